This is an optimization exercise on Yosys and OpenROAD, whose aim is small area, a short achievable clock period and few clock cycles per item, not a production implementation.
Where RTL was checked, it was by simulation tests only, not by an equivalence proof against the original.
Order is by start time. A run may have started before the one above it ended, and the first run may already hold edits.
Not every run is shown, and edits may drop behaviour that the tests do not exercise.
Function not checked in run 1: the RTL went through the layout flow alone.
The clock port is modelled as an ideal driver; clocking choices that lean on that would not hold on a real chip.
No activity file was given, so power comes from the tool's default toggle rates.

**flow/run.sh**
```bash
#!/bin/bash
# synth_recipe.tcl (not shown) runs the flow's synth.tcl, then flattens the netlist and writes it again
# the make line also repeats each setting of config.mk as NAME=value (left out here)
make -C /OpenROAD-flow-scripts/flow DESIGN_CONFIG=/design/flow/config.mk WORK_HOME=/design/flow/orfs CLKGATE_MAP_FILE= SYNTH_SCRIPT=/design/flow/synth_recipe.tcl finish
```
**flow/config.mk**
```make
export PLATFORM = sky130hd
export DESIGN_NAME = alpha_line
export DESIGN_NICKNAME = alpha_line
export VERILOG_FILES = /design/flow/design.v
export SDC_FILE = /design/flow/constraint.sdc
export NUM_CORES = 4
export LEC_CHECK = 0
export CAP_MARGIN = 20
export CORE_MARGIN = 2
export CORE_UTILIZATION = 40
export SLEW_MARGIN = 20
```
**flow/constraint.sdc**
```tcl
create_clock -name core_clock -period 80.0 [get_ports {clk}]
set_input_delay 16.0000 -clock core_clock [delete_from_list [all_inputs] [get_ports {clk}]]
set_output_delay 16.0000 -clock core_clock [all_outputs]
set_load 0.01 [all_outputs]
```
**flow/design.v**
```verilog
module alpha_line (
    input  wire         clk,
    input  wire         rst,         
    input  wire         cmd_valid,
    output wire         cmd_ready,
    input  wire [127:0] cmd,
    output reg          rsp_valid,
    input  wire         rsp_ready,
    output wire [47:0]  rsp,
    output reg          ev_valid,
    output reg  [1:0]   ev_kind,
    output reg  [63:0]  ev_data
);
    localparam integer DISP_W = 240;
    localparam integer DISP_H = 240;
    localparam [7:0] OP_NOP   = 8'h00;
    localparam [7:0] OP_SETFG = 8'h10;
    localparam [7:0] OP_SETBG = 8'h11;
    localparam [7:0] OP_FILL  = 8'h20;
    localparam [7:0] OP_LINE  = 8'h21;
    localparam [7:0] OP_PAIR  = 8'h24;
    localparam [3:0] CAUSE_ILLEGAL  = 4'd1;
    localparam [3:0] CAUSE_RESERVED = 4'd2;
    localparam [3:0] CAUSE_RANGE    = 4'd3;
    localparam [3:0] CAUSE_REGION   = 4'd4;
    localparam [1:0] EV_BEGIN  = 2'd0;
    localparam [1:0] EV_WRITE  = 2'd1;
    localparam [1:0] EV_REPEAT = 2'd2;
    localparam [1:0] EV_IDLE   = 2'd3;
    function [5:0] isqrt6;
        input [11:0] n;
        reg   [5:0]  r;
        reg   [5:0]  c;
        integer      i;
        begin
            r = 6'd0;
            for (i = 5; i >= 0; i = i - 1) begin
                c = r | (6'd1 << i);
                if ({6'd0, c} * {6'd0, c} <= n)
                    r = c;
            end
            isqrt6 = r;
        end
    endfunction
    function [15:0] mulch;
        input [5:0] p;
        input [5:0] a;
        reg   [11:0] sq;
        begin
            sq    = {6'd0, p} * {6'd0, p};
            mulch = {6'd0, sq[11:2]} * {10'd0, a};
        end
    endfunction
    function [5:0] scale;
        input [5:0] c;
        input [5:0] a;
        reg   [15:0] m;
        begin
            m     = mulch(c, a);
            scale = isqrt6(m[15:4]);
        end
    endfunction
    function [5:0] blendch;
        input [5:0] f;
        input [5:0] b;
        input [5:0] a;
        reg   [15:0] s;
        begin
            s       = mulch(f, a) + mulch(b, 6'd63 - a);
            blendch = isqrt6(s[15:4]);
        end
    endfunction
    function [15:0] pack;
        input [5:0] r;
        input [5:0] g;
        input [5:0] b;
        pack = {r[5:1], g, b[5:1]};
    endfunction
    function [15:0] mulpx;
        input [15:0] px;
        input [5:0]  alpha;
        begin
            if (alpha == 6'd63)
                mulpx = px;
            else
                mulpx = pack(scale({px[15:11], 1'b0}, alpha),
                             scale(px[10:5], alpha),
                             scale({px[4:0], 1'b0}, alpha));
        end
    endfunction
    function [15:0] blendpx;
        input [15:0] fg;
        input [15:0] bg;
        input [5:0]  alpha;
        begin
            if (bg == 16'h0000)
                blendpx = mulpx(fg, alpha);
            else if (alpha == 6'd63)
                blendpx = fg;
            else if (alpha == 6'd0)
                blendpx = bg;
            else
                blendpx = pack(blendch({fg[15:11], 1'b0}, {bg[15:11], 1'b0}, alpha),
                               blendch(fg[10:5], bg[10:5], alpha),
                               blendch({fg[4:0], 1'b0}, {bg[4:0], 1'b0}, alpha));
        end
    endfunction
    wire [7:0]  op  = cmd[127:120];
    wire [23:0] rsv = cmd[119:96];
    wire [15:0] f0  = cmd[95:80];
    wire [15:0] f1  = cmd[79:64];
    wire [15:0] f2  = cmd[63:48];
    wire [15:0] f3  = cmd[47:32];
    wire [15:0] f4  = cmd[31:16];
    wire [15:0] f5  = cmd[15:0];
    reg       legal;
    reg [2:0] n_slots;
    reg       range_bad;
    always @(*) begin
        legal     = 1'b1;
        n_slots   = 3'd0;
        range_bad = 1'b0;
        case (op)
            OP_NOP:   n_slots = 3'd0;
            OP_SETFG: n_slots = 3'd1;
            OP_SETBG: n_slots = 3'd1;
            OP_FILL:  n_slots = 3'd5;
            OP_LINE:  n_slots = 3'd6;
            OP_PAIR: begin
                n_slots   = 3'd4;
                range_bad = (f2 > 16'd3);
            end
            default:  legal = 1'b0;
        endcase
    end
    wire reserved_bad = (rsv != 24'd0)
                     || (n_slots < 3'd1 && f0 != 16'd0)
                     || (n_slots < 3'd2 && f1 != 16'd0)
                     || (n_slots < 3'd3 && f2 != 16'd0)
                     || (n_slots < 3'd4 && f3 != 16'd0)
                     || (n_slots < 3'd5 && f4 != 16'd0)
                     || (n_slots < 3'd6 && f5 != 16'd0);
    localparam [3:0] S_IDLE      = 4'd0;
    localparam [3:0] S_FILL_REP  = 4'd1;    
    localparam [3:0] S_FILL_END  = 4'd2;    
    localparam [3:0] S_STEP      = 4'd3;    
    localparam [3:0] S_W0        = 4'd4;
    localparam [3:0] S_W1        = 4'd5;
    localparam [3:0] S_PIDLE     = 4'd6;
    reg [3:0]  state;
    reg [15:0] status;
    reg [15:0] fg_reg;
    reg [15:0] bg_reg;
    reg [7:0]  cur_op;
    reg [15:0] fill_colour;
    reg [31:0] fill_left;
    reg        is_pair;
    reg [15:0] ln_x0, ln_y0;
    reg        ln_steep;
    reg        ln_smaj_neg, ln_smin_neg;
    reg [16:0] ln_dmaj, ln_dmin;
    reg [16:0] ln_d;
    reg [16:0] ln_m;
    reg [16:0] ln_i;
    reg [15:0] ln_min, ln_max;
    reg        ln_painted;
    reg [5:0]  pair_alpha;
    reg [15:0] c_first, c_second;
    assign cmd_ready = (state == S_IDLE) && !rsp_valid;
    assign rsp       = {status, 16'd0, 16'd0};
    wire accept = cmd_valid && cmd_ready;
    wire        dx_neg = f2[15];
    wire        dy_neg = f3[15];
    wire [16:0] adx    = dx_neg ? (17'd0 - {f2[15], f2}) : {1'b0, f2};
    wire [16:0] ady    = dy_neg ? (17'd0 - {f3[15], f3}) : {1'b0, f3};
    wire        steep  = ady > adx;
    wire [16:0] fill_xe = {1'b0, f0} + {1'b0, f2};
    wire [16:0] fill_ye = {1'b0, f1} + {1'b0, f3};
    wire        fill_empty = (f2 == 16'd0) || (f3 == 16'd0);
    wire        fill_off   = (fill_xe > DISP_W) || (fill_ye > DISP_H);
    wire [21:0] alpha_num = ln_d * 17'd63;
    wire [21:0] alpha_q   = alpha_num / {5'd0, ln_dmaj};
    wire [5:0]  step_alpha = is_pair ? pair_alpha : alpha_q[5:0];
    wire signed [18:0] sx0   = {3'b000, ln_x0};
    wire signed [18:0] sy0   = {3'b000, ln_y0};
    wire signed [18:0] s_maj = ln_smaj_neg ? -$signed({2'b00, ln_i}) : $signed({2'b00, ln_i});
    wire signed [18:0] s_min = ln_smin_neg ? -$signed({2'b00, ln_m}) : $signed({2'b00, ln_m});
    wire signed [18:0] px_x  = ln_steep ? (sx0 + s_min) : (sx0 + s_maj);
    wire signed [18:0] px_y  = ln_steep ? (sy0 + s_maj) : (sy0 + s_min);
    wire signed [18:0] stepm = ln_smin_neg ? -19'sd1 : 19'sd1;
    wire signed [18:0] nb_x  = ln_steep ? (px_x + stepm) : px_x;
    wire signed [18:0] nb_y  = ln_steep ? px_y : (px_y + stepm);
    wire signed [18:0] rx0   = (nb_x < px_x) ? nb_x : px_x;
    wire signed [18:0] rx1   = (nb_x < px_x) ? px_x : nb_x;
    wire signed [18:0] ry0   = (nb_y < px_y) ? nb_y : px_y;
    wire signed [18:0] ry1   = (nb_y < px_y) ? px_y : nb_y;
    wire pair_off = (rx0 < 0) || (ry0 < 0) || (rx1 >= DISP_W) || (ry1 >= DISP_H);
    wire [15:0] c_line = blendpx(fg_reg, bg_reg, 6'd63 - step_alpha);
    wire [15:0] c_nb   = blendpx(fg_reg, bg_reg, step_alpha);
    wire step_done  = !is_pair && (ln_i > {1'b0, ln_max});
    wire step_skip  = !is_pair && (ln_i < {1'b0, ln_min});
    wire [16:0] d_add   = ln_d + ln_dmin;
    wire        d_wrap  = d_add >= ln_dmaj;
    wire [16:0] d_next  = d_wrap ? (d_add - ln_dmaj) : d_add;
    wire [16:0] m_next  = d_wrap ? (ln_m + 17'd1) : ln_m;
    task emit;
        input [1:0]  kind;
        input [63:0] data;
        begin
            ev_valid <= 1'b1;
            ev_kind  <= kind;
            ev_data  <= data;
        end
    endtask
    always @(posedge clk) begin
        if (rst) begin
            state     <= S_IDLE;
            status    <= 16'd0;
            fg_reg    <= 16'hFFFF;
            bg_reg    <= 16'h0000;
            rsp_valid <= 1'b0;
            ev_valid  <= 1'b0;
            ev_kind   <= 2'd0;
            ev_data   <= 64'd0;
        end else begin
            ev_valid <= 1'b0;
            if (rsp_valid && rsp_ready)
                rsp_valid <= 1'b0;
            case (state)
                S_IDLE: begin
                    if (accept) begin
                        cur_op <= op;
                        if (status[0]) begin
                            rsp_valid <= 1'b1;
                        end else if (!legal) begin
                            status    <= {op, CAUSE_ILLEGAL, 3'b000, 1'b1};
                            rsp_valid <= 1'b1;
                        end else if (reserved_bad) begin
                            status    <= {op, CAUSE_RESERVED, 3'b000, 1'b1};
                            rsp_valid <= 1'b1;
                        end else if (range_bad) begin
                            status    <= {op, CAUSE_RANGE, 3'b000, 1'b1};
                            rsp_valid <= 1'b1;
                        end else begin
                            case (op)
                                OP_SETFG: begin
                                    fg_reg    <= f0;
                                    rsp_valid <= 1'b1;
                                end
                                OP_SETBG: begin
                                    bg_reg    <= f0;
                                    rsp_valid <= 1'b1;
                                end
                                OP_FILL: begin
                                    if (fill_empty) begin
                                        emit(EV_IDLE, 64'd0);
                                        rsp_valid <= 1'b1;
                                    end else if (fill_off) begin
                                        emit(EV_IDLE, 64'd0);
                                        status    <= {op, CAUSE_REGION, 3'b000, 1'b1};
                                        rsp_valid <= 1'b1;
                                    end else begin
                                        emit(EV_BEGIN, {f0, f1, fill_xe[15:0] - 16'd1, fill_ye[15:0] - 16'd1});
                                        fill_colour <= f4;
                                        fill_left   <= f2 * f3;
                                        state       <= S_FILL_REP;
                                    end
                                end
                                OP_PAIR: begin
                                    is_pair     <= 1'b1;
                                    ln_x0       <= f0;
                                    ln_y0       <= f1;
                                    ln_steep    <= !f2[1];
                                    ln_smin_neg <= f2[0];
                                    ln_smaj_neg <= 1'b0;
                                    ln_i        <= 17'd0;
                                    ln_m        <= 17'd0;
                                    pair_alpha  <= (f3 > 16'd63) ? 6'd63 : f3[5:0];
                                    state       <= S_STEP;
                                end
                                OP_LINE: begin
                                    is_pair     <= 1'b0;
                                    ln_x0       <= f0;
                                    ln_y0       <= f1;
                                    ln_steep    <= steep;
                                    ln_dmaj     <= steep ? ady : adx;
                                    ln_dmin     <= steep ? adx : ady;
                                    ln_smaj_neg <= steep ? dy_neg : dx_neg;
                                    ln_smin_neg <= steep ? dx_neg : dy_neg;
                                    ln_d        <= 17'd0;
                                    ln_m        <= 17'd0;
                                    ln_i        <= 17'd0;
                                    ln_min      <= f4;
                                    ln_max      <= f5;
                                    ln_painted  <= 1'b0;
                                    if (adx == 17'd0 && ady == 17'd0) begin
                                        emit(EV_IDLE, 64'd0);
                                        rsp_valid <= 1'b1;
                                    end else
                                        state <= S_STEP;
                                end
                                default: rsp_valid <= 1'b1;    
                            endcase
                        end
                    end
                end
                S_FILL_REP: begin
                    if (fill_left >= 32'd256) begin
                        emit(EV_REPEAT, {40'd0, 8'd0, fill_colour});
                        fill_left <= fill_left - 32'd256;
                        if (fill_left == 32'd256)
                            state <= S_FILL_END;
                    end else begin
                        emit(EV_REPEAT, {40'd0, fill_left[7:0], fill_colour});
                        state <= S_FILL_END;
                    end
                end
                S_FILL_END: begin
                    emit(EV_IDLE, 64'd0);
                    rsp_valid <= 1'b1;
                    state     <= S_IDLE;
                end
                S_STEP: begin
                    if (step_done) begin
                        if (!ln_painted)
                            emit(EV_IDLE, 64'd0);
                        rsp_valid <= 1'b1;
                        state     <= S_IDLE;
                    end else if (step_skip) begin
                        ln_d <= d_next;
                        ln_m <= m_next;
                        ln_i <= ln_i + 17'd1;
                    end else if (pair_off) begin
                        emit(EV_IDLE, 64'd0);
                        status    <= {cur_op, CAUSE_REGION, 3'b000, 1'b1};
                        rsp_valid <= 1'b1;
                        state     <= S_IDLE;
                    end else begin
                        emit(EV_BEGIN, {rx0[15:0], ry0[15:0], rx1[15:0], ry1[15:0]});
                        if (ln_smin_neg) begin
                            c_first  <= c_nb;
                            c_second <= c_line;
                        end else begin
                            c_first  <= c_line;
                            c_second <= c_nb;
                        end
                        state <= S_W0;
                    end
                end
                S_W0: begin
                    emit(EV_WRITE, {48'd0, c_first});
                    state <= S_W1;
                end
                S_W1: begin
                    emit(EV_WRITE, {48'd0, c_second});
                    state <= S_PIDLE;
                end
                S_PIDLE: begin
                    emit(EV_IDLE, 64'd0);
                    if (is_pair) begin
                        rsp_valid <= 1'b1;
                        state     <= S_IDLE;
                    end else begin
                        ln_painted <= 1'b1;
                        ln_d       <= d_next;
                        ln_m       <= m_next;
                        ln_i       <= ln_i + 17'd1;
                        state      <= S_STEP;
                    end
                end
                default: state <= S_IDLE;
            endcase
        end
    end
endmodule
```
==> results_dict.tcl, run 1 <==
set metrics [dict create \
    coreArea_sq_um 229900 \
    drtIter0Drc 6404 \
    top_register "ev_data" \
    worstSetupPathType "flip-flop to flip-flop" \
    holdCritStartpoint "ev_kind[1]" \
    drv_cap 0 \
    crit_path_max_fanout 32 \
    port_buffers 212 \
    p_sw_share_pct 47.05 \
    dieHeight_microns 484.7 \
    fin_crit_ns 74.38 \
    fmax_mhz 13.45 \
    setup_viol 0 \
    syn_area_sq_um 92410 \
    synth-seq-cells 363 \
    ant_nets 0 \
    clock_skew_ns 0.06336 \
    globalRouteOverflowTotal 0 \
    finalHoldViolCount 0 \
    drv_slew 0 \
    place.gp.congestion 0.9395 \
    synth_ff_type "edfxtp_1" \
    p_int_mw 0.8791 \
    cts_tree "done" \
    synth_area_leaders "ha_1 21%, fa_1 17%, edfxtp_1 8.1%" \
    nets 13730 \
    clockBufferDepth 3 \
    dr.pass1.iters 7 \
    leakage_nw 46.98 \
    cts_hold_buf 0 \
    largestRegisters "ev_data x64, fill_left x32" \
    relSlewSlack_pct 14.60 \
    cts.sinks 363 \
    syn_avg_cell_area_sq_um 8.253 \
    hold_ws_ns 0.4773 \
    synth_cell_types 120 \
    initial_core_util_pct 40.20 \
    clkTransAtPathRegs_ns 0.07 \
    grt_use_total_pct 25.09 \
    root_buffer "clkbuf_16" \
    power.switching_mw 0.7812 \
    critical-path-max-stage-delay_ns 0.68 \
    areaGrowthSynthToFinish_pct 7.957 \
    rows 176 \
    seq_area_frac_synth_pct 10.55 \
    die_x_microns 484.7 \
    antenna_found_initial 6 \
    post-route-period-util_pct 92.97 \
    cts_made_buffers 44 \
    worstSkewPairLatency_ns 0.66 \
    viasPerCell 5.726 \
    p_per_area_nw_per_um2 16.64 \
    rr_startpoint "ln_d[1]" \
    worstMarginPinSlew_ns 1.270 \
    design.die.area_sq_um 234900 \
    rsz0062_at_grt "no" \
    p_comb_share_pct 73.7 \
    ir_drop_uv 50.11 \
    grt_pass1_vias 82100 \
    fin_tns_setup_ns 0 \
    place_hpwl_microns 239500 \
    wire_per_inst_microns 21.12 \
    yosysTopAreaCell "ha_1" \
    fin_util_pct 43.40 \
    p_clk_share_pct 12.6 \
    grt_max_degree 82 \
    synth_top_cell_area_share_pct 21.38 \
    hold_class "flip-flop to flip-flop" \
    ys_warn_count 1 \
    drc 0 \
    cpMostUsedCell "ha_1" \
    setup.worst_path.start_class "flip-flop" \
    cpMaxStageDelayCell "a2111oi_1" \
    grt_pass1_wl_microns 470200 \
    arrival_ns 74.70 \
    layout-drive-gt1-share_pct 4.692 \
    status "no timing/DRC/antenna violations" \
    synthArstFlopShare_pct 0 \
    synthCells 11200 \
    drt-total-wl_microns 302000 \
    seqPwrFrac_pct 13.7 \
    startpoint "ln_d[1]" \
    end_kind "flip-flop" \
    required_ns 80.32 \
    pin_count 249 \
    h-tree-depth 2 \
    synth_edf_count 248 \
    dr_total_vias 81890 \
    largest_reg_flops 64 \
]
[stage by stage]
stage / instances / setup slack (ns) / power (mW) / area (sq um)
2_1_floorplan: 11240 / 9.917 / 1.143 / 92570
3_3_place_gp: 14220 / 6.435 / 1.406 / 98210
3_5_place_dp: 14220 / 4.324 / 1.447 / 98240
4_1_cts: 14300 / 4.094 / 1.666 / 99690
5_1_grt: 14300 / 0.02824 / 1.832 / 99760
6_report: 14300 / 5.623 / 1.660 / 99770
[synth_stat cells (40+ instances only)]
cell and n:
o31ai_1 79, nor2b_1 131, ha_1 1579, clkbuf_1 333
nor3_1 255, or3_1 79, fa_1 774, nand3_1 160
nor4_1 70, a31oi_1 70, nand2b_1 116, inv_1 1409
xnor2_1 488, buf_1 49, dfxtp_1 115, o21ai_0 343
o21a_1 172, and3_1 67, nor2_1 913, o21bai_1 109
xor2_1 248, a221oi_1 46, nand2_1 1025, a21o_1 242
nand4_1 90, mux2_2 83, a211oi_1 97, and2_1 254
o211ai_1 76, mux2i_1 149, buf_4 42, edfxtp_1 248
a21oi_1 637, or2_2 68, a211o_1 40
[area by class of cell]
type / instances / area, sq um
Multi-Input combinational cell: 9008 / 75890
Timing Repair Buffer: 403 / 3553
Inverter: 1421 / 5334
Sequential cell: 363 / 9749
Clock buffer: 54 / 1170
Fill cell: 22780 / 130100
Clock inverter: 26 / 279.0
Tap cell: 3026 / 3786
Antenna cell: 1 / 2.502
[cell families (layout without fill, tap and decap cells)]
family                     after synthesis  after routing  synth area share [%]
AOI/OAI and AO/OA                     2259           2259                 16.30
xor gates and xnor gates               742            742                 7.122
adders and majority gates             2353           2353                 38.15
buffers and inverters                 1869           1904                 7.826
DFF                                    363            363                 10.55
muxes                                  235            235                 2.666
other                                    2             45              0.008127
and+or+nand+nor                       3375           3375                 17.38
[layer usage]
| layer | global-route usage [%] | up-vias | part of all wire, % | routed length, microns |
|---|---|---|---|---|
| li1 | - | 38420 | - | - |
| met1 | 33.85 | 40120 | 44 | 132800 |
| met2 | 40.97 | 2806 | 45 | 136100 |
| met3 | 3.231 | 539 | 6.8 | 20490 |
| met4 | 9.158 | 8 | 4.2 | 12540 |
| met5 | 0 | - | 0.017 | 51 |
[path summary, 6_finish.rpt]
check | cells past startpoint | end | slack (ns)
min | 2 | ev_kind[1] | 0.48
min reg2reg | 2 | ev_kind[1] | 0.48
max reg2reg | 303 | c_first[5] | 5.62
max | 303 | c_first[5] | 5.62
[worst max-delay path, delay by kind of cell, from the launching register on]
kind	cells	cell delay (ns)
compound gates	155	36.62
fa+ha+maj	49	16.80
simple gates	62	12.37
buf+inv	19	3.04
mux	9	2.74
xor+xnor	9	1.82
flops	1	0.43
[layout by cell type (no fill, tap or decap), types with 95 or more instances in the layout]
| cell type | n |
|---|---|
| a211oi_1 | 95 |
| a21o_1 | 239 |
| a21oi_1 | 632 |
| and2_1 | 253 |
| buf_4 | 192 |
| clkdlybuf4s50_1 | 211 |
| dfxtp_1 | 115 |
| edfxtp_1 | 248 |
| fa_1 | 774 |
| ha_1 | 1579 |
| inv_1 | 1408 |
| mux2i_1 | 147 |
| nand2_1 | 1025 |
| nand2b_1 | 116 |
| nand3_1 | 159 |
| nor2_1 | 906 |
| nor2b_1 | 131 |
| nor3_1 | 253 |
| o21a_1 | 170 |
| o21ai_0 | 340 |
| o21bai_1 | 109 |
| xnor2_1 | 483 |
| xor2_1 | 247 |
[power groups by stage]
stage	registers [mW]	clock network (mW)	logic, mW
finish	0.228	0.209	1.22
global route	0.228	0.218	1.39
CTS	0.228	0.212	1.23
detailed placement	0.232	0	1.22
global placement	0.232	0	1.17
floorplan	0.231	0	0.912
[what timing repair did]
action | 4_1_cts | 5_1_grt
endpoints found under the setup margin | 0 | 2
setup buffers | 0 | 0
gates resized for setup | 0 | 20
endpoints found under the hold margin | 0 | 0
==> run 2, diff against run 1 <==
==> flow/design.v (replaced) <==
module alpha_line (
    input  wire         clk,
    input  wire         rst,         
    input  wire         cmd_valid,
    output wire         cmd_ready,
    input  wire [127:0] cmd,
    output wire         rsp_valid,
    input  wire         rsp_ready,
    output wire [47:0]  rsp,
    output wire         ev_valid,
    output wire [1:0]   ev_kind,
    output wire [63:0]  ev_data
);
    localparam [1:0] EV_BEGIN  = 2'd0;
    localparam [1:0] EV_WRITE  = 2'd1;
    localparam [1:0] EV_REPEAT = 2'd2;
    localparam [1:0] EV_IDLE   = 2'd3;
    localparam [3:0] S_IDLE  = 4'd0;
    localparam [3:0] S_PREP  = 4'd1;
    localparam [3:0] S_DIV   = 4'd2;
    localparam [3:0] S_SKIP  = 4'd3;
    localparam [3:0] S_Q0    = 4'd4;
    localparam [3:0] S_Q1    = 4'd5;
    localparam [3:0] S_Q2    = 4'd6;
    localparam [3:0] S_Q3    = 4'd7;
    localparam [3:0] S_FIN   = 4'd8;
    localparam [3:0] S_FILL  = 4'd9;
    localparam [3:0] S_FILLE = 4'd10;
    localparam [3:0] S_FWAIT = 4'd11;
    reg        crdy;
    reg        pend;
    reg [7:0]  op_q;
    reg        rsv_q;
    reg [16:0] cx, cy;           
    reg [15:0] s2, s3, s4, s5;   
    reg [15:0] fg, bg;
    reg        flt;
    reg [2:0]  fcause;
    reg [7:0]  fop;
    reg [1:0]  owed;
    reg        rspv;
    reg [3:0]  st;
    reg [2:0]  cnt;
    reg [15:0] R;
    reg [5:0]  A, q0;
    reg        steep, smaj_n, smin_n;
    reg        painted, more;
    reg [11:0] S1r, S0r;
    reg [4:0]  Rf, Rs, Bs;
    reg [5:0]  Gf, Gs;
    reg        evv;
    reg [1:0]  evk;
    reg [7:0]  e55, e39, e23;
    reg [15:0] e15;
    assign cmd_ready = crdy;
    assign rsp_valid = rspv;
    assign rsp       = {fop, 1'b0, fcause, 3'b000, flt, 32'd0};
    assign ev_valid  = evv;
    assign ev_kind   = evk;
    assign ev_data   = {8'd0, e55, 8'd0, e39, 8'd0, e23, e15};
    wire op_nop  = (op_q == 8'h00);
    wire op_sfg  = (op_q == 8'h10);
    wire op_sbg  = (op_q == 8'h11);
    wire op_fill = (op_q == 8'h20);
    wire op_line = (op_q == 8'h21);
    wire op_pair = (op_q == 8'h24);
    wire op_set  = op_sfg | op_sbg;
    wire legal   = op_nop | op_set | op_fill | op_line | op_pair;
    wire z0 = (cx[15:0] == 16'd0);
    wire z1 = (cy[15:0] == 16'd0);
    wire z2 = (s2 == 16'd0);
    wire z3 = (s3 == 16'd0);
    wire z4 = (s4 == 16'd0);
    wire z5 = (s5 == 16'd0);
    wire resv_bad = rsv_q
                  | (op_nop & ~z0)
                  | ((op_nop | op_set) & ~(z1 & z2 & z3))
                  | ((op_nop | op_set | op_pair) & ~z4)
                  | ((op_nop | op_set | op_pair | op_fill) & ~z5);
    wire range_bad = op_pair & (s2[15:2] != 14'd0);
    wire [2:0] dcause = !legal    ? 3'd1 :
                        resv_bad  ? 3'd2 :
                        range_bad ? 3'd3 : 3'd0;
    wire dfault = (dcause != 3'd0);
    wire [8:0] fxe = {1'b0, cx[7:0]} + {1'b0, s2[7:0]} - 9'd1;
    wire [8:0] fye = {1'b0, cy[7:0]} + {1'b0, s3[7:0]} - 9'd1;
    wire fill_ok = (cx[15:8] == 8'd0) && (s2[15:8] == 8'd0) && !fxe[8] && (fxe[7:4] != 4'hF)
                && (cy[15:8] == 8'd0) && (s3[15:8] == 8'd0) && !fye[8] && (fye[7:4] != 4'hF);
    wire [15:0] adx = s2[15] ? (16'd0 - s2) : s2;
    wire [15:0] ady = s3[15] ? (16'd0 - s3) : s3;
    wire        l_steep = ady > adx;
    wire [15:0] l_dmaj  = l_steep ? ady : adx;
    wire [15:0] l_dmin  = l_steep ? adx : ady;
    wire        cin  = (st == S_PREP) && (s3[5:0] == 6'd0);
    wire [15:0] T    = R + s3 + {15'd0, cin};
    wire [15:0] U    = (st == S_DIV) ? {R[14:0], q0[5]} : T;
    wire [16:0] Ud   = {1'b0, U} - {1'b0, s2};
    wire        c    = !Ud[16];
    wire [15:0] CS   = c ? Ud[15:0] : U;
    wire [6:0]  sumA = {1'b0, A} + {1'b0, q0} + {6'd0, c};
    wire        wrap = (sumA >= 7'd63);
    wire [5:0]  A_nx = sumA[5:0] + {5'd0, wrap};
    wire [16:0] maj_cur = steep ? cy : cx;
    wire [16:0] min_cur = steep ? cx : cy;
    wire [16:0] maj_nx  = maj_cur + (smaj_n ? 17'h1FFFF : 17'h00001);
    wire [16:0] min_nx  = wrap ? (min_cur + (smin_n ? 17'h1FFFF : 17'h00001)) : min_cur;
    wire maj_ok = (maj_cur[16:8] == 9'd0) && (maj_cur[7:4] != 4'hF);
    wire min_ok = (min_cur[16:8] == 9'd0) &&
                  (smin_n ? ((min_cur[7:0] != 8'd0) && (min_cur[7:4] != 4'hF))
                          : (min_cur[7:0] < 8'd239));
    wire pair_ok = maj_ok && min_ok;
    wire [7:0] nb8 = smin_n ? (min_cur[7:0] - 8'd1) : (min_cur[7:0] + 8'd1);
    wire [7:0] lo8 = smin_n ? nb8 : min_cur[7:0];
    wire [7:0] hi8 = smin_n ? min_cur[7:0] : nb8;
    wire ch_g = (st == S_Q0);
    wire ch_b = (st == S_Q1);
    wire [5:0] fch = ch_g ? fg[10:5] : ch_b ? {fg[4:0], 1'b0} : {fg[15:11], 1'b0};
    wire [5:0] bch = ch_g ? bg[10:5] : ch_b ? {bg[4:0], 1'b0} : {bg[15:11], 1'b0};
    wire [11:0] fsq = fch * fch;
    wire [11:0] bsq = bch * bch;
    wire [9:0]  Fq  = fsq[11:2];
    wire [9:0]  Bq  = bsq[11:2];
    wire [5:0] af = smin_n ? A : ~A;
    reg  [15:0] S1;
    integer k;
    always @(*) begin
        S1 = 16'd0;
        for (k = 0; k < 6; k = k + 1)
            S1 = S1 + ({6'd0, (af[k] ? Fq : Bq)} << k);
    end
    wire [10:0] FB  = {1'b0, Fq} + {1'b0, Bq};
    wire [16:0] S0  = ({FB, 6'd0} - {6'd0, FB}) - {1'b0, S1};
    wire a_hi = (af == 6'd63);
    wire a_lo = (af == 6'd0);
    wire [11:0] S1n = a_hi ? fsq : a_lo ? bsq : S1[15:4];
    wire [11:0] S0n = a_hi ? bsq : a_lo ? fsq : S0[15:4];
    function [5:0] isqrt12;
        input [11:0] n;
        reg   [8:0]  rem;
        reg   [8:0]  trial;
        reg   [5:0]  root;
        integer      i;
        begin
            rem  = 9'd0;
            root = 6'd0;
            for (i = 5; i >= 0; i = i - 1) begin
                rem   = {rem[6:0], n[2*i+1], n[2*i]};
                trial = {1'b0, root, 2'b01};
                if (rem >= trial) begin
                    rem  = rem - trial;
                    root = {root[4:0], 1'b1};
                end else
                    root = {root[4:0], 1'b0};
            end
            isqrt12 = root;
        end
    endfunction
    wire [5:0] rF = isqrt12(S1r);
    wire [5:0] rS = isqrt12(S0r);
    wire c1    = (st == S_IDLE) && pend;
    wire xfer  = rspv && rsp_ready;
    reg        respond;
    reg [3:0]  st_n;
    reg        emit;
    reg [1:0]  ek;
    reg [7:0]  d55, d39, d23;
    reg [15:0] d15;
    reg        do_fault;
    reg [2:0]  f_cause;
    reg        step;
    always @(*) begin
        st_n     = st;
        respond  = 1'b0;
        emit     = 1'b0;
        ek       = EV_IDLE;
        d55      = 8'd0;
        d39      = 8'd0;
        d23      = 8'd0;
        d15      = 16'd0;
        do_fault = 1'b0;
        f_cause  = 3'd4;
        step     = 1'b0;
        case (st)
            S_IDLE: if (pend) begin
                if (flt) begin
                    respond = 1'b1;
                end else if (dfault) begin
                    f_cause  = dcause;
                    do_fault = 1'b1;
                end else if (op_fill) begin
                    if (z2 || z3) begin
                        emit = 1'b1;
                        respond = 1'b1;
                    end else if (!fill_ok) begin
                        emit = 1'b1;
                        do_fault = 1'b1;
                    end else begin
                        emit = 1'b1;
                        ek   = EV_BEGIN;
                        d55  = cx[7:0];
                        d39  = cy[7:0];
                        d23  = fxe[7:0];
                        d15  = {8'd0, fye[7:0]};
                        st_n = S_FILL;
                    end
                end else if (op_line) begin
                    if (z2 && z3) begin
                        emit = 1'b1;
                        respond = 1'b1;
                    end else
                        st_n = S_PREP;
                end else if (op_pair) begin
                    st_n = S_SKIP;
                end else begin
                    respond = 1'b1;       
                end
            end
            S_PREP: st_n = S_DIV;
            S_DIV:  if (cnt == 3'd5) st_n = S_SKIP;
            S_SKIP: begin
                if (s4 != 16'd0) begin
                    if (s5 == 16'd0) begin
                        emit = 1'b1;
                        respond = 1'b1;
                        st_n = S_IDLE;
                    end else
                        step = 1'b1;
                end else
                    st_n = S_Q0;
            end
            S_Q0: begin
                emit = painted;
                st_n = S_Q1;
            end
            S_Q1: begin
                emit = 1'b1;
                if (pair_ok) begin
                    ek   = EV_BEGIN;
                    d55  = steep ? lo8 : maj_cur[7:0];
                    d39  = steep ? maj_cur[7:0] : lo8;
                    d23  = steep ? hi8 : maj_cur[7:0];
                    d15  = {8'd0, steep ? maj_cur[7:0] : hi8};
                    step = (s5 != 16'd0);
                    st_n = S_Q2;
                end else
                    do_fault = 1'b1;
            end
            S_Q2: begin
                emit = 1'b1;
                ek   = EV_WRITE;
                d15  = {Rf, Gf, rF[5:1]};
                st_n = S_Q3;
            end
            S_Q3: begin
                emit = 1'b1;
                ek   = EV_WRITE;
                d15  = {Rs, Gs, Bs};
                st_n = more ? S_Q0 : S_FIN;
            end
            S_FIN: begin
                emit = 1'b1;
                respond = 1'b1;
                st_n = S_IDLE;
            end
            S_FILL: begin
                if (s5 != 16'd0) begin
                    emit = T[8];
                    ek   = EV_REPEAT;
                    d15  = s4;
                end else if (R[7:0] != 8'd0) begin
                    emit = 1'b1;
                    ek   = EV_REPEAT;
                    d23  = R[7:0];
                    d15  = s4;
                    st_n = S_FILLE;
                end else begin
                    emit = 1'b1;
                    respond = 1'b1;
                    st_n = S_IDLE;
                end
            end
            S_FILLE: begin
                emit = 1'b1;
                respond = 1'b1;
                st_n = S_IDLE;
            end
            S_FWAIT: begin
                f_cause  = dfault ? dcause : 3'd4;
                do_fault = 1'b1;
            end
            default: st_n = S_IDLE;
        endcase
        if (do_fault) begin
            if (owed == 2'd0) begin
                respond = 1'b1;
                st_n = S_IDLE;
            end else
                st_n = S_FWAIT;
        end
    end
    wire commit = do_fault && (owed == 2'd0);
    wire [1:0] owed_n = owed + {1'b0, respond} - {1'b0, xfer};
    wire st_free = (st_n == S_IDLE) || (st_n == S_FIN) || (st_n == S_FILLE);
    always @(posedge clk) begin
        if (crdy) begin
            op_q  <= cmd[127:120];
            rsv_q <= |cmd[119:96];
        end
        case (st)
            S_IDLE: begin
                cnt     <= 3'd0;
                painted <= 1'b0;
                if (pend && !flt && !dfault) begin
                    if (op_fill) begin
                        R <= 16'd0;
                    end else if (op_line) begin
                        R      <= ~{6'd0, l_dmin[15:6]};
                        q0     <= 6'd0 - l_dmin[5:0];
                        steep  <= l_steep;
                        smaj_n <= l_steep ? s3[15] : s2[15];
                        smin_n <= l_steep ? s2[15] : s3[15];
                    end else if (op_pair) begin
                        A      <= (s3[15:6] != 10'd0) ? 6'd63 : s3[5:0];
                        steep  <= ~s2[1];
                        smin_n <= s2[0];
                    end
                end
            end
            S_PREP: R <= CS;
            S_DIV: begin
                cnt <= cnt + 3'd1;
                q0  <= {q0[4:0], c};
                if (cnt == 3'd5) begin
                    R <= 16'd0;
                    A <= 6'd0;
                end else
                    R <= CS;
            end
            S_FILL: begin
                R <= {8'd0, T[7:0]};
            end
            default: ;
        endcase
        if (step) begin
            R <= CS;
            A <= A_nx;
        end
        if (st == S_Q1)
            more <= (s5 != 16'd0);
        if (st == S_Q1 && pair_ok)
            painted <= 1'b1;
        if (crdy) begin
            cx <= {1'b0, cmd[95:80]};
            cy <= {1'b0, cmd[79:64]};
            s2 <= cmd[63:48];
            s3 <= cmd[47:32];
            s4 <= cmd[31:16];
            s5 <= cmd[15:0];
        end else begin
            if (c1 && !flt && !dfault && op_line && !(z2 && z3)) begin
                s2 <= l_dmaj;
                s3 <= l_dmin;
            end
            if (c1 && !flt && !dfault && op_fill && fill_ok)
                s5 <= s2;
            if (st == S_DIV && cnt == 3'd5)
                s3 <= CS;
            if (step) begin
                if (steep) begin
                    cy <= maj_nx;
                    cx <= min_nx;
                end else begin
                    cx <= maj_nx;
                    cy <= min_nx;
                end
                s5 <= s5 - 16'd1;
                if (s4 != 16'd0)
                    s4 <= s4 - 16'd1;
            end
            if (st == S_FILL && s5 != 16'd0)
                s5 <= s5 - 16'd1;
        end
        S1r <= S1n;
        S0r <= S0n;
        if (st == S_Q0) begin
            Rf <= rF[5:1];
            Rs <= rS[5:1];
        end
        if (st == S_Q1) begin
            Gf <= rF;
            Gs <= rS;
        end
        if (st == S_Q2)
            Bs <= rS[5:1];
        evk <= ek;
        e55 <= d55;
        e39 <= d39;
        e23 <= d23;
        e15 <= d15;
        if (rst) begin
            crdy   <= 1'b1;
            pend   <= 1'b0;
            st     <= S_IDLE;
            owed   <= 2'd0;
            rspv   <= 1'b0;
            evv    <= 1'b0;
            flt    <= 1'b0;
            fcause <= 3'd0;
            fop    <= 8'd0;
            fg     <= 16'hFFFF;
            bg     <= 16'h0000;
        end else begin
            st    <= st_n;
            pend  <= crdy & cmd_valid;
            owed  <= owed_n;
            rspv  <= (owed_n != 2'd0);
            evv   <= emit;
            crdy  <= st_free && !(crdy & cmd_valid) && (owed <= 2'd1);
            if (commit) begin
                flt    <= 1'b1;
                fcause <= f_cause;
                fop    <= op_q;
            end
            if (c1 && !flt && !dfault && op_sfg) fg <= cx[15:0];
            if (c1 && !flt && !dfault && op_sbg) bg <= cx[15:0];
        end
    end
endmodule
==> results_dict.tcl, run 2 <==
set metrics [dict create \
    dieHeight_microns 266.5 \
    viasPerCell 5.602 \
    rsz0062_at_grt "no" \
    required_ns 64.00 \
    design.die.area_sq_um 71020 \
    critical-path-max-stage-delay_ns 0.70 \
    path_cells "clkdlybuf4s50_1" \
    synth_edf_count 167 \
    arrival_ns 1.93 \
    grt_pass1_vias 23270 \
    worstSetupPathType "flip-flop to output pin" \
    crit_family "flip-flops" \
    fin_crit_ns 17.93 \
    ys_warn_count 1 \
    hold_class "flip-flop to flip-flop" \
    synth_most_common_cell "nand2_1" \
    place_hpwl_microns 65380 \
    syn_avg_cell_area_sq_um 8.260 \
    cts_tree "done" \
    finalNonFillerCells 4366 \
    status "no timing/DRC/antenna violations" \
    die_x_microns 266.5 \
    clock_skew_ns 0.04835 \
    nFillCells 6777 \
    synth-seq-cells 290 \
    seq_area_frac_synth_pct 27.13 \
    synthArstFlopShare_pct 0 \
    n_antenna_cell 0 \
    pin_count 249 \
    drtIter0Drc 1987 \
    grt_use_total_pct 23.36 \
    h-tree-depth 2 \
    port_buffers 188 \
    setup_viol 0 \
    preCtsSetupSlack_ns 62.21 \
    hold_ws_ns 0.4490 \
    drv_cap 0 \
    setup.worst_path.start_class "flip-flop" \
    finalWorstSetupSlack_ns 62.07 \
    dr.pass1.iters 6 \
    cts_resized 0 \
    initial_core_util_pct 40.26 \
    fin_tns_setup_ns 0 \
    dr_total_vias 24460 \
    synth_ff_type "edfxtp_1" \
    drv_slew 0 \
    ant_nets 0 \
    grt_pass1_wl_microns 131300 \
    end_kind "output pin" \
    relSlewSlack_pct 18.80 \
    placed_cells 4301 \
    cts_made_buffers 36 \
    wire_per_inst_microns 19.31 \
    path_buf_inv 1 \
    yosysTopAreaCell "edfxtp_1" \
    synth_top_cell_area_share_pct 18.19 \
    worstMarginPinSlew_ns 1.201 \
    cts_hold_buf 0 \
    coreArea_sq_um 68470 \
    crit_path_max_fanout 55 \
    synthTopCellsByCount "344 x nand2_1, 293 x inv_1, 288 x nor2_1" \
    areaGrowthSynthToFinish_pct 13.69 \
    most-common-layout-cells "344 x nand2_1, 293 x inv_1, 287 x nor2_1" \
    clockBufferDepth 3 \
    synth_area_leaders "edfxtp_1 18%, ha_1 11%, dfxtp_1 8.9%" \
    grt_max_degree 81 \
    largestRegisters "cx x17, cy x17" \
    drt-total-wl_microns 84300 \
    rows 96 \
    fmax_mhz 55.77 \
    place.gp.congestion 0.9289 \
    antenna_found_initial 0 \
    nets 3898 \
    finalHoldViolCount 0 \
    drc 0 \
    synthCells 3337 \
    cts.sinks 290 \
    post-route-period-util_pct 22.41 \
    layout-drive-gt1-share_pct 5.138 \
    clkTransAtPathRegs_ns 0.06 \
    synth_cell_types 92 \
    layout_commonest_cell "nand2_1" \
    cpMaxStageDelayCell "dfxtp_4" \
    syn_area_sq_um 27560 \
    root_buffer "clkbuf_16" \
    globalRouteOverflowTotal 0 \
    post_cts_buffers 0 \
    worstSkewPairLatency_ns 0.57 \
]
[run 2: final cells by class]
cell class / count / area (sq um) / area share [%]
Clock inverter: 18 / 209.0 / 0.6668
Inverter: 297 / 1117 / 3.565
Tap cell: 882 / 1104 / 3.522
Clock buffer: 47 / 1030 / 3.286
Timing Repair Buffer: 223 / 2140 / 6.827
Sequential cell: 290 / 7481 / 23.87
Multi-Input combinational cell: 2609 / 18260 / 58.26
[run 2: per-stage QoR]
stage          utilization (%)  instance area, sq um
2_1_floorplan                -                 27790
3_3_place_gp             43.94                 30080
4_1_cts                  45.75                 31320
3_5_place_dp             43.94                 30080
5_1_grt                  45.77                 31340
6_report                 45.77                 31340
[run 2: cells by family after synthesis]
| logic type | Yosys count | share of synthesized area, % |
|---|---|---|
| flip-flops | 290 | 27.13 |
| other | 1 | 0.01360 |
| AND/OR/NAND/NOR | 1028 | 17.63 |
| XOR/XNOR | 211 | 6.705 |
| AO/OA/AOI/OAI | 856 | 19.61 |
| multiplexers | 144 | 5.397 |
| buffers and inverters | 497 | 7.690 |
| adder cells (fa/ha/maj) | 310 | 15.83 |
[run 2: worst paths after layout]
path / slack (ns) / endpoint / depth (start not counted) / start
setup reg to reg: 68.05 / S0r[10] / 39 / st[3]
hold reg to reg: 0.45 / painted / 2 / painted
hold / removal: 0.45 / painted / 2 / painted
setup / recovery: 62.07 / cmd_ready / 1 / crdy
[run 2: layer usage]
metal / up-vias / global-route usage (%) / routed length, microns
li1: 11980 / - / -
met1: 11610 / 31.57 / 38300
met2: 728 / 39.02 / 38830
met3: 139 / 2.159 / 4292
met4: 0 / 8.047 / 2885
met5: - / 0 / 0
[run 2: worst min-delay path, stage by stage, from the launching register on]
cell and delay (ns):
dfxtp_1 0.31, nand2_1 0.05, nand2_1 0.04
Testbench counts for the RTL of run 2, summed over its fixed seeds: cycles 398,202, items 4,800.
Power of run 2 is not shown: the default activity estimate is doubtful for this run.
==> run 3, diff against run 2 <==
--- a/flow/design.v
+++ b/flow/design.v
@@ -27,10 +27,133 @@
     localparam [3:0] S_FILL  = 4'd9;
     localparam [3:0] S_FILLE = 4'd10;
     localparam [3:0] S_FWAIT = 4'd11;
+    function [16:0] add16;           
+        input [15:0] a;
+        input [15:0] b;
+        input        ci;
+        reg          cy;
+        reg   [15:0] s;
+        integer      i;
+        begin
+            cy = ci;
+            for (i = 0; i < 16; i = i + 1) begin
+                s[i] = a[i] ^ b[i] ^ cy;
+                cy   = (a[i] & b[i]) | (cy & (a[i] ^ b[i]));
+            end
+            add16 = {cy, s};
+        end
+    endfunction
+    function [16:0] incdec17;        
+        input [16:0] a;
+        input        dn;
+        reg          cy;
+        reg   [16:0] s;
+        integer      i;
+        begin
+            cy = 1'b1;
+            for (i = 0; i < 17; i = i + 1) begin
+                s[i] = a[i] ^ cy;
+                cy   = cy & (a[i] ^ dn);
+            end
+            incdec17 = s;
+        end
+    endfunction
+    function [15:0] dec16;
+        input [15:0] a;
+        reg          bw;
+        reg   [15:0] s;
+        integer      i;
+        begin
+            bw = 1'b1;
+            for (i = 0; i < 16; i = i + 1) begin
+                s[i] = a[i] ^ bw;
+                bw   = bw & ~a[i];
+            end
+            dec16 = s;
+        end
+    endfunction
+    function [15:0] cneg16;          
+        input [15:0] a;
+        input        s;
+        reg          cy;
+        reg   [15:0] r;
+        reg   [15:0] x;
+        integer      i;
+        begin
+            x  = a ^ {16{s}};
+            cy = s;
+            for (i = 0; i < 16; i = i + 1) begin
+                r[i] = x[i] ^ cy;
+                cy   = cy & x[i];
+            end
+            cneg16 = r;
+        end
+    endfunction
+    function [11:0] sq6;             
+        input [5:0] a;
+        reg   [11:0] acc;
+        reg   [11:0] pp;
+        reg   [11:0] s;
+        reg          cy;
+        integer      i, j;
+        begin
+            acc = 12'd0;
+            for (i = 0; i < 6; i = i + 1)
+                acc[2*i] = a[i];
+            for (i = 0; i < 5; i = i + 1) begin
+                pp = 12'd0;
+                for (j = i + 1; j < 6; j = j + 1)
+                    pp[i+j+1] = a[i] & a[j];
+                cy = 1'b0;
+                for (j = 0; j < 12; j = j + 1) begin
+                    s[j] = acc[j] ^ pp[j] ^ cy;
+                    cy   = (acc[j] & pp[j]) | (cy & (acc[j] ^ pp[j]));
+                end
+                acc = s;
+            end
+            sq6 = acc;
+        end
+    endfunction
+    function [5:0] isqrt12;          
+        input [11:0] n;
+        reg   [7:0]  rem;
+        reg   [5:0]  root;
+        reg   [8:0]  t;
+        reg   [8:0]  tr;
+        reg   [8:0]  d;
+        reg          bw;
+        integer      s, j;
+        begin
+            rem  = 8'd0;
+            root = 6'd0;
+            for (s = 0; s < 6; s = s + 1) begin
+                t  = {rem[6:0], n[11-2*s], n[10-2*s]};
+                tr = {1'b0, root, 2'b01};
+                d  = 9'd0;
+                bw = 1'b0;
+                for (j = 0; j < 9; j = j + 1) begin
+                    if (j < s + 3) begin
+                        d[j] = t[j] ^ tr[j] ^ bw;
+                        bw   = (~t[j] & tr[j]) | (bw & ~(t[j] ^ tr[j]));
+                    end
+                end
+                if (!bw) begin
+                    rem  = d[7:0];
+                    root = {root[4:0], 1'b1};
+                end else begin
+                    rem  = t[7:0];
+                    root = {root[4:0], 1'b0};
+                end
+            end
+            isqrt12 = root;
+        end
+    endfunction
+    reg        rst_q;
     reg        crdy;
+    reg        cen;              
     reg        pend;
     reg [7:0]  op_q;
-    reg        rsv_q;
+    reg [1:0]  rsv_q;
     reg [16:0] cx, cy;           
     reg [15:0] s2, s3, s4, s5;   
     reg [15:0] fg, bg;
@@ -72,7 +195,7 @@
     wire z3 = (s3 == 16'd0);
     wire z4 = (s4 == 16'd0);
     wire z5 = (s5 == 16'd0);
-    wire resv_bad = rsv_q
+    wire resv_bad = (rsv_q != 2'd0)
                   | (op_nop & ~z0)
                   | ((op_nop | op_set) & ~(z1 & z2 & z3))
                   | ((op_nop | op_set | op_pair) & ~z4)
@@ -82,83 +205,68 @@
                         resv_bad  ? 3'd2 :
                         range_bad ? 3'd3 : 3'd0;
     wire dfault = (dcause != 3'd0);
-    wire [8:0] fxe = {1'b0, cx[7:0]} + {1'b0, s2[7:0]} - 9'd1;
-    wire [8:0] fye = {1'b0, cy[7:0]} + {1'b0, s3[7:0]} - 9'd1;
-    wire fill_ok = (cx[15:8] == 8'd0) && (s2[15:8] == 8'd0) && !fxe[8] && (fxe[7:4] != 4'hF)
-                && (cy[15:8] == 8'd0) && (s3[15:8] == 8'd0) && !fye[8] && (fye[7:4] != 4'hF);
-    wire [15:0] adx = s2[15] ? (16'd0 - s2) : s2;
-    wire [15:0] ady = s3[15] ? (16'd0 - s3) : s3;
-    wire        l_steep = ady > adx;
+    wire go     = (st == S_IDLE) && pend && !flt && !dfault;
+    wire [16:0] fxw = add16({8'd0, cx[7:0]}, {8'd0, s2[7:0]}, 1'b0);
+    wire [16:0] fyh = add16({8'd0, cy[7:0]}, {8'd0, s3[7:0]}, 1'b0);
+    wire [15:0] fxe = dec16(fxw[15:0]);
+    wire [15:0] fye = dec16(fyh[15:0]);
+    wire fill_ok = (cx[15:8] == 8'd0) && (s2[15:8] == 8'd0) && !fxw[8]
+                && !((fxw[7:4] == 4'hF) && (fxw[3:0] != 4'h0))
+                && (cy[15:8] == 8'd0) && (s3[15:8] == 8'd0) && !fyh[8]
+                && !((fyh[7:4] == 4'hF) && (fyh[3:0] != 4'h0));
+    wire [15:0] adx = cneg16(s2, s2[15]);
+    wire [15:0] ady = cneg16(s3, s3[15]);
+    wire [16:0] cmpd = add16(adx, ~ady, 1'b1);       
+    wire        l_steep = !cmpd[16];
     wire [15:0] l_dmaj  = l_steep ? ady : adx;
     wire [15:0] l_dmin  = l_steep ? adx : ady;
     wire        cin  = (st == S_PREP) && (s3[5:0] == 6'd0);
-    wire [15:0] T    = R + s3 + {15'd0, cin};
+    wire [15:0] T    = add16(R, s3, cin);
     wire [15:0] U    = (st == S_DIV) ? {R[14:0], q0[5]} : T;
-    wire [16:0] Ud   = {1'b0, U} - {1'b0, s2};
-    wire        c    = !Ud[16];
+    wire [16:0] Ud   = add16(U, ~s2, 1'b1);
+    wire        c    = Ud[16];                        
     wire [15:0] CS   = c ? Ud[15:0] : U;
-    wire [6:0]  sumA = {1'b0, A} + {1'b0, q0} + {6'd0, c};
-    wire        wrap = (sumA >= 7'd63);
-    wire [5:0]  A_nx = sumA[5:0] + {5'd0, wrap};
-    wire [16:0] maj_cur = steep ? cy : cx;
-    wire [16:0] min_cur = steep ? cx : cy;
-    wire [16:0] maj_nx  = maj_cur + (smaj_n ? 17'h1FFFF : 17'h00001);
-    wire [16:0] min_nx  = wrap ? (min_cur + (smin_n ? 17'h1FFFF : 17'h00001)) : min_cur;
-    wire maj_ok = (maj_cur[16:8] == 9'd0) && (maj_cur[7:4] != 4'hF);
-    wire min_ok = (min_cur[16:8] == 9'd0) &&
-                  (smin_n ? ((min_cur[7:0] != 8'd0) && (min_cur[7:4] != 4'hF))
-                          : (min_cur[7:0] < 8'd239));
+    wire [16:0] sA   = add16({10'd0, A}, {10'd0, q0}, c);
+    wire        wrap = sA[6] | (sA[5:0] == 6'h3F);   
+    wire [5:0]  A_nx = sA[5:0] + {5'd0, wrap};
+    wire [16:0] maj_nx = incdec17(cx, smaj_n);
+    wire [16:0] min_nx = wrap ? incdec17(cy, smin_n) : cy;
+    wire maj_ok = (cx[16:8] == 9'd0) && (cx[7:4] != 4'hF);
+    wire min_ok = (cy[16:8] == 9'd0) &&
+                  (smin_n ? ((cy[7:0] != 8'd0) && (cy[7:4] != 4'hF))
+                          : !((cy[7:4] == 4'hE) && (cy[3:0] == 4'hF)) && (cy[7:4] != 4'hF));
     wire pair_ok = maj_ok && min_ok;
-    wire [7:0] nb8 = smin_n ? (min_cur[7:0] - 8'd1) : (min_cur[7:0] + 8'd1);
-    wire [7:0] lo8 = smin_n ? nb8 : min_cur[7:0];
-    wire [7:0] hi8 = smin_n ? min_cur[7:0] : nb8;
+    wire [16:0] nb = incdec17({9'd0, cy[7:0]}, smin_n);
+    wire [7:0] lo8 = smin_n ? nb[7:0] : cy[7:0];
+    wire [7:0] hi8 = smin_n ? cy[7:0] : nb[7:0];
     wire ch_g = (st == S_Q0);
     wire ch_b = (st == S_Q1);
     wire [5:0] fch = ch_g ? fg[10:5] : ch_b ? {fg[4:0], 1'b0} : {fg[15:11], 1'b0};
     wire [5:0] bch = ch_g ? bg[10:5] : ch_b ? {bg[4:0], 1'b0} : {bg[15:11], 1'b0};
-    wire [11:0] fsq = fch * fch;
-    wire [11:0] bsq = bch * bch;
+    wire [11:0] fsq = sq6(fch);
+    wire [11:0] bsq = sq6(bch);
     wire [9:0]  Fq  = fsq[11:2];
     wire [9:0]  Bq  = bsq[11:2];
     wire [5:0] af = smin_n ? A : ~A;
     reg  [15:0] S1;
+    reg  [16:0] acc;
     integer k;
     always @(*) begin
         S1 = 16'd0;
-        for (k = 0; k < 6; k = k + 1)
-            S1 = S1 + ({6'd0, (af[k] ? Fq : Bq)} << k);
+        for (k = 0; k < 6; k = k + 1) begin
+            acc = add16(S1, {6'd0, (af[k] ? Fq : Bq)} << k, 1'b0);
+            S1  = acc[15:0];
+        end
     end
-    wire [10:0] FB  = {1'b0, Fq} + {1'b0, Bq};
-    wire [16:0] S0  = ({FB, 6'd0} - {6'd0, FB}) - {1'b0, S1};
+    wire [16:0] FB   = add16({6'd0, Fq}, {6'd0, Bq}, 1'b0);
+    wire [16:0] FB63 = add16({FB[9:0], 6'd0}, ~{5'd0, FB[10:0]}, 1'b1);
+    wire [16:0] S0   = add16(FB63[15:0], ~S1, 1'b1);
     wire a_hi = (af == 6'd63);
     wire a_lo = (af == 6'd0);
     wire [11:0] S1n = a_hi ? fsq : a_lo ? bsq : S1[15:4];
     wire [11:0] S0n = a_hi ? bsq : a_lo ? fsq : S0[15:4];
-    function [5:0] isqrt12;
-        input [11:0] n;
-        reg   [8:0]  rem;
-        reg   [8:0]  trial;
-        reg   [5:0]  root;
-        integer      i;
-        begin
-            rem  = 9'd0;
-            root = 6'd0;
-            for (i = 5; i >= 0; i = i - 1) begin
-                rem   = {rem[6:0], n[2*i+1], n[2*i]};
-                trial = {1'b0, root, 2'b01};
-                if (rem >= trial) begin
-                    rem  = rem - trial;
-                    root = {root[4:0], 1'b1};
-                end else
-                    root = {root[4:0], 1'b0};
-            end
-            isqrt12 = root;
-        end
-    endfunction
     wire [5:0] rF = isqrt12(S1r);
     wire [5:0] rS = isqrt12(S0r);
-    wire c1    = (st == S_IDLE) && pend;
-    wire xfer  = rspv && rsp_ready;
     reg        respond;
     reg [3:0]  st_n;
     reg        emit;
@@ -236,10 +344,10 @@
                 emit = 1'b1;
                 if (pair_ok) begin
                     ek   = EV_BEGIN;
-                    d55  = steep ? lo8 : maj_cur[7:0];
-                    d39  = steep ? maj_cur[7:0] : lo8;
-                    d23  = steep ? hi8 : maj_cur[7:0];
-                    d15  = {8'd0, steep ? maj_cur[7:0] : hi8};
+                    d55  = steep ? lo8 : cx[7:0];
+                    d39  = steep ? cx[7:0] : lo8;
+                    d23  = steep ? hi8 : cx[7:0];
+                    d15  = {8'd0, steep ? cx[7:0] : hi8};
                     step = (s5 != 16'd0);
                     st_n = S_Q2;
                 end else
@@ -264,7 +372,7 @@
             end
             S_FILL: begin
                 if (s5 != 16'd0) begin
-                    emit = T[8];
+                    emit = c;
                     ek   = EV_REPEAT;
                     d15  = s4;
                 end else if (R[7:0] != 8'd0) begin
@@ -298,19 +406,22 @@
                 st_n = S_FWAIT;
         end
     end
-    wire commit = do_fault && (owed == 2'd0);
-    wire [1:0] owed_n = owed + {1'b0, respond} - {1'b0, xfer};
+    wire commit  = do_fault && (owed == 2'd0);
     wire st_free = (st_n == S_IDLE) || (st_n == S_FIN) || (st_n == S_FILLE);
+    wire [1:0] owed_p  = owed + {1'b0, respond};
+    wire [1:0] owed_t  = owed_p - {1'b0, rspv};
+    wire       rspv_p  = (owed_p != 2'd0);
+    wire       rspv_t  = (owed_t != 2'd0);
     always @(posedge clk) begin
-        if (crdy) begin
+        if (cen) begin
             op_q  <= cmd[127:120];
-            rsv_q <= |cmd[119:96];
+            rsv_q <= {|cmd[119:108], |cmd[107:96]};
         end
         case (st)
             S_IDLE: begin
                 cnt     <= 3'd0;
                 painted <= 1'b0;
-                if (pend && !flt && !dfault) begin
+                if (go) begin
                     if (op_fill) begin
                         R <= 16'd0;
                     end else if (op_line) begin
@@ -337,7 +448,7 @@
                     R <= CS;
             end
             S_FILL: begin
-                R <= {8'd0, T[7:0]};
+                R <= CS;
             end
             default: ;
         endcase
@@ -349,7 +460,7 @@
             more <= (s5 != 16'd0);
         if (st == S_Q1 && pair_ok)
             painted <= 1'b1;
-        if (crdy) begin
+        if (cen) begin
             cx <= {1'b0, cmd[95:80]};
             cy <= {1'b0, cmd[79:64]};
             s2 <= cmd[63:48];
@@ -357,28 +468,29 @@
             s4 <= cmd[31:16];
             s5 <= cmd[15:0];
         end else begin
-            if (c1 && !flt && !dfault && op_line && !(z2 && z3)) begin
+            if (go && (op_line ? l_steep : (op_pair & ~s2[1]))) begin
+                cx <= cy;
+                cy <= cx;
+            end
+            if (go && op_line) begin
                 s2 <= l_dmaj;
                 s3 <= l_dmin;
             end
-            if (c1 && !flt && !dfault && op_fill && fill_ok)
+            if (go && op_fill)
+                s2 <= 16'h0100;
+            if (go && op_fill && fill_ok)
                 s5 <= s2;
             if (st == S_DIV && cnt == 3'd5)
                 s3 <= CS;
             if (step) begin
-                if (steep) begin
-                    cy <= maj_nx;
-                    cx <= min_nx;
-                end else begin
-                    cx <= maj_nx;
-                    cy <= min_nx;
-                end
-                s5 <= s5 - 16'd1;
+                cx <= maj_nx;
+                cy <= min_nx;
+                s5 <= dec16(s5);
                 if (s4 != 16'd0)
-                    s4 <= s4 - 16'd1;
+                    s4 <= dec16(s4);
             end
             if (st == S_FILL && s5 != 16'd0)
-                s5 <= s5 - 16'd1;
+                s5 <= dec16(s5);
         end
         S1r <= S1n;
         S0r <= S0n;
@@ -397,13 +509,10 @@
         e39 <= d39;
         e23 <= d23;
         e15 <= d15;
-        if (rst) begin
-            crdy   <= 1'b1;
-            pend   <= 1'b0;
+        rst_q <= rst;
+        if (rst_q) begin
             st     <= S_IDLE;
             owed   <= 2'd0;
-            rspv   <= 1'b0;
-            evv    <= 1'b0;
             flt    <= 1'b0;
             fcause <= 3'd0;
             fop    <= 8'd0;
@@ -411,18 +520,19 @@
             bg     <= 16'h0000;
         end else begin
             st    <= st_n;
-            pend  <= crdy & cmd_valid;
-            owed  <= owed_n;
-            rspv  <= (owed_n != 2'd0);
-            evv   <= emit;
-            crdy  <= st_free && !(crdy & cmd_valid) && (owed <= 2'd1);
+            owed  <= rsp_ready ? owed_t : owed_p;
             if (commit) begin
                 flt    <= 1'b1;
                 fcause <= f_cause;
                 fop    <= op_q;
             end
-            if (c1 && !flt && !dfault && op_sfg) fg <= cx[15:0];
-            if (c1 && !flt && !dfault && op_sbg) bg <= cx[15:0];
+            if (go && op_sfg) fg <= cx[15:0];
+            if (go && op_sbg) bg <= cx[15:0];
         end
+        pend <= crdy & cmd_valid & ~rst;
+        evv  <= emit & ~rst & ~rst_q;
+        rspv <= (rsp_ready ? rspv_t : rspv_p) & ~rst & ~rst_q;
+        cen  <= ~rst & (rst_q | (st_free & ~(crdy & cmd_valid)));
+        crdy <= ~rst & (rst_q | (st_free & ~(crdy & cmd_valid) & (owed <= 2'd1)));
     end
 endmodule
==> results_dict.tcl, run 3 <==
set metrics [dict create \
    arrival_ns 1.53 \
    grt_max_degree 82 \
    design.die.area_sq_um 60460 \
    required_ns 64.00 \
    synth_xor_area_share_pct 4.491 \
    rr_startpoint "st[2]" \
    status "no timing/DRC/antenna violations" \
    yosysTopAreaCell "edfxtp_1" \
    startpoint "flt" \
    path_buf_inv 1 \
    nets 3068 \
    hold_ws_ns 0.4514 \
    worstMarginPinSlew_ns 1.075 \
    areaGrowthSynthToFinish_pct 15.48 \
    cts_hold_buf 0 \
    path_cells "clkdlybuf4s50_1" \
    cpMaxStageDelayCell "clkdlybuf4s50_1" \
    fin_crit_ns 17.53 \
    finalWorstSetupSlack_ns 62.47 \
    synth_ff_type "edfxtp_1" \
    cts.sinks 293 \
    n_antenna_cell 0 \
    syn_area_sq_um 23400 \
    port_buffers 188 \
    dr.pass1.iters 6 \
    end_kind "output pin" \
    synthTopCellsByCount "267 x inv_1, 237 x nand2_1, 215 x nor2_1" \
    cts_tree "done" \
    drtIter0Drc 1377 \
    drv_slew 0 \
    ir_drop_uv 27.40 \
    drc 0 \
    synth_top_cell_area_share_pct 21.56 \
    synth.area.mux_share_pct 6.357 \
    synth-seq-cells 293 \
    h-tree-depth 2 \
    most-common-layout-cells "267 x inv_1, 237 x nand2_1, 214 x nor2_1" \
    pin_count 249 \
    synth_edf_count 168 \
    holdCritStartpoint "painted" \
    worstSetupPathType "flip-flop to output pin" \
    seq_area_frac_synth_pct 32.25 \
    synth_most_common_cell "inv_1" \
    leakage_nw 11.47 \
    synth_cell_types 91 \
    clkTransAtPathRegs_ns 0.06 \
    power.total_mw 0.9081 \
    setup.worst_path.start_class "flip-flop" \
    synth_area_leaders "edfxtp_1 22%, fa_1 13%, dfxtp_1 11%" \
    fmax_mhz 57.05 \
    worstSkewPairLatency_ns 0.58 \
    dr_total_vias 18620 \
    setup_viol 0 \
    post_cts_buffers 0 \
    preCtsSetupSlack_ns 62.67 \
    wire_per_inst_microns 20.64 \
    drt-total-wl_microns 70800 \
    synthArstFlopShare_pct 0 \
    rows 88 \
    rsz0062_at_grt "no" \
    layout_commonest_cell "inv_1" \
    fin_tns_setup_ns 0 \
    antenna_found_initial 0 \
    initial_core_util_pct 40.48 \
    synth-simple-area-share_pct 13.26 \
    synth-adder-area-share_pct 20.77 \
    grt_pass1_vias 18320 \
    drv_cap 0 \
    fin_util_pct 46.75 \
    synth_comb_area_leader "adder cells" \
    cts_resized 0 \
    ys_warn_count 1 \
    globalRouteOverflowTotal 0 \
    place.gp.congestion 0.9266 \
    coreArea_sq_um 57810 \
    hold_class "flip-flop to flip-flop" \
    ant_nets 0 \
    die_x_microns 245.9 \
    post-route-period-util_pct 21.91 \
    cts_made_buffers 37 \
    relSlewSlack_pct 28.14 \
    finalHoldViolCount 0 \
    crit_path_max_fanout 4 \
    synth-compound-area-share_pct 14.09 \
    p_per_area_nw_per_um2 33.60 \
    place_hpwl_microns 55680 \
    syn_avg_cell_area_sq_um 9.309 \
    viasPerCell 5.428 \
    critical-path-max-stage-delay_ns 0.60 \
    synthCells 2514 \
    clock_skew_ns 0.03825 \
    crit_family "buffers and inverters" \
    clockBufferDepth 3 \
    grt_pass1_wl_microns 109200 \
    grt_use_total_pct 23.48 \
    layout-drive-gt1-share_pct 6.942 \
    root_buffer "clkbuf_16" \
    largestRegisters "cx x17, cy x17" \
    dieHeight_microns 245.9 \
]
[run 3: layout make-up]
cell class                      count  area, sq um
Fill cell                        5517        30780
Multi-Input combinational cell   1808        14070
Clock inverter                     16        153.9
Inverter                          273         1025
Timing Repair Buffer              224         2152
Sequential cell                   293         7552
Tap cell                          765        957.2
Clock buffer                       51         1111
[run 3: report_power, final]
| part | total, mW | switching (mW) | internal, mW |
|---|---|---|---|
| Clock | 0.174 | 0.0700 | 0.104 |
| Sequential | 0.233 | 0.0317 | 0.201 |
| Combinational | 0.501 | 0.286 | 0.215 |
| Total | 0.908 | 0.388 | 0.520 |
[run 3: kinds of logic after synthesis]
logic type,after synthesis
other cells,1
simple gates,662
flops,293
buf+inv,472
fa+ha+maj,299
mux,144
compound gates,523
xor+xnor,120
[run 3: path summary, 6_finish.rpt]
kind	end	slack, ns	cells after the start
worst max-delay path	rsp[32]	62.47	1
worst min-delay path	painted	0.45	2
worst max register to register	S0r[11]	66.38	38
worst min register to register	painted	0.45	2
[run 3: stage by stage]
step / area [sq um] / cells
after floorplan: 23620 / 2573
after global placement: 25750 / 3363
after detailed placement: 25760 / 3363
after CTS: 27030 / 3430
after global routing: 27030 / 3430
final: 27030 / 3430
[run 3: routing by layer]
layer,vias to the layer above,wire length [microns],track usage (%)
met5,-,0,0
met4,0,1848,6.168
met3,108,4682,3.416
met2,622,32480,37.86
met1,9087,31790,32.91
li1,8800,-,-
Testbench counts for the RTL of run 3, summed over its fixed seeds: cycles 398,202, items 4,800.
==> run 4, diff against run 3 <==
==> flow/flow/run.sh (new file) <==
#!/bin/bash
set -euo pipefail
export BUFFER_PORTS_ARGS="-buffer_cell sky130_fd_sc_hd__buf_2"
bash standard.sh > flow_standard.log 2>&1
==> flow/standard.sh (new file) <==
#!/bin/bash
# synth_recipe.tcl (not shown) runs the flow's synth.tcl, then flattens the netlist and writes it again
# the make line also repeats each setting of config.mk as NAME=value (left out here)
make -C /OpenROAD-flow-scripts/flow DESIGN_CONFIG=/design/flow/config.mk WORK_HOME=/design/flow/orfs CLKGATE_MAP_FILE= SYNTH_SCRIPT=/design/flow/synth_recipe.tcl "${@:-finish}"
removed: flow/run.sh
==> results_dict.tcl, run 4 <==
set metrics [dict create \
    ys_warn_count 1 \
    cts.sinks 293 \
    globalRouteOverflowTotal 0 \
    fin_crit_ns 17.13 \
    nFillCells 5559 \
    synth_edf_count 168 \
    path_cells "buf_2" \
    drv_slew 0 \
    crit_path_max_fanout 4 \
    cts_resized 0 \
    coreArea_sq_um 57810 \
    synth_cell_types 91 \
    dr.pass1.iters 6 \
    r2r_slack_ns 66.74 \
    port_buffers 188 \
    place.gp.congestion 0.9262 \
    areaGrowthSynthToFinish_pct 11.55 \
    synth_top_cell_area_share_pct 21.56 \
    setup_viol 0 \
    synth-compound-area-share_pct 14.09 \
    dr_total_vias 18780 \
    grt_pass1_vias 18650 \
    worstMarginPinSlew_ns 1.081 \
    multi_input_area_sq_um 14080 \
    ant_nets 0 \
    cts_hold_buf 0 \
    die_x_microns 245.9 \
    rsz0062_at_grt "no" \
    rows 88 \
    path_buf_inv 1 \
    viasPerCell 5.480 \
    design_area_sq_um 26110 \
    reg2regPathDepth 39 \
    synth_area_leaders "edfxtp_1 22%, fa_1 13%, dfxtp_1 11%" \
    drv_cap 0 \
    synth.area.mux_share_pct 6.357 \
    fmax_mhz 58.38 \
    grt_pass1_wl_microns 109300 \
    design.die.area_sq_um 60460 \
    synth-simple-area-share_pct 13.26 \
    hold_class "flip-flop to flip-flop" \
    ir_drop_uv 27.03 \
    synth_xor_area_share_pct 4.491 \
    drc 0 \
    h-tree-depth 2 \
    initial_core_util_pct 40.48 \
    synthArstFlopShare_pct 0 \
    status "no timing/DRC/antenna violations" \
    grt_max_degree 82 \
    fin_tns_setup_ns 0 \
    leakage_nw 11.59 \
    synthTopCellsByCount "267 x inv_1, 237 x nand2_1, 215 x nor2_1" \
    synth_most_common_cell "inv_1" \
    synth_comb_area_leader "adder cells" \
    most-common-layout-cells "267 x inv_1, 236 x nand2_1, 214 x nor2_1" \
    seq_area_frac_synth_pct 32.25 \
    p_per_area_nw_per_um2 34.87 \
    grt_use_total_pct 23.55 \
    holdCritStartpoint "painted" \
    worstSetupPathType "flip-flop to output pin" \
    setup.worst_path.start_class "flip-flop" \
    clockBufferDepth 3 \
    pin_count 249 \
    critical-path-max-stage-delay_ns 0.38 \
    required_ns 64.00 \
    crit_family "flip-flops" \
    worstSkewPairLatency_ns 0.57 \
    nets 3066 \
    layout-drive-gt1-share_pct 13.89 \
    whs_endpoint "painted" \
    root_buffer "clkbuf_16" \
    synthCells 2514 \
    cts_tree "done" \
    hold_path_depth 2 \
    end_kind "output pin" \
    post-route-period-util_pct 21.41 \
    syn_avg_cell_area_sq_um 9.309 \
    synth_ff_type "edfxtp_1" \
    dieHeight_microns 245.9 \
    layout_commonest_cell "inv_1" \
    arrival_ns 1.13 \
    n_antenna_cell 0 \
    relSlewSlack_pct 27.97 \
    timing.rr.end "S0r[11]" \
    yosysTopAreaCell "edfxtp_1" \
    synth-adder-area-share_pct 20.77 \
    wire_per_inst_microns 20.82 \
    clkTransAtPathRegs_ns 0.06 \
    seqCellArea_sq_um 7552 \
    post_cts_buffers 0 \
    largestRegisters "cx x17, cy x17" \
    rr_startpoint "st[2]" \
    finalHoldViolCount 0 \
    syn_area_sq_um 23400 \
    cts_made_buffers 37 \
    synth-seq-cells 293 \
    post_dp_cell_area_sq_um 24800 \
    cpMaxStageDelayCell "dfxtp_1" \
    antenna_found_initial 3 \
    drt-total-wl_microns 71370 \
    drtIter0Drc 1697 \
    place_hpwl_microns 55640 \
    clock_skew_ns 0.03453 \
]
==> run 4: cell counts after synthesis <==
No cell type changed its count.
==> run 4: worst min-delay path: cells and delay by family, from the launching register on <==
family           cells  cell delay [ns]
flip-flops           1             0.31
AND/OR/NAND/NOR      2             0.09
==> run 4: routing by layer <==
metal	up-vias	GRT usage, %	share of wire (%)
li1	8787	-	-
met1	9155	32.72	44
met2	688	37.65	45
met3	148	3.067	6.6
met4	6	8.289	3.6
met5	-	0	0.063
==> run 4: area by class of cell <==
| class | count | share of cell area (%) |
|---|---|---|
| Inverter | 273 | 3.925 |
| Timing Repair Buffer | 222 | 4.582 |
| Multi-Input combinational cell | 1808 | 53.92 |
| Clock buffer | 53 | 4.582 |
| Tap cell | 765 | 3.666 |
| Clock inverter | 14 | 0.3930 |
| Sequential cell | 293 | 28.93 |
==> run 4: through the flow <==
stage	utilization [%]	std cells	total power [mW]	setup WS [ns]	hold WS (ns)
floorplan	-	2573	0.5956	63.36	0.4232
global placement	42.89	3361	0.7079	63.23	0.4374
detailed placement	42.90	3361	0.7290	63.19	0.4349
CTS	45.15	3428	0.9104	62.85	0.4458
global route	45.16	3428	0.9861	62.84	0.4687
finish	45.16	3428	0.9102	62.87	0.4501
==> run 4: kinds of logic after synthesis <==
kind of cell	count (synthesis)
AO/OA/AOI/OAI	523
XOR/XNOR	120
adder cells (fa/ha/maj)	299
buffers and inverters	472
flip-flops	293
multiplexers	144
other	1
AND/OR/NAND/NOR	662
==> run 4: worst max path at each step <==
stage                   start        to  slack, ns  cells past startpoint
global placement     cmd[114]  rsv_q[1]      63.23                      3
detailed placement        rst      crdy      63.19                      3
global route              flt   rsp[32]      62.84                      1
floorplan           cmd_valid      crdy      63.36                      2
finish                    flt   rsp[32]      62.87                      1
CTS                       flt   rsp[32]      62.85                      1
==> run 4: where the power goes <==
part,switching (mW),leakage [nW],internal (mW)
sequential,0.0335,2.61,0.201
combinational,0.288,8.33,0.211
clock,0.0712,0.645,0.105
total,0.393,11.6,0.517
==> run 5, diff against run 4 <==
--- a/flow/design.v
+++ b/flow/design.v
@@ -166,11 +166,11 @@
     reg [2:0]  cnt;
     reg [15:0] R;
     reg [5:0]  A, q0;
-    reg        steep, smaj_n, smin_n;
+    reg        steep, sx_n, sy_n;
     reg        painted, more;
     reg [11:0] S1r, S0r;
-    reg [4:0]  Rf, Rs, Bs;
-    reg [5:0]  Gf, Gs;
+    reg [5:0]  h1, k1, k2;
+    reg [4:0]  h2, k3;
     reg        evv;
     reg [1:0]  evk;
     reg [7:0]  e55, e39, e23;
@@ -229,16 +229,20 @@
     wire [16:0] sA   = add16({10'd0, A}, {10'd0, q0}, c);
     wire        wrap = sA[6] | (sA[5:0] == 6'h3F);   
     wire [5:0]  A_nx = sA[5:0] + {5'd0, wrap};
-    wire [16:0] maj_nx = incdec17(cx, smaj_n);
-    wire [16:0] min_nx = wrap ? incdec17(cy, smin_n) : cy;
-    wire maj_ok = (cx[16:8] == 9'd0) && (cx[7:4] != 4'hF);
-    wire min_ok = (cy[16:8] == 9'd0) &&
-                  (smin_n ? ((cy[7:0] != 8'd0) && (cy[7:4] != 4'hF))
-                          : !((cy[7:4] == 4'hE) && (cy[3:0] == 4'hF)) && (cy[7:4] != 4'hF));
-    wire pair_ok = maj_ok && min_ok;
-    wire [16:0] nb = incdec17({9'd0, cy[7:0]}, smin_n);
-    wire [7:0] lo8 = smin_n ? nb[7:0] : cy[7:0];
-    wire [7:0] hi8 = smin_n ? cy[7:0] : nb[7:0];
+    wire        mvx    = ~steep | wrap;
+    wire        mvy    = steep | wrap;
+    wire [16:0] x_nx   = mvx ? incdec17(cx, sx_n) : cx;
+    wire [16:0] y_nx   = mvy ? incdec17(cy, sy_n) : cy;
+    wire        smin_n = steep ? sx_n : sy_n;
+    wire x_in  = (cx[16:8] == 9'd0) && (cx[7:4] != 4'hF);           
+    wire y_in  = (cy[16:8] == 9'd0) && (cy[7:4] != 4'hF);
+    wire [7:0] mi8 = steep ? cx[7:0] : cy[7:0];
+    wire [7:0] mj8 = steep ? cy[7:0] : cx[7:0];
+    wire nb_ok = smin_n ? (mi8 != 8'd0) : (mi8 != 8'hEF);
+    wire pair_ok = x_in && y_in && nb_ok;
+    wire [16:0] nb = incdec17({9'd0, mi8}, smin_n);
+    wire [7:0] lo8 = smin_n ? nb[7:0] : mi8;
+    wire [7:0] hi8 = smin_n ? mi8 : nb[7:0];
     wire ch_g = (st == S_Q0);
     wire ch_b = (st == S_Q1);
     wire [5:0] fch = ch_g ? fg[10:5] : ch_b ? {fg[4:0], 1'b0} : {fg[15:11], 1'b0};
@@ -344,10 +348,10 @@
                 emit = 1'b1;
                 if (pair_ok) begin
                     ek   = EV_BEGIN;
-                    d55  = steep ? lo8 : cx[7:0];
-                    d39  = steep ? cx[7:0] : lo8;
-                    d23  = steep ? hi8 : cx[7:0];
-                    d15  = {8'd0, steep ? cx[7:0] : hi8};
+                    d55  = steep ? lo8 : mj8;
+                    d39  = steep ? mj8 : lo8;
+                    d23  = steep ? hi8 : mj8;
+                    d15  = {8'd0, steep ? mj8 : hi8};
                     step = (s5 != 16'd0);
                     st_n = S_Q2;
                 end else
@@ -356,13 +360,13 @@
             S_Q2: begin
                 emit = 1'b1;
                 ek   = EV_WRITE;
-                d15  = {Rf, Gf, rF[5:1]};
+                d15  = {h2, h1, rF[5:1]};
                 st_n = S_Q3;
             end
             S_Q3: begin
                 emit = 1'b1;
                 ek   = EV_WRITE;
-                d15  = {Rs, Gs, Bs};
+                d15  = {k3, k2, k1[5:1]};
                 st_n = more ? S_Q0 : S_FIN;
             end
             S_FIN: begin
@@ -428,12 +432,13 @@
                         R      <= ~{6'd0, l_dmin[15:6]};
                         q0     <= 6'd0 - l_dmin[5:0];
                         steep  <= l_steep;
-                        smaj_n <= l_steep ? s3[15] : s2[15];
-                        smin_n <= l_steep ? s2[15] : s3[15];
+                        sx_n   <= s2[15];
+                        sy_n   <= s3[15];
                     end else if (op_pair) begin
                         A      <= (s3[15:6] != 10'd0) ? 6'd63 : s3[5:0];
                         steep  <= ~s2[1];
-                        smin_n <= s2[0];
+                        sx_n   <= s2[0];
+                        sy_n   <= s2[0];
                     end
                 end
             end
@@ -468,10 +473,6 @@
             s4 <= cmd[31:16];
             s5 <= cmd[15:0];
         end else begin
-            if (go && (op_line ? l_steep : (op_pair & ~s2[1]))) begin
-                cx <= cy;
-                cy <= cx;
-            end
             if (go && op_line) begin
                 s2 <= l_dmaj;
                 s3 <= l_dmin;
@@ -483,8 +484,8 @@
             if (st == S_DIV && cnt == 3'd5)
                 s3 <= CS;
             if (step) begin
-                cx <= maj_nx;
-                cy <= min_nx;
+                cx <= x_nx;
+                cy <= y_nx;
                 s5 <= dec16(s5);
                 if (s4 != 16'd0)
                     s4 <= dec16(s4);
@@ -494,16 +495,11 @@
         end
         S1r <= S1n;
         S0r <= S0n;
-        if (st == S_Q0) begin
-            Rf <= rF[5:1];
-            Rs <= rS[5:1];
-        end
-        if (st == S_Q1) begin
-            Gf <= rF;
-            Gs <= rS;
-        end
-        if (st == S_Q2)
-            Bs <= rS[5:1];
+        h1 <= rF;
+        h2 <= h1[5:1];
+        k1 <= rS;
+        k2 <= k1;
+        k3 <= k2[5:1];
         evk <= ek;
         e55 <= d55;
         e39 <= d39;
==> flow/flow/run.sh (replaced) <==
#!/bin/bash
set -euo pipefail
export BUFFER_PORTS_ARGS="-buffer_cell sky130_fd_sc_hd__buf_1"
bash standard.sh > flow_standard.log 2>&1
--- a/flow/config.mk
+++ b/flow/config.mk
@@ -5,7 +5,10 @@
 export SDC_FILE = /design/flow/constraint.sdc
 export NUM_CORES = 4
 export LEC_CHECK = 0
+export ABC_AREA = 1
 export CAP_MARGIN = 20
 export CORE_MARGIN = 2
 export CORE_UTILIZATION = 40
+export CTS_CLUSTER_DIAMETER = 100
+export CTS_CLUSTER_SIZE = 20
 export SLEW_MARGIN = 20
==> results_dict.tcl, run 5 <==
set metrics [dict create \
    status "no timing/DRC/antenna violations" \
    viasPerCell 5.157 \
    route.met3.wl_microns 3505 \
    cts_tree "done" \
    syn_avg_cell_area_sq_um 8.070 \
    cts_made_buffers 19 \
    cts.sinks 294 \
    preCtsSetupSlack_ns 63.24 \
    post_cts_buffers 0 \
    antenna_found_initial 1 \
    synthTopCellsByCount "575 x nand2_1, 393 x inv_1, 381 x o21ai_0" \
    dr_total_vias 19020 \
    wire_per_inst_microns 17.95 \
    h-tree-depth 1 \
    grt_pass1_vias 18740 \
    grt_use_total_pct 22.29 \
    design.die.area_sq_um 58350 \
    drtIter0Drc 1598 \
    cts_hold_buf 0 \
    worstSetupPathType "flip-flop to output pin" \
    post_dp_cell_area_sq_um 23740 \
    grt_pass1_wl_microns 103800 \
    initial_core_util_pct 40.27 \
    ant_nets 0 \
    place.gp.congestion 0.9321 \
    design_area_sq_um 24310 \
    multi_input_area_sq_um 13130 \
    leakage_nw 10.82 \
    relSlewSlack_pct 19.73 \
    fin_tns_setup_ns 0 \
    synth_top_cell_area_share_pct 18.76 \
    place_hpwl_microns 52990 \
    ys_warn_count 1 \
    crit_path_max_fanout 5 \
    crit_family "flip-flops" \
    arrival_ns 1.15 \
    root_buffer "clkbuf_16" \
    nets 3352 \
    end_kind "output pin" \
    top_layer "met4" \
    layout-drive-gt1-share_pct 3.921 \
    synth_most_common_cell "nand2_1" \
    drv_slew 0 \
    rsz0062_at_grt "no" \
    path_buf_inv 1 \
    finalHoldViolCount 0 \
    met2_length_microns 31210 \
    drt-total-wl_microns 66230 \
    required_ns 64.00 \
    setup_viol 0 \
    largestRegisters "cx x17, cy x17" \
    layout_commonest_cell "nand2_1" \
    post-route-period-util_pct 21.43 \
    drv_cap 0 \
    synth_cell_types 64 \
    most-common-layout-cells "575 x nand2_1, 392 x inv_1, 380 x o21ai_0" \
    synthArstFlopShare_pct 0 \
    clock_skew_ns 0.03151 \
    p_per_area_nw_per_um2 20.98 \
    worstSkewPairLatency_ns 0.54 \
    clockBufferDepth 3 \
    met1Wirelength_microns 29960 \
    drc 0 \
    synthCells 2797 \
    syn_area_sq_um 22570 \
    path_cells "buf_1" \
    dr.pass1.iters 7 \
    power.total_mw 0.5100 \
    seqCellArea_sq_um 7301 \
    globalRouteOverflowTotal 0 \
    fmax_mhz 58.32 \
    critical-path-max-stage-delay_ns 0.39 \
    grt_max_degree 82 \
    port_buffers 188 \
    hold_class "flip-flop to flip-flop" \
    seq_area_frac_synth_pct 32.33 \
    finalWorstSetupSlack_ns 62.85 \
    pin_count 249 \
    setup.worst_path.start_class "flip-flop" \
    synth_ff_type "dfxtp_1" \
    yosysTopAreaCell "edfxtp_1" \
    worstMarginPinSlew_ns 1.193 \
    nFillCells 5728 \
    areaGrowthSynthToFinish_pct 7.694 \
    cts_resized 0 \
    rows 87 \
    synth_area_leaders "edfxtp_1 19%, dfxtp_1 14%, fa_1 13%" \
    die_x_microns 241.6 \
    dieHeight_microns 241.6 \
    synth_edf_count 141 \
    fin_crit_ns 17.15 \
    ir_drop_uv 20.60 \
    clkTransAtPathRegs_ns 0.10 \
    coreArea_sq_um 56060 \
    cpMaxStageDelayCell "dfxtp_1" \
    n_antenna_cell 0 \
    synth-seq-cells 294 \
]
==> run 5: changes by cell type after synthesis, moves of 24 or more <==
cell and change:
edfxtp_1 -27, mux2i_1 -106, nand2_1 +338, mux2_2 -37, inv_1 +126, xnor2_1 -46
o21ai_0 +189, nor2_1 -40, dfxtp_1 +28, nand3_1 +50, o21ai_1 +24
==> run 5: final timing paths <==
check | cells after the start | slack, ns | start | end
setup / recovery | 1 | 62.85 | flt | rsp[32]
hold / removal | 0 | 0.34 | k1[0] | k2[0]
setup reg to reg | 44 | 66.50 | st[2] | S0r[11]
hold reg to reg | 0 | 0.34 | k1[0] | k2[0]
==> run 5: through the flow <==
step	hold WS, ns	utilization [%]	instances
after global routing	0.3517	43.36	3689
after CTS	0.3422	43.36	3689
final	0.3357	43.36	3689
after global placement	0.3143	42.34	3656
after floorplan	0.3096	-	2856
after detailed placement	0.3220	42.35	3656
==> run 5: kinds of logic (layout without fill, tap and decap cells) <==
family          after synthesis  count (layout)  share of synthesized area [%]
xor+xnor                     73              73                          2.832
flops                       294             294                          32.33
other cells                   1              60                        0.01661
buf+inv                     567             644                          10.55
fa+ha+maj                   299             299                          21.53
simple gates                940             940                          17.64
mux                           1               1                        0.04435
compound gates              622             622                          15.06
==> run 5: final cells by class <==
class | instances | share of cell area (%)
Clock inverter | 2 | 0.1029
Sequential cell | 294 | 30.03
Inverter | 405 | 6.254
Clock buffer | 31 | 2.244
Multi-Input combinational cell | 1995 | 54.02
Timing Repair Buffer | 206 | 3.459
Tap cell | 756 | 3.891
==> run 5: power breakdown <==
part / switching [mW] / total [mW] / internal, mW / leakage (nW)
logic: 0.132 / 0.209 / 0.0772 / 7.95
registers: 0.0184 / 0.198 / 0.180 / 2.60
clock network: 0.0552 / 0.103 / 0.0478 / 0.277
==> run 5: per-layer routing <==
| metal | track usage, % | up-vias |
|---|---|---|
| li1 | - | 9293 |
| met1 | 31.04 | 9093 |
| met2 | 37.33 | 552 |
| met3 | 2.231 | 85 |
| met4 | 5.206 | 0 |
| met5 | 0 | - |
Testbench counts for the RTL of run 5, summed over its fixed seeds: cycles 398,202, items 4,800.
==> run 6, diff against run 5 <==
==> flow/flow/run.sh (replaced) <==
#!/bin/bash
set -euo pipefail
export BUFFER_PORTS_ARGS="-buffer_cell sky130_fd_sc_hd__buf_2"
bash standard.sh > flow_standard.log 2>&1
==> results_dict.tcl, run 6 <==
set metrics [dict create \
    status "no timing/DRC/antenna violations" \
    fin_util_pct 43.88 \
    dieHeight_microns 241.6 \
    preCtsSetupSlack_ns 63.22 \
    leakage_nw 11.44 \
    rr_startpoint "st[2]" \
    wire_per_inst_microns 18.15 \
    finalWorstSetupSlack_ns 62.90 \
    ant_nets 0 \
    post_cts_buffers 0 \
    holdCritStartpoint "k1[0]" \
    cts_tree "done" \
    synthTopCellsByCount "575 x nand2_1, 393 x inv_1, 381 x o21ai_0" \
    grt_use_total_pct 22.56 \
    drt-total-wl_microns 66980 \
    timing.rr.end "S0r[11]" \
    drv_cap 0 \
    hold_class "flip-flop to flip-flop" \
    whs_endpoint "k2[0]" \
    finalHoldViolCount 0 \
    worstSkewPairLatency_ns 0.55 \
    yosysTopAreaCell "edfxtp_1" \
    worstSetupPathType "flip-flop to output pin" \
    grt_max_degree 82 \
    path_cells "buf_2" \
    relSlewSlack_pct 26.27 \
    synth_ff_type "dfxtp_1" \
    post-route-period-util_pct 21.37 \
    areaGrowthSynthToFinish_pct 8.968 \
    p_per_area_nw_per_um2 21.08 \
    ys_warn_count 1 \
    path_buf_inv 1 \
    largestRegisters "cx x17, cy x17" \
    layout-drive-gt1-share_pct 10.43 \
    h-tree-depth 1 \
    end_kind "output pin" \
    required_ns 64.00 \
    pin_count 249 \
    cts_resized 0 \
    synthArstFlopShare_pct 0 \
    viasPerCell 5.228 \
    coreArea_sq_um 56060 \
    crit_family "flip-flops" \
    clkTransAtPathRegs_ns 0.08 \
    worstMarginPinSlew_ns 1.096 \
    power.total_mw 0.5186 \
    drc 0 \
    cts_hold_buf 0 \
    clock_skew_ns 0.02598 \
    ir_drop_uv 14.67 \
    nets 3352 \
    place_hpwl_microns 53080 \
    syn_avg_cell_area_sq_um 8.070 \
    synth_most_common_cell "nand2_1" \
    r2r_slack_ns 65.79 \
    globalRouteOverflowTotal 0 \
    rsz0062_at_grt "no" \
    synth_area_leaders "edfxtp_1 19%, dfxtp_1 14%, fa_1 13%" \
    synthCells 2797 \
    layout_commonest_cell "nand2_1" \
    synth-seq-cells 294 \
    root_buffer "clkbuf_16" \
    fmax_mhz 58.49 \
    setup_viol 0 \
    fin_crit_ns 17.10 \
    syn_area_sq_um 22570 \
    arrival_ns 1.10 \
    drv_slew 0 \
    reg2regPathDepth 44 \
    crit_path_max_fanout 5 \
    cts_made_buffers 20 \
    critical-path-max-stage-delay_ns 0.39 \
    design.die.area_sq_um 58350 \
    fin_tns_setup_ns 0 \
    place.gp.congestion 0.9393 \
    antenna_found_initial 2 \
    die_x_microns 241.6 \
    dr_total_vias 19300 \
    port_buffers 188 \
    clockBufferDepth 3 \
    grt_pass1_wl_microns 104800 \
    rows 87 \
    cts.sinks 294 \
    setup.worst_path.start_class "flip-flop" \
    drtIter0Drc 1704 \
    hold_path_depth 0 \
    dr.pass1.iters 8 \
    synth_edf_count 141 \
    cpMaxStageDelayCell "dfxtp_1" \
    grt_pass1_vias 18680 \
    initial_core_util_pct 40.27 \
    synth_top_cell_area_share_pct 18.76 \
    synth_cell_types 64 \
    seq_area_frac_synth_pct 32.33 \
    most-common-layout-cells "575 x nand2_1, 392 x inv_1, 380 x o21ai_0" \
]
==> run 6: worst register-to-register path, delay by kind of cell, from the launching register on <==
family	cells	cell delay [ns]
flops	1	0.41
compound gates	4	1.09
buf+inv	10	1.34
simple gates	4	1.09
fa+ha+maj	24	9.87
xor+xnor	2	0.31
==> run 6: per-layer routing <==
metal | track usage [%] | share of wire [%] | vias up
li1 | - | - | 9311
met1 | 31.45 | 45 | 9303
met2 | 37.58 | 47 | 604
met3 | 2.841 | 5.5 | 77
met4 | 4.713 | 1.9 | 2
met5 | 0 | 0.019 | -
==> run 6: worst max path at each step <==
stage / cells after the start / end / start
2_1_floorplan: 2 / rsv_q[0] / cmd[97]
4_1_cts: 1 / rsp[32] / flt
3_3_place_gp: 3 / rsv_q[1] / cmd[113]
6_report: 1 / rsp[32] / flt
3_5_place_dp: 7 / crdy / cmd_valid
5_1_grt: 1 / rsp[32] / flt
==> run 6: through the flow <==
stage               instances  instance area, sq um  hold WS, ns
finish                   3691                 24600       0.3324
global route             3690                 24590       0.3528
CTS                      3690                 24590       0.3336
detailed placement       3655                 23970       0.3143
global placement         3655                 23970       0.3164
floorplan                2856                 22790       0.3096
==> run 6: area by class of cell <==
| type | count | area [sq um] |
|---|---|---|
| sequential | 294 | 7301 |
| fill | 5712 | 31460 |
| inverter | 405 | 1520 |
| clock inverter | 4 | 56.30 |
| antenna | 1 | 2.502 |
| timing repair buffer | 205 | 1069 |
| clock buffer | 31 | 564.3 |
| tap | 756 | 945.9 |
| multi-input combinational | 1995 | 13140 |
==> run 6: cell families (layout without fill, tap and decap cells) <==
group,Yosys count,after routing,share of synthesized area (%)
simple gates,940,940,17.64
compound gates,622,622,15.06
buf+inv,567,645,10.55
fa+ha+maj,299,299,21.53
flops,294,294,32.33
xor+xnor,73,73,2.832
other cells,1,61,0.01661
mux,1,1,0.04435
==> run 6: power breakdown <==
group / internal (mW) / switching, mW
clock: 0.0504 / 0.0577
sequential: 0.180 / 0.0185
combinational: 0.0789 / 0.133
==> run 7, diff against run 6 <==
==> flow/flow/run.sh (replaced) <==
#!/bin/bash
set -euo pipefail
here=$(pwd)
export BUFFER_PORTS_ARGS="-buffer_cell sky130_fd_sc_hd__buf_1"
export POST_CTS_TCL="$here/flow/bypass_root.tcl"
bash standard.sh > flow_standard.log 2>&1
==> flow/flow/bypass_root.tcl (new file) <==
proc my_bypass_root {} {
  set block [ord::get_db_block]
  set root [$block findInst clkbuf_0_clk]
  if {$root eq "NULL"} { puts "bypass_root: no root buffer"; return }
  set innet [[$root findITerm A] getNet]
  set onet [[$root findITerm X] getNet]
  set loads {}
  foreach l [$onet getITerms] {
    if {[[$l getInst] getName] ne [$root getName]} { lappend loads $l }
  }
  if {[llength $loads] > 4} { puts "bypass_root: [llength $loads] loads, kept"; return }
  foreach l $loads { $l disconnect; $l connect $innet }
  puts "bypass_root: [llength $loads] first-level buffers now on [$innet getName]"
  [$root findITerm A] disconnect
  [$root findITerm X] disconnect
  odb::dbInst_destroy $root
  odb::dbNet_destroy $onet
}
my_bypass_root
estimate_parasitics -placement
==> results_dict.tcl, run 7 <==
set metrics [dict create \
    dieHeight_microns 241.6 \
    crit_path_max_fanout 5 \
    ys_warn_count 1 \
    synth-adder-area-share_pct 21.53 \
    grt_use_total_pct 22.24 \
    setup.worst_path.start_class "flip-flop" \
    syn_avg_cell_area_sq_um 8.070 \
    ir_drop_uv 20.92 \
    synth-seq-cells 294 \
    place.gp.congestion 0.9321 \
    design.die.area_sq_um 58350 \
    synthArstFlopShare_pct 0 \
    port_buffers 188 \
    seq_area_frac_synth_pct 32.33 \
    hold_class "flip-flop to flip-flop" \
    status "no timing/DRC/antenna violations" \
    synth-compound-area-share_pct 15.06 \
    synth_most_common_cell "nand2_1" \
    finalHoldViolCount 0 \
    place_hpwl_microns 52990 \
    fin_tns_setup_ns 0 \
    initial_core_util_pct 40.27 \
    setup_viol 0 \
    arrival_ns 1.01 \
    cts_tree "done" \
    hold_ws_ns 0.3359 \
    synth_cell_types 64 \
    grt_max_degree 82 \
    synth_top_cell_area_share_pct 18.76 \
    placed_cells 3656 \
    layout-drive-gt1-share_pct 3.888 \
    synth_ff_type "dfxtp_1" \
    largestRegisters "cx x17, cy x17" \
    die_x_microns 241.6 \
    crit_family "flip-flops" \
    finalNonFillerCells 3688 \
    grt_pass1_vias 18740 \
    cts.sinks 294 \
    drv_cap 0 \
    p_per_area_nw_per_um2 20.87 \
    worstMarginPinSlew_ns 1.172 \
    p_sw_share_pct 40.32 \
    synthTopCellsByCount "575 x nand2_1, 393 x inv_1, 381 x o21ai_0" \
    p_comb_share_pct 41.3 \
    synth-simple-area-share_pct 17.64 \
    seqPwrFrac_pct 39.0 \
    synthCells 2797 \
    pin_count 249 \
    most-common-layout-cells "575 x nand2_1, 392 x inv_1, 380 x o21ai_0" \
    nets 3351 \
    leakage_nw 10.81 \
    n_antenna_cell 0 \
    synth.area.mux_share_pct 0.04434 \
    globalRouteOverflowTotal 0 \
    drc 0 \
    drv_slew 0 \
    power.total_mw 0.5069 \
    post_dp_cell_area_sq_um 23740 \
    layout_commonest_cell "nand2_1" \
    antenna_found_initial 1 \
    synth_edf_count 141 \
    design_area_sq_um 24280 \
    worstSkewPairLatency_ns 0.40 \
    dr_total_vias 19090 \
    fmax_mhz 58.80 \
    coreArea_sq_um 56060 \
    power.switching_mw 0.2044 \
    post-route-period-util_pct 21.26 \
    p_int_mw 0.3025 \
    viasPerCell 5.177 \
    worstSetupPathType "flip-flop to output pin" \
    critical-path-max-stage-delay_ns 0.39 \
    drt-total-wl_microns 66320 \
    required_ns 64.00 \
    clkTransAtPathRegs_ns 0.10 \
    path_buf_inv 1 \
    areaGrowthSynthToFinish_pct 7.583 \
    syn_area_sq_um 22570 \
    p_clk_share_pct 19.7 \
    yosysTopAreaCell "edfxtp_1" \
    rsz0062_at_grt "no" \
    grt_pass1_wl_microns 103700 \
    drtIter0Drc 1457 \
    dr.pass1.iters 5 \
    ant_nets 0 \
    synth_xor_area_share_pct 2.832 \
    cpMaxStageDelayCell "dfxtp_1" \
    synth_comb_area_leader "adder cells" \
    synth_area_leaders "edfxtp_1 19%, dfxtp_1 14%, fa_1 13%" \
    wire_per_inst_microns 17.98 \
    clock_skew_ns 0.03342 \
    end_kind "output pin" \
    path_cells "buf_1" \
    fin_crit_ns 17.01 \
    rows 87 \
    relSlewSlack_pct 21.12 \
]
run 7: final cells by class:
type,instances,area [sq um]
clock buffer,30,520.5
timing repair buffer,206,840.8
multi-input combinational,1995,13130
sequential,294,7301
inverter,405,1520
clock inverter,2,25.02
tap,756,945.9
fill,5730,31780
run 7: final timing paths:
kind | to | slack [ns] | start | cells past startpoint
worst max-delay path | rsp[32] | 62.99 | flt | 1
worst min-delay path | k2[0] | 0.34 | k1[0] | 0
worst max register to register | S0r[11] | 66.47 | st[2] | 44
worst min register to register | k2[0] | 0.34 | k1[0] | 0
run 7: metrics by stage:
stage / utilization (%) / setup WS [ns]
floorplan: - / 63.40
finish: 43.32 / 62.99
detailed placement: 42.35 / 63.24
global placement: 42.34 / 63.26
global route: 43.32 / 62.96
run 7: layer usage:
layer | GRT usage [%] | part of all wire (%) | vias to the layer above
li1 | - | - | 9291
met1 | 31.01 | 45 | 9135
met2 | 37.33 | 47 | 586
met3 | 2.064 | 5.5 | 80
met4 | 5.170 | 2.3 | 0
met5 | 0 | 0 | -
run 7: power by group through the flow:
stage / Sequential (mW) / Combinational [mW] / Clock (mW)
after global placement: 0.201 / 0.201 / 0
after floorplan: 0.192 / 0.158 / 0
after detailed placement: 0.201 / 0.207 / 0
final: 0.198 / 0.209 / 0.0998
after global routing: 0.199 / 0.244 / 0.106
run 7: cell families (layout without fill, tap and decap cells):
family / count (synthesis) / in the layout
flops: 294 / 294
fa+ha+maj: 299 / 299
mux: 1 / 1
buf+inv: 567 / 643
simple gates: 940 / 940
other cells: 1 / 60
compound gates: 622 / 622
xor+xnor: 73 / 73
==> run 8, diff against run 7 <==
==> flow/flow/run.sh (replaced) <==
#!/bin/bash
set -euo pipefail
here=$(pwd)
export BUFFER_PORTS_ARGS="-buffer_cell sky130_fd_sc_hd__buf_1"
export POST_CTS_TCL="$here/flow/bypass_root.tcl"
export SKIP_REPAIR_TIE_FANOUT=1
bash standard.sh > flow_standard.log 2>&1
==> results_dict.tcl, run 8 <==
set metrics [dict create \
    worstSetupPathType "flip-flop to output pin" \
    ant_nets 0 \
    rr_startpoint "st[2]" \
    ys_warn_count 1 \
    path_cells "buf_1" \
    setup_viol 0 \
    cts.sinks 294 \
    path_buf_inv 1 \
    port_buffers 188 \
    status "no timing/DRC/antenna violations" \
    cts_tree "done" \
    die_x_microns 241.6 \
    required_ns 64.00 \
    nets 3295 \
    initial_core_util_pct 40.27 \
    layout-drive-gt1-share_pct 4.103 \
    dr_total_vias 19050 \
    whs_endpoint "k2[0]" \
    reg2regPathDepth 44 \
    grt_pass1_wl_microns 102800 \
    areaGrowthSynthToFinish_pct 6.962 \
    synth_most_common_cell "nand2_1" \
    place_hpwl_microns 52720 \
    drv_slew 0 \
    grt_max_degree 82 \
    setup.worst_path.start_class "flip-flop" \
    power.total_mw 0.5153 \
    fin_tns_setup_ns 0 \
    fmax_mhz 58.80 \
    grt_util_met1_pct 29.89 \
    synth_ff_type "dfxtp_1" \
    drc 0 \
    fin_crit_ns 17.01 \
    hold_class "flip-flop to flip-flop" \
    timing.rr.end "S0r[11]" \
    drtIter0Drc 1485 \
    holdCritStartpoint "k1[0]" \
    grt.busiest_layer "met2" \
    rows 87 \
    synth_area_leaders "edfxtp_1 19%, dfxtp_1 14%, fa_1 13%" \
    critical-path-max-stage-delay_ns 0.40 \
    clkTransAtPathRegs_ns 0.08 \
    place.gp.congestion 0.9522 \
    synth-seq-cells 294 \
    ir_drop_uv 14.02 \
    end_kind "output pin" \
    rsz0062_at_grt "no" \
    drt-total-wl_microns 65910 \
    antenna_found_initial 3 \
    grt_use_met2_pct 36.70 \
    p_per_area_nw_per_um2 21.34 \
    wire_per_inst_microns 18.14 \
    hold_path_depth 0 \
    grtUsageMet3_pct 3.707 \
    synth_cell_types 64 \
    synth_top_cell_area_share_pct 18.76 \
    largestRegisters "cx x17, cy x17" \
    dieHeight_microns 241.6 \
    syn_avg_cell_area_sq_um 8.070 \
    crit_family "flip-flops" \
    r2r_slack_ns 66.34 \
    design.die.area_sq_um 58350 \
    synthCells 2797 \
    clock_skew_ns 0.02906 \
    worstSkewPairLatency_ns 0.42 \
    grt_use_total_pct 22.15 \
    coreArea_sq_um 56060 \
    dr.pass1.iters 6 \
    finalHoldViolCount 0 \
    yosysTopAreaCell "edfxtp_1" \
    synth_edf_count 141 \
    syn_area_sq_um 22570 \
    globalRouteOverflowTotal 0 \
    leakage_nw 10.66 \
    pin_count 249 \
    cpMaxStageDelayCell "dfxtp_1" \
    arrival_ns 1.01 \
    crit_path_max_fanout 5 \
    worstMarginPinSlew_ns 1.096 \
    post-route-period-util_pct 21.26 \
    synthArstFlopShare_pct 0 \
    most-common-layout-cells "575 x nand2_1, 393 x inv_1, 380 x o21ai_0" \
    relSlewSlack_pct 26.58 \
    layout_commonest_cell "nand2_1" \
    viasPerCell 5.244 \
    grt_pass1_vias 18650 \
    seq_area_frac_synth_pct 32.33 \
    drv_cap 0 \
    synthTopCellsByCount "575 x nand2_1, 393 x inv_1, 381 x o21ai_0" \
]
## run 8: cell counts after synthesis
No cell type changed its count.
## run 8: how the worst max path moves through the flow
stage / from / to / slack (ns) / cells past startpoint
global placement: cmd[109] / rsv_q[1] / 63.25 / 3
finish: flt / rsp[32] / 62.99 / 1
detailed placement: cmd[101] / rsv_q[0] / 63.25 / 3
floorplan: cmd[97] / rsv_q[0] / 63.40 / 2
global route: flt / rsp[32] / 62.97 / 1
## run 8: final cells by class
class	count	area, sq um
diodes	1	2.502
fillers	5604	31920
repair buffers	208	863.3
flip-flops and latches	294	7301
clock buffers	29	538.0
inverters	405	1520
well taps	756	945.9
multi-input cells	1936	12920
clock inverters	4	55.05
## run 8: layer usage
metal / up-vias / share of wire (%)
met5: - / 0.020
met4: 2 / 2.9
met3: 100 / 6.8
met2: 644 / 47
met1: 9059 / 44
li1: 9248 / -
## run 8: metrics by stage
stage               worst slack, ns  instances  hold WS, ns  util (%)  cell area [sq um]
finish                        62.99       3633       0.3314     43.07              24140
global route                  62.97       3632       0.3473     43.06              24140
detailed placement            63.25       3599       0.3143     41.99              23540
global placement              63.25       3598       0.3145     41.96              23520
floorplan                     63.40       2797       0.3096         -              22570
## run 8: kinds of logic after synthesis
group | after synthesis | synth area share, %
AO/OA/AOI/OAI | 622 | 15.06
XOR/XNOR | 73 | 2.832
flip-flops | 294 | 32.33
multiplexers | 1 | 0.04435
other | 1 | 0.01661
AND/OR/NAND/NOR | 940 | 17.64
buffers and inverters | 567 | 10.55
adder cells (fa/ha/maj) | 299 | 21.53
## run 8: power breakdown
part	leakage, nW	total, mW	switching [mW]	internal (mW)
clock network	0.286	0.105	0.0570	0.0481
logic	7.78	0.212	0.134	0.0782
registers	2.60	0.198	0.0184	0.180
total	10.7	0.515	0.209	0.306
==> run 9, diff against run 8 <==
--- a/flow/design.v
+++ b/flow/design.v
@@ -158,6 +158,7 @@
     reg [15:0] s2, s3, s4, s5;   
     reg [15:0] fg, bg;
     reg        flt;
+    reg        frz;              
     reg [2:0]  fcause;
     reg [7:0]  fop;
     reg [1:0]  owed;
@@ -205,7 +206,7 @@
                         resv_bad  ? 3'd2 :
                         range_bad ? 3'd3 : 3'd0;
     wire dfault = (dcause != 3'd0);
-    wire go     = (st == S_IDLE) && pend && !flt && !dfault;
+    wire go     = (st == S_IDLE) && pend && !frz && !dfault;
     wire [16:0] fxw = add16({8'd0, cx[7:0]}, {8'd0, s2[7:0]}, 1'b0);
     wire [16:0] fyh = add16({8'd0, cy[7:0]}, {8'd0, s3[7:0]}, 1'b0);
     wire [15:0] fxe = dec16(fxw[15:0]);
@@ -294,7 +295,7 @@
         step     = 1'b0;
         case (st)
             S_IDLE: if (pend) begin
-                if (flt) begin
+                if (frz) begin
                     respond = 1'b1;
                 end else if (dfault) begin
                     f_cause  = dcause;
@@ -526,6 +527,7 @@
             if (go && op_sbg) bg <= cx[15:0];
         end
         pend <= crdy & cmd_valid & ~rst;
+        frz  <= ~rst & ~rst_q & (frz | commit);
         evv  <= emit & ~rst & ~rst_q;
         rspv <= (rsp_ready ? rspv_t : rspv_p) & ~rst & ~rst_q;
         cen  <= ~rst & (rst_q | (st_free & ~(crdy & cmd_valid)));
--- a/flow/flow/run.sh
+++ b/flow/flow/run.sh
@@ -1,4 +1,10 @@
 #!/bin/bash
+# The standard layout (standard.sh: the standard synthesis through finish)
+# with these changes to how the layout is made:
+# - the port buffers are plain buf_1 cells instead of the delay-cell default;
+# - after CTS the clock port drives up to four first-level clock buffers
+#   directly instead of through one extra root buffer (bypass_root.tcl);
+# - constant outputs share one tie cell.
 set -euo pipefail
 here=$(pwd)
 export BUFFER_PORTS_ARGS="-buffer_cell sky130_fd_sc_hd__buf_1"
==> flow/flow/bypass_root.tcl (replaced) <==
# Post-CTS clock tree edit:
# - the clock port drives the first-level clock buffers directly, without the
#   single root buffer in front of them;
# - while the port would drive fewer than four buffers, the first-level buffer
#   with the most loads is split in two, each half taking the loads nearer to it.
proc my_bypass_root {} {
  set block [ord::get_db_block]
  set root [$block findInst clkbuf_0_clk]
  if {$root eq "NULL"} { puts "bypass_root: no root buffer"; return }
  set innet [[$root findITerm A] getNet]
  set onet [[$root findITerm X] getNet]
  set l1 {}
  foreach l [$onet getITerms] {
    if {[[$l getInst] getName] ne [$root getName]} { lappend l1 $l }
  }
  if {[llength $l1] > 4} { puts "bypass_root: [llength $l1] loads, kept"; return }
  foreach l $l1 { $l disconnect; $l connect $innet }
  puts "bypass_root: [llength $l1] first-level buffers now on [$innet getName]"
  [$root findITerm A] disconnect
  [$root findITerm X] disconnect
  odb::dbInst_destroy $root
  odb::dbNet_destroy $onet
  set n [llength $l1]
  set k 0
  while {$n < 4} {
    # the first-level buffer with the most loads
    set best ""; set bestn 0
    foreach it [$innet getITerms] {
      set inst [$it getInst]
      set on [[$inst findITerm X] getNet]
      set c [expr {[llength [$on getITerms]] - 1}]
      if {$c > $bestn} { set best $inst; set bestn $c }
    }
    if {$bestn < 4} break
    set on [[$best findITerm X] getNet]
    set loads {}
    foreach l [$on getITerms] {
      if {[[$l getInst] getName] ne [$best getName]} {
        set li [$l getInst]
        set bb [$li getBBox]
        lappend loads [list $l [expr {[$bb xMin] + [$bb xMax]}] [expr {[$bb yMin] + [$bb yMax]}]]
      }
    }
    # split along the wider spread
    set xs [lmap e $loads {lindex $e 1}]; set ys [lmap e $loads {lindex $e 2}]
    set dx [expr {[tcl::mathfunc::max {*}$xs] - [tcl::mathfunc::min {*}$xs]}]
    set dy [expr {[tcl::mathfunc::max {*}$ys] - [tcl::mathfunc::min {*}$ys]}]
    set idx [expr {$dx >= $dy ? 1 : 2}]
    set loads [lsort -integer -index $idx $loads]
    set half [expr {[llength $loads] / 2}]
    set moved [lrange $loads $half end]
    incr k
    set nn [odb::dbNet_create $block "clknet_split_$k"]
    $nn setSigType CLOCK
    set ni [odb::dbInst_create $block [$best getMaster] "clkbuf_split_$k"]
    set sx 0; set sy 0
    foreach e $moved { incr sx [lindex $e 1]; incr sy [lindex $e 2] }
    set m [llength $moved]
    $ni setLocation [expr {$sx / (2 * $m)}] [expr {$sy / (2 * $m)}]
    $ni setPlacementStatus PLACED
    [$ni findITerm A] connect $innet
    [$ni findITerm X] connect $nn
    foreach e $moved { set l [lindex $e 0]; $l disconnect; $l connect $nn }
    puts "bypass_root: split [$best getName]: $m of $bestn loads to clkbuf_split_$k"
    incr n
  }
  if {$k > 0} { detailed_placement; check_placement -verbose }
}
my_bypass_root
estimate_parasitics -placement
==> results_dict.tcl, run 9 <==
set metrics [dict create \
    status "no timing/DRC/antenna violations" \
    synth_most_common_cell "nand2_1" \
    worstMarginPinSlew_ns 1.148 \
    globalRouteOverflowTotal 0 \
    nets 3314 \
    coreArea_sq_um 56280 \
    synth_ff_type "dfxtp_1" \
    ys_warn_count 1 \
    finalWorstSetupSlack_ns 63.06 \
    critical-path-max-stage-delay_ns 0.41 \
    fin_util_pct 43.34 \
    required_ns 64.00 \
    yosysTopAreaCell "edfxtp_1" \
    path_buf_inv 1 \
    wire_per_inst_microns 18.30 \
    cts.sinks 295 \
    grt_use_total_pct 22.39 \
    fin_crit_ns 16.94 \
    ir_drop_uv 17.22 \
    r2r_slack_ns 66.31 \
    viasPerCell 5.292 \
    design.die.area_sq_um 58730 \
    setup_viol 0 \
    relSlewSlack_pct 23.16 \
    ant_nets 0 \
    setup.worst_path.start_class "flip-flop" \
    drtIter0Drc 1591 \
    dr.pass1.iters 5 \
    most-common-layout-cells "574 x nand2_1, 407 x inv_1, 345 x o21ai_0" \
    design_area_sq_um 24390 \
    synthCells 2811 \
    nFillCells 5688 \
    arrival_ns 0.94 \
    synth_top_cell_area_share_pct 18.63 \
    drv_slew 0 \
    grt_pass1_vias 18710 \
    worstSkewPairLatency_ns 0.34 \
    timing.rr.end "S0r[11]" \
    place.gp.congestion 0.9473 \
    met1Wirelength_microns 29680 \
    path_cells "buf_1" \
    drt-total-wl_microns 66850 \
    clock_skew_ns 0.02717 \
    met2_length_microns 29670 \
    startpoint "e15[7]" \
    end_kind "output pin" \
    route.met3.wl_microns 5671 \
    fmax_mhz 59.03 \
    crit_path_max_fanout 1 \
    placed_cells 3614 \
    preCtsSetupSlack_ns 63.21 \
    synth-seq-cells 295 \
    finalHoldViolCount 0 \
    place_hpwl_microns 53400 \
    cpMaxStageDelayCell "dfxtp_1" \
    n_antenna_cell 0 \
    hold_class "flip-flop to flip-flop" \
    worstSetupPathType "flip-flop to output pin" \
    rows 87 \
    initial_core_util_pct 40.38 \
    rr_startpoint "st[2]" \
    power.total_mw 0.5170 \
    crit_family "flip-flops" \
    synth_cell_types 62 \
    largestRegisters "cx x17, cy x17" \
    rsz0062_at_grt "no" \
    layout_commonest_cell "nand2_1" \
    syn_avg_cell_area_sq_um 8.084 \
    drv_cap 0 \
    synthArstFlopShare_pct 0 \
    dieHeight_microns 242.3 \
    p_per_area_nw_per_um2 21.19 \
    synth_area_leaders "edfxtp_1 19%, dfxtp_1 14%, fa_1 13%" \
    whs_endpoint "k2[0]" \
    post_dp_cell_area_sq_um 23680 \
    holdCritStartpoint "k1[0]" \
    fin_tns_setup_ns 0 \
    reg2regPathDepth 45 \
    cts_tree "done" \
    hold_path_depth 0 \
    leakage_nw 10.83 \
    top_layer "met4" \
    syn_area_sq_um 22720 \
    areaGrowthSynthToFinish_pct 7.345 \
    antenna_found_initial 5 \
    die_x_microns 242.3 \
    drc 0 \
    clkTransAtPathRegs_ns 0.09 \
    grt_max_degree 75 \
    synthTopCellsByCount "575 x nand2_1, 407 x inv_1, 346 x o21ai_0" \
    post-route-period-util_pct 21.17 \
    finalNonFillerCells 3653 \
    dr_total_vias 19330 \
    synth_edf_count 141 \
    hold_ws_ns 0.3435 \
    multi_input_area_sq_um 12940 \
    pin_count 249 \
    grt_pass1_wl_microns 103800 \
    layout-drive-gt1-share_pct 4.764 \
    seqCellArea_sq_um 7321 \
    port_buffers 188 \
    seq_area_frac_synth_pct 32.20 \
]
==> run 9: where the power goes <==
part	internal (mW)	switching [mW]	leakage [nW]	total (mW)
combinational	0.0758	0.132	7.89	0.208
clock	0.0555	0.0581	0.331	0.114
sequential	0.180	0.0158	2.60	0.196
==> run 9: cells by family after synthesis <==
group | Yosys count | synth area share [%]
fa+ha+maj | 299 | 21.39
buf+inv | 589 | 10.97
mux | 1 | 0.04405
other cells | 1 | 0.01650
flops | 295 | 32.20
compound gates | 607 | 14.98
simple gates | 948 | 17.66
xor+xnor | 71 | 2.737
==> run 9: final cells by class, without the clock buffers <==
| type | instances | area share [%] |
|---|---|---|
| buffer | 2 | 0.2052 |
| clock inverter | 6 | 0.3078 |
| inverter | 422 | 6.494 |
| multi-input combinational | 1927 | 53.05 |
| sequential | 295 | 30.01 |
| tap | 756 | 3.878 |
| timing repair buffer | 215 | 3.755 |
==> run 9: worst max path at each step <==
| stage | to | cells after the start |
|---|---|---|
| 5_1_grt | ev_data[1] | 1 |
| 3_3_place_gp | rsv_q[1] | 3 |
| 3_5_place_dp | crdy | 6 |
| 2_1_floorplan | rsv_q[0] | 2 |
| 6_report | ev_data[7] | 1 |
==> run 9: routing by layer <==
| metal | vias to the layer above | track usage (%) |
|---|---|---|
| li1 | 9315 | - |
| met1 | 9142 | 31.50 |
| met2 | 775 | 35.29 |
| met3 | 101 | 3.988 |
| met4 | 0 | 6.227 |
| met5 | - | 0 |
Testbench counts for the RTL of run 9, summed over its fixed seeds: cycles 398,202, items 4,800.
==> run 10, diff against run 9 <==
--- a/flow/config.mk
+++ b/flow/config.mk
@@ -8,7 +8,7 @@
 export ABC_AREA = 1
 export CAP_MARGIN = 20
 export CORE_MARGIN = 2
-export CORE_UTILIZATION = 40
+export CORE_UTILIZATION = 75
 export CTS_CLUSTER_DIAMETER = 100
 export CTS_CLUSTER_SIZE = 20
 export SLEW_MARGIN = 20
==> results_dict.tcl, run 10 <==
set metrics [dict create \
    synth_cell_types 62 \
    reg2regPathDepth 45 \
    hold_ws_ns 0.3361 \
    layout_commonest_cell "nand2_1" \
    cpMaxStageDelayCell "dfxtp_1" \
    path_cells "buf_1" \
    crit_cells 1 \
    worstSkewPairLatency_ns 0.34 \
    viasPerCell 6.083 \
    design.die.area_sq_um 31710 \
    ant_nets 0 \
    synth_area_leaders "edfxtp_1 19%, dfxtp_1 14%, fa_1 13%" \
    status "no timing/DRC/antenna violations" \
    relSlewSlack_pct 29.34 \
    place.gp.congestion 0.9866 \
    pin_count 249 \
    synth_ff_type "dfxtp_1" \
    drt-total-wl_microns 62320 \
    hold_class "flip-flop to flip-flop" \
    synth_top_cell_area_share_pct 18.63 \
    synthTopCellsByCount "575 x nand2_1, 407 x inv_1, 346 x o21ai_0" \
    synth-seq-cells 295 \
    synthArstFlopShare_pct 0 \
    dr_total_vias 19920 \
    ys_warn_count 1 \
    fin_crit_ns 16.87 \
    dr.pass1.iters 8 \
    worstMarginPinSlew_ns 1.050 \
    areaGrowthSynthToFinish_pct 4.559 \
    placed_cells 3240 \
    post-route-period-util_pct 21.09 \
    largestRegisters "cx x17, cy x17" \
    finalHoldViolCount 0 \
    p_clk_share_pct 19.3 \
    most-common-layout-cells "574 x nand2_1, 407 x inv_1, 345 x o21ai_0" \
    preCtsSetupSlack_ns 63.21 \
    leakage_nw 10.74 \
    setup_viol 0 \
    wire_per_inst_microns 19.03 \
    globalRouteOverflowTotal 0 \
    drc 0 \
    dieHeight_microns 178.1 \
    synth_edf_count 141 \
    worstSetupPathType "flip-flop to output pin" \
    end_kind "output pin" \
    coreArea_sq_um 29720 \
    fmax_mhz 59.28 \
    crit_family "flip-flops" \
    initial_core_util_pct 76.46 \
    clock_skew_ns 0.03338 \
    rsz0062_at_grt "no" \
    path_buf_inv 1 \
    drv_cap 0 \
    p_int_mw 0.3032 \
    port_buffers 188 \
    arrival_ns 0.87 \
    cts.sinks 295 \
    grt_use_total_pct 39.25 \
    syn_area_sq_um 22720 \
    place_hpwl_microns 48680 \
    yosysTopAreaCell "edfxtp_1" \
    syn_avg_cell_area_sq_um 8.084 \
    seqPwrFrac_pct 39.0 \
    p_per_area_nw_per_um2 21.22 \
    nets 3303 \
    p_comb_share_pct 41.7 \
    power.total_mw 0.5042 \
    hold_path_depth 0 \
    rows 63 \
    setup.worst_path.start_class "flip-flop" \
    clkTransAtPathRegs_ns 0.09 \
    layout-drive-gt1-share_pct 4.265 \
    nFillCells 1992 \
    required_ns 64.00 \
    power.switching_mw 0.2009 \
    synthCells 2811 \
    seq_area_frac_synth_pct 32.20 \
    fin_tns_setup_ns 0 \
    critical-path-max-stage-delay_ns 0.37 \
    cts_tree "done" \
    crit_path_max_fanout 1 \
    ir_drop_uv 24.96 \
    die_x_microns 178.1 \
    grt_pass1_wl_microns 96500 \
    synth_most_common_cell "nand2_1" \
    drtIter0Drc 2217 \
    finalNonFillerCells 3275 \
    grt_pass1_vias 19180 \
    drv_slew 0 \
    p_sw_share_pct 39.85 \
    antenna_found_initial 2 \
    finalWorstSetupSlack_ns 63.13 \
    grt_max_degree 88 \
]
[run 10: cell counts after synthesis]
No cell type changed its count.
[run 10: logic make-up after synthesis]
family	count (synthesis)	share of synthesized area, %
xor gates and xnor gates	71	2.737
muxes	1	0.04405
DFF	295	32.20
adders and majority gates	299	21.39
and+or+nand+nor	948	17.66
AOI/OAI and AO/OA	607	14.98
buffers and inverters	589	10.97
other	1	0.01650
[run 10: power by group through the flow]
stage | combinational (mW) | sequential [mW] | clock (mW)
2_1_floorplan | 0.155 | 0.192 | 0
3_3_place_gp | 0.191 | 0.198 | 0
3_5_place_dp | 0.202 | 0.199 | 0
5_1_grt | 0.237 | 0.198 | 0.102
6_report | 0.210 | 0.197 | 0.0975
[run 10: worst paths after layout]
check             startpoint           to  slack [ns]
setup / recovery      e23[6]  ev_data[22]       63.13
hold / removal         k1[0]        k2[0]        0.34
setup reg to reg       st[2]      S0r[11]       66.16
hold reg to reg        k1[0]        k2[0]        0.34
[run 10: layout make-up, without the clock buffers]
class	count	area [sq um]	share of cell area (%)
antenna	1	2.502	0.01053
buffer	2	50.05	0.2106
clock inverter	1	6.256	0.02633
inverter	422	1584	6.667
multi-input combinational	1927	12960	54.53
sequential	295	7321	30.81
tap	390	488.0	2.054
timing repair buffer	207	855.8	3.602
[run 10: stage by stage]
step / util, % / cell area, sq um
final: 79.95 / 23760
after global routing: 79.94 / 23760
after detailed placement: 78.00 / 23180
after global placement: 77.99 / 23180
after floorplan: - / 22720
[run 10: per-layer routing]
metal,track usage (%),vias up,wire [microns]
li1,-,9282,-
met1,50.54,9228,23860
met2,63.84,1182,28530
met3,8.291,231,6812
met4,17.96,0,3125
met5,0,-,0
==> run 11, diff against run 10 <==
--- a/flow/config.mk
+++ b/flow/config.mk
@@ -8,7 +8,7 @@
 export ABC_AREA = 1
 export CAP_MARGIN = 20
 export CORE_MARGIN = 2
-export CORE_UTILIZATION = 75
+export CORE_UTILIZATION = 60
 export CTS_CLUSTER_DIAMETER = 100
 export CTS_CLUSTER_SIZE = 20
 export SLEW_MARGIN = 20
==> results_dict.tcl, run 11 <==
set metrics [dict create \
    globalRouteOverflowTotal 0 \
    synth_most_common_cell "nand2_1" \
    synth_edf_count 141 \
    fin_crit_ns 16.87 \
    clock_skew_ns 0.02693 \
    required_ns 64.00 \
    setup.worst_path.start_class "flip-flop" \
    holdCritStartpoint "k1[0]" \
    wire_per_inst_microns 18.38 \
    end_kind "output pin" \
    synth-seq-cells 295 \
    n_antenna_cell 0 \
    post-route-period-util_pct 21.08 \
    rows 71 \
    grt_pass1_vias 18230 \
    crit_family "flip-flops" \
    synth_cell_types 62 \
    syn_avg_cell_area_sq_um 8.084 \
    path_buf_inv 1 \
    timing.rr.end "S0r[11]" \
    multi_input_area_sq_um 12940 \
    antenna_found_initial 0 \
    r2r_slack_ns 66.42 \
    drv_cap 0 \
    synthCells 2811 \
    dr.pass1.iters 6 \
    clkTransAtPathRegs_ns 0.09 \
    cpMaxStageDelayCell "dfxtp_1" \
    largestRegisters "cx x17, cy x17" \
    whs_endpoint "k2[0]" \
    cts_tree "done" \
    relSlewSlack_pct 25.29 \
    synth_ff_type "dfxtp_1" \
    synth_top_cell_area_share_pct 18.63 \
    port_buffers 188 \
    layout_commonest_cell "nand2_1" \
    hold_path_depth 0 \
    seqCellArea_sq_um 7322 \
    place_hpwl_microns 49220 \
    hold_ws_ns 0.3322 \
    viasPerCell 5.650 \
    finalHoldViolCount 0 \
    initial_core_util_pct 60.61 \
    ys_warn_count 1 \
    crit_path_max_fanout 1 \
    design.die.area_sq_um 39440 \
    layout-drive-gt1-share_pct 4.233 \
    critical-path-max-stage-delay_ns 0.38 \
    dr_total_vias 19170 \
    fmax_mhz 59.29 \
    drc 0 \
    grt_pass1_wl_microns 97180 \
    ant_nets 0 \
    ir_drop_uv 18.16 \
    rsz0062_at_grt "no" \
    synthTopCellsByCount "575 x nand2_1, 407 x inv_1, 346 x o21ai_0" \
    drtIter0Drc 1684 \
    yosysTopAreaCell "edfxtp_1" \
    grt_use_total_pct 31.80 \
    crit_cells 1 \
    coreArea_sq_um 37490 \
    synth_area_leaders "edfxtp_1 19%, dfxtp_1 14%, fa_1 13%" \
    nFillCells 3453 \
    worstMarginPinSlew_ns 1.117 \
    leakage_nw 10.71 \
    hold_class "flip-flop to flip-flop" \
    worstSetupPathType "flip-flop to output pin" \
    worstSkewPairLatency_ns 0.33 \
    cts.sinks 295 \
    path_cells "buf_1" \
    most-common-layout-cells "574 x nand2_1, 407 x inv_1, 345 x o21ai_0" \
    die_x_microns 198.6 \
    synthArstFlopShare_pct 0 \
    dieHeight_microns 198.6 \
    grt_max_degree 72 \
    drv_slew 0 \
    arrival_ns 0.87 \
    place.gp.congestion 0.9525 \
    reg2regPathDepth 45 \
    nets 3301 \
    areaGrowthSynthToFinish_pct 5.077 \
    status "no timing/DRC/antenna violations" \
    setup_viol 0 \
    drt-total-wl_microns 62380 \
    syn_area_sq_um 22720 \
    fin_tns_setup_ns 0 \
    pin_count 249 \
    rr_startpoint "st[2]" \
    seq_area_frac_synth_pct 32.20 \
    p_per_area_nw_per_um2 20.97 \
]
==> run 11: cell counts after synthesis <==
Identical to the previous run, type by type.
==> run 11: worst max path at each step <==
stage | slack, ns | from | to
after detailed placement | 63.23 | cmd_valid | crdy
after global placement | 63.24 | cmd_valid | crdy
after global routing | 63.11 | e23[5] | ev_data[21]
after floorplan | 63.40 | cmd[97] | rsv_q[0]
final | 63.13 | e15[7] | ev_data[7]
==> run 11: stage by stage <==
step	worst slack (ns)	power, mW	instance area, sq um	util [%]	instances
final	63.13	0.5007	23880	63.69	3393
after global routing	63.11	0.5395	23880	63.69	3393
after detailed placement	63.23	0.4010	23310	62.19	3360
after global placement	63.24	0.3943	23310	62.18	3360
after floorplan	63.40	0.3463	22720	-	2811
==> run 11: power breakdown <==
part           internal, mW  switching [mW]  leakage [nW]
Clock                0.0481          0.0502         0.271
Sequential            0.180          0.0175          2.60
Combinational        0.0754           0.130          7.83
Total                 0.303           0.197          10.7
==> run 11: cell families (layout without fill, tap and decap cells) <==
| group | after synthesis | after routing | synth area share (%) |
|---|---|---|---|
| compound gates | 607 | 607 | 14.98 |
| xor+xnor | 71 | 71 | 2.737 |
| fa+ha+maj | 299 | 299 | 21.39 |
| buf+inv | 589 | 660 | 10.97 |
| flops | 295 | 295 | 32.20 |
| mux | 1 | 1 | 0.04405 |
| other cells | 1 | 1 | 0.01650 |
| simple gates | 948 | 948 | 17.66 |
==> run 11: layout make-up, without the clock buffers <==
cell class	count	share of cell area [%]
clock inverter	1	0.02096
buffer	2	0.2096
multi-input combinational	1927	54.18
sequential	295	30.67
inverter	422	6.634
timing repair buffer	205	3.490
tap	511	2.678
==> run 11: metal layers <==
layer,track usage [%],up-vias,routed length [microns]
met5,0,-,0
met4,9.701,0,1981
met3,3.815,105,4578
met2,51.97,688,28890
met1,44.42,9097,26930
li1,-,9280,-

==> port drivers added, routing unchanged <==
The results above use ideal ports. As a check the final layouts listed here were re-extracted and re-timed, cells and wires unchanged.
Step 1, drivers: a clkbuf_16 drives clk and a buf_2 each remaining input, both assumed.
Step 2 times the ports against the registers' clock, not the clock port: input delays grow and output delays shrink by t, the midpoint of the rising clock arrivals with the driver on.
a / b / c = no drivers / after step 1 / after step 2; a / b = the first two.
run	t, ns	setup slack, ns	worst setup path at the end
run 1	0.692	5.623 / 5.623 / 5.623	register to register
run 2	0.607	62.069 / 62.011 / 62.212	input to register
run 3	0.615	62.472 / 62.416 / 62.765	input to register
run 4	0.611	62.870 / 62.813 / 63.188	input to register
run 5	0.587	62.853 / 62.796 / 63.252	input to register
run 6	0.603	62.903 / 62.841 / 63.219	input to register
run 7	0.467	62.993 / 62.913 / 63.249	input to register
run 8	0.486	62.992 / 62.912 / 63.224	input to register
run 9	0.436	63.060 / 62.953 / 63.235	input to register
run 10	0.422	63.130 / 63.028 / 63.209	input to register
run 11	0.417	63.134 / 63.034 / 63.206	input to register
After both steps every run listed still meets setup and hold.
